This design comes from an exercise in tuning for small area and few clock cycles on the open sky130 flow, not from production work.
At most, simulation tests tie the RTL to the original design; equivalence was not proved.
Runs are listed by start time; runs that overlapped did not see each other's results, and the first one shown may already differ from the original design.
The series may have gaps, and a smaller design here may also do less where the tests do not look.
No functional check of the RTL was part of run 1.
No activity file was given, so power comes from the tool's default toggle rates.

--- design/flow/run.sh ---
#!/bin/bash
# synth_recipe.tcl (not shown) runs the flow's synth.tcl, then flattens the netlist and writes it again
# the make line also repeats each setting of config.mk as NAME=value (left out here)
make -C /OpenROAD-flow-scripts/flow DESIGN_CONFIG=/design/flow/config.mk WORK_HOME=/design/flow/orfs CLKGATE_MAP_FILE= SYNTH_SCRIPT=/design/flow/synth_recipe.tcl finish
--- design/flow/config.mk ---
export PLATFORM = sky130hd
export DESIGN_NAME = mb_rtu_rx
export DESIGN_NICKNAME = mb_rtu_rx
export VERILOG_FILES = /design/flow/design.v
export SDC_FILE = /design/flow/constraint.sdc
export NUM_CORES = 4
export LEC_CHECK = 0
export CAP_MARGIN = 20
export CORE_MARGIN = 2
export CORE_UTILIZATION = 40
export SLEW_MARGIN = 20
export SYNTH_MEMORY_MAX_BITS = 4096
--- design/flow/constraint.sdc ---
create_clock -name core_clock -period 10.0 [get_ports {clk}]
set_input_delay 2.0000 -clock core_clock [delete_from_list [all_inputs] [get_ports {clk}]]
set_output_delay 2.0000 -clock core_clock [all_outputs]
set_load 0.01 [all_outputs]
--- design/flow/design.v ---
module mb_rtu_rx (
    input  wire       clk,
    input  wire       rst,           
    input  wire [7:0] cfg_unit_id,   
    input  wire       rx_valid,      
    input  wire [7:0] rx_byte,
    input  wire       rx_mid,        
    input  wire       rx_silence,    
    output wire       rx_ready,
    output reg        ev_valid,
    output reg  [3:0] ev_code,
    output wire       pdu_valid,
    output wire [7:0] pdu_data,
    output wire       pdu_last,
    output reg        pdu_bcast,
    input  wire       pdu_ready
);
    localparam [3:0] EV_ACCEPT   = 4'd1;
    localparam [3:0] EV_BCAST    = 4'd2;
    localparam [3:0] EV_OTHER    = 4'd3;
    localparam [3:0] EV_TIMEOUT  = 4'd4;
    localparam [3:0] EV_SHORT    = 4'd5;
    localparam [3:0] EV_CRC      = 4'd6;
    localparam [3:0] EV_T15      = 4'd7;
    localparam [3:0] EV_OVERFLOW = 4'd8;
    localparam [1:0] S_IDLE = 2'd0;
    localparam [1:0] S_RECV = 2'd1;
    localparam [1:0] S_DISC = 2'd2;
    localparam [1:0] S_SEND = 2'd3;
    localparam [8:0] MAX_FRAME = 9'd256;
    localparam [8:0] MIN_FRAME = 9'd4;
    reg  [1:0]  state;
    reg  [8:0]  rx_len;      
    reg  [15:0] crc;         
    reg  [3:0]  reason;      
    reg  [7:0]  rd_ptr;      
    reg  [7:0]  fb [0:255];
    reg  [15:0] crc_in;
    reg  [15:0] crc_upd;
    integer     i;
    always @(*) begin
        crc_in  = (state == S_IDLE) ? 16'hFFFF : crc;
        crc_upd = crc_in ^ {8'h00, rx_byte};
        for (i = 0; i < 8; i = i + 1)
            crc_upd = crc_upd[0] ? ((crc_upd >> 1) ^ 16'hA001) : (crc_upd >> 1);
    end
    wire store = rx_valid && ((state == S_IDLE) ||
                              (state == S_RECV && !rx_mid && rx_len != MAX_FRAME));
    wire [7:0] wr_ptr = (state == S_IDLE) ? 8'd0 : rx_len[7:0];
    always @(posedge clk) begin
        if (store)
            fb[wr_ptr] <= rx_byte;
    end
    wire [8:0] last_ptr = rx_len - 9'd3;    
    assign rx_ready  = (state != S_SEND);
    assign pdu_valid = (state == S_SEND);
    assign pdu_data  = fb[rd_ptr];
    assign pdu_last  = ({1'b0, rd_ptr} == last_ptr);
    always @(posedge clk) begin
        if (rst) begin
            state     <= S_IDLE;
            rx_len    <= 9'd0;
            crc       <= 16'hFFFF;
            reason    <= 4'd0;
            rd_ptr    <= 8'd0;
            ev_valid  <= 1'b0;
            ev_code   <= 4'd0;
            pdu_bcast <= 1'b0;
        end else begin
            ev_valid <= 1'b0;
            case (state)
                S_IDLE: begin
                    if (rx_valid) begin
                        rx_len <= 9'd1;
                        crc    <= crc_upd;
                        state  <= S_RECV;
                    end else if (rx_silence) begin
                        ev_valid <= 1'b1;
                        ev_code  <= EV_TIMEOUT;
                    end
                end
                S_RECV: begin
                    if (rx_valid) begin
                        if (rx_mid) begin
                            reason <= EV_T15;
                            state  <= S_DISC;
                        end else if (rx_len == MAX_FRAME) begin
                            reason <= EV_OVERFLOW;
                            state  <= S_DISC;
                        end else begin
                            rx_len <= rx_len + 9'd1;
                            crc    <= crc_upd;
                        end
                    end else if (rx_silence) begin
                        ev_valid <= 1'b1;
                        state    <= S_IDLE;
                        if (rx_len < MIN_FRAME) begin
                            ev_code <= EV_SHORT;
                        end else if (crc != 16'h0000) begin
                            ev_code <= EV_CRC;
                        end else if (fb[0] == 8'h00) begin
                            ev_code   <= EV_BCAST;
                            pdu_bcast <= 1'b1;
                            rd_ptr    <= 8'd1;
                            state     <= S_SEND;
                        end else if (fb[0] == cfg_unit_id) begin
                            ev_code   <= EV_ACCEPT;
                            pdu_bcast <= 1'b0;
                            rd_ptr    <= 8'd1;
                            state     <= S_SEND;
                        end else begin
                            ev_code <= EV_OTHER;
                        end
                    end
                end
                S_DISC: begin
                    if (rx_silence && !rx_valid) begin
                        ev_valid <= 1'b1;
                        ev_code  <= reason;
                        state    <= S_IDLE;
                    end
                end
                S_SEND: begin
                    if (pdu_ready) begin
                        if (pdu_last)
                            state <= S_IDLE;
                        else
                            rd_ptr <= rd_ptr + 8'd1;
                    end
                end
            endcase
        end
    end
endmodule
==> flow_summary.yaml, run 1 <==
synthesis:
  ys_seq_elements: 2099
  synth-adder-area-share_pct: 0.106
  ys.warnings.count: 1
  synth_top_flop_cell: "edfxtp_1"
  yosys.area.top_type: "edfxtp_1"
  synth_comb_area_leader: "multiplexers"
  synth-xor-area-share_pct: 0.594
  synth.avg_cell_area_um2: 20.6
  synthArstFlopShare_pct: 0
  yosysTopAreaCellShare_pct: 74.5
  syn_nets: 4025
  ys_types: 73
  synth_edf_count: 2048
  synth.most_common_cell: "edfxtp_1"
  ys_seq_area_share_pct: 75.8
  netlist_instances: 3996
  synth_compound_area_share_pct: 2.99
  synth_area_um2: 82500
  yosys-top-cells-area: "edfxtp_1 75%, mux4_2 14%, mux2i_1 1.9%"
  synthSimpleGateAreaFrac_pct: 3.13
  synthTopCellsByCount: "2,048 x edfxtp_1, 503 x mux4_2, 317 x nor2_1"
  muxShareOfSynthArea_pct: 15.8
timing:
  finClkSkew_ps: 39.4
  rsz0062_at_grt: "no"
  slew_viol_final: 0
  hold_viol: 0
  whs_ps: 464
  slew-limit-headroom_pct: 20.4
  fin_crit_sh_pct: 76.6
  period_needed_ps: 7660
  final.setup.tns_ps: 0
  worstMarginPinSlew_ps: 1180
  fmax_mhz: 131
  setup_viol_count_final: 0
floorplan:
  coreArea_um2: 205000
  start_util_pct: 40.3
  row_count: 166
  ios: 39
  dieArea_um2: 210000
  chipHeight_um: 458
  fp.dieW_um: 458
min_path:
  hold_start: "ev_code[3]"
  hold_path_depth: 2
  hold_path_class: "reg2reg"
  hold_end: "ev_code[3]"
cts:
  htree_levels: 4
  clk_latency_ps: 870
  cts-root-buf: "clkbuf_16"
  cts_setup_buffers: 0
  clkTransAtPathRegs_ps: 60
  cts.sinks: 2099
  tritoncts: "built"
  numCtsBuffers: 206
  cts.path.max_buffers: 3
  cts.repair.resized: 0
  cts_hold_buf: 0
routing:
  routed_wirelength_mm: 208
  vias_per_cell: 5.79
  wl_per_cell_um: 29.8
  drtAntennaViolNets: 0
  vias: 40300
  drtIter0Drc: 5254
  drc: 0
  drtPass1Iterations: 6
grt:
  grt_pass1_wl_mm: 298
  grt_max_degree: 205
  grt_usage_pct: 19.7
  grt_pass1_vias: 40300
  antenna_found_initial: 5
  grt-ovfl-total: 0
worst_setup_path:
  r2r_slack_ps: 5080
  cpMaxStageDelayCell: "dfxtp_4"
  r2r_start: "rx_len[0]"
  endpoint_kind: "output pin"
  crit_arrival_ps: 5660
  critPathMaxFanout: 54
  crit_top_cell: "buf_12"
  crit_required_ps: 8000
  max_stage_delay_ps: 880
  critPathKind: "reg2out"
  start_kind: "flip-flop"
  reg2reg_to: "fb[194][6]"
  cp_cell_sequence: "buf_12 > buf_12 > mux4_2 > mux2i_1 > o22ai_1 > a211o_1 > a221oi_1 > nor4_1 > buf_4 > clkdlybuf4s50_1"
  reg2regPathDepth: 9
power:
  p_leak_uw: 0.0275
  p_clk_share_pct: 38.8
  p_switching_uw: 4850
  ir_worst_vdd_v: 0.000189
  internal-power_uw: 15200
  p_comb_share_pct: 12.6
  power.density_nw_per_um2: 216
  seqPwrFrac_pct: 48.6
  swShare_pct: 24.1
finish:
  nFillCells: 17100
  drive_gt1_share_pct: 22.3
  final_cells: 6959
  antenna_cells: 0
  seqCellArea_um2: 62500
  fin_util_pct: 45.3
  stdcell_area_um2: 92800
  multiInputGateArea_um2: 18700
  syn_to_final_growth_pct: 12.4
  layout.nets: 4121
status:
  status: "complete, no violations"
placement:
  gp_congestion: 0.798
  dp_hpwl_mm: 124
  port_buffers: 38
  dp_cells: 6572
  place_area_um2: 86000
flow_run:
  max-cap-violations: 0
## registers in the layout, summed over array words and instances (netlist names), named ones only
name / flops
ev_code: 4
ev_valid: 1
crc: 16
fb: 2048
pdu_bcast: 1
reason: 2
state: 2
rd_ptr: 8
rx_len: 9
## per-stage QoR
| step | setup slack, ps | power (uW) |
|---|---|---|
| 6_report | 2340 | 20100 |
| 5_1_grt | 2070 | 20700 |
| 4_1_cts | 2120 | 20200 |
| 3_5_place_dp | 3060 | 12500 |
| 3_3_place_gp | 2910 | 12500 |
| 2_1_floorplan | 5720 | 11700 |
## critical path: cells and delay by family (launching register included)
kind | cells | cell delay, ps
muxes | 2 | 820
AOI/OAI and AO/OA | 3 | 1320
buffers and inverters | 4 | 1470
DFF | 1 | 880
and+or+nand+nor | 1 | 170
## worst max-delay path by stage
stage                         start           to  cells after the start
after detailed placement  flip-flop  pdu_data[1]                     10
after global placement    flip-flop  pdu_data[7]                      8
final                     flip-flop  pdu_data[1]                     10
after CTS                 flip-flop  pdu_data[1]                     10
after global routing      flip-flop  pdu_data[1]                     10
after floorplan           flip-flop  pdu_data[7]                     10
## metal layers
metal / global-route usage [%] / share of wire (%) / up-vias
met5: 0 / 0 / -
met3: 3.57 / 7.5 / 278
met2: 30.8 / 47 / 1596
met4: 5.15 / 2.4 / 0
li1: - / - / 16800
met1: 28.5 / 43 / 21600
## layout by cell type, fill, tap and decap left out, types with 43 or more instances in the layout
master and count:
a22oi_1 59, dfxtp_1 46, nand2_1 76, clkbuf_1 45, mux2i_1 158, clkbuf_16 208, clkinv_1 49, mux4_2 503
buf_4 75, o21ai_0 45, nor2_1 317, edfxtp_1 2048, a21oi_1 43
## final cells by class
| class | count | area share [%] |
|---|---|---|
| Inverter | 9 | 0.0364 |
| Clock inverter | 130 | 1.48 |
| Tap cell | 2688 | 3.63 |
| Clock buffer | 257 | 5.85 |
| Timing Repair Buffer | 130 | 1.41 |
| Sequential cell | 2099 | 67.4 |
| Multi-Input combinational cell | 1646 | 20.2 |
## power groups by stage
stage	Sequential [uW]	Clock, uW	Combinational, uW
floorplan	9890	0	1800
global placement	9960	0	2540
detailed placement	9960	0	2560
CTS	9770	7910	2560
global route	9770	8240	2680
finish	9770	7790	2520
## cell families after synthesis
logic type | Yosys count
muxes | 670
and+or+nand+nor | 581
xor gates and xnor gates | 52
buffers and inverters | 251
DFF | 2099
AOI/OAI and AO/OA | 336
adders and majority gates | 7
==> run 2: changes to the inputs <==
==> design/flow/design.v (replaced) <==
module mb_rtu_rx (
    input  wire       clk,
    input  wire       rst,           
    input  wire [7:0] cfg_unit_id,   
    input  wire       rx_valid,      
    input  wire [7:0] rx_byte,
    input  wire       rx_mid,        
    input  wire       rx_silence,    
    output wire       rx_ready,
    output reg        ev_valid,
    output reg  [3:0] ev_code,
    output wire       pdu_valid,
    output wire [7:0] pdu_data,
    output wire       pdu_last,
    output wire       pdu_bcast,
    input  wire       pdu_ready
);
    localparam [3:0] EV_ACCEPT   = 4'd1;
    localparam [3:0] EV_BCAST    = 4'd2;
    localparam [3:0] EV_OTHER    = 4'd3;
    localparam [3:0] EV_TIMEOUT  = 4'd4;
    localparam [3:0] EV_SHORT    = 4'd5;
    localparam [3:0] EV_CRC      = 4'd6;
    localparam [3:0] EV_T15      = 4'd7;
    localparam [3:0] EV_OVERFLOW = 4'd8;
    localparam [1:0] S_IDLE = 2'd0;
    localparam [1:0] S_RECV = 2'd1;
    localparam [1:0] S_DISC = 2'd2;
    localparam QW = 3;               
    localparam QD = 1 << QW;
    localparam OW = 4;               
    localparam RS = 1 << OW;         
    localparam RW = 8 - OW;          
    localparam RN = 1 << RW;         
    reg  [1:0]  state;
    reg  [15:0] crc;         
    reg         ovf;         
    reg         uid_b;       
    reg         uid_m;       
    reg  [8:0]  wr;          
    reg  [8:0]  fs;          
    reg  [8:0]  rd;          
    wire [RW:0] wr_r = wr[8:OW];
    wire [RW:0] rd_r = rd[8:OW];
    reg  [7:0]  q_end [0:QD-1];
    reg         q_bc  [0:QD-1];
    reg  [QW:0] q_wp;
    reg  [QW:0] q_rp;
    wire q_empty = (q_wp == q_rp);
    wire q_full  = (q_wp == {~q_rp[QW], q_rp[QW-1:0]});
    reg  [15:0] crc_in;
    reg  [15:0] crc_upd;
    integer     i;
    always @(*) begin
        crc_in  = (state == S_IDLE) ? 16'hFFFF : crc;
        crc_upd = crc_in ^ {8'h00, rx_byte};
        for (i = 0; i < 8; i = i + 1)
            crc_upd = crc_upd[0] ? ((crc_upd >> 1) ^ 16'hA001) : (crc_upd >> 1);
    end
    wire [7:0]  nstored = wr[7:0] - fs[7:0];     
    wire        at_max  = (nstored == 8'd255);   
    wire [RW:0] rdist   = wr_r - rd_r;
    wire        full    = rdist[RW];             
    wire append = (state == S_RECV) && !rx_mid && !at_max;
    assign rx_ready = rx_silence ? !q_full : !(rx_valid && append && full);
    wire take_byte = rx_valid && rx_ready;
    wire take_sil  = rx_silence && !rx_valid && rx_ready;
    wire wr_en     = take_byte && append;
    wire crc_ok  = (crc == 16'h0000);
    wire long_ok = (nstored >= 8'd3);
    wire commit  = take_sil && (state == S_RECV) && long_ok && crc_ok && (uid_b || uid_m);
    wire [8:0] f_end = wr - 9'd3;              
    reg  [8*RS-1:0] row [0:RN-1];
    reg  [OW-1:0]   pos [0:RN-1];              
    wire [RN-1:0]   aligned;
    wire            rd_go;
    genvar r;
    generate
        for (r = 0; r < RN; r = r + 1) begin : g_row
            wire is_wr = (wr_r[RW-1:0] == r);
            wire is_rd = (rd_r[RW-1:0] == r);
            assign aligned[r] = (pos[r] == RS - 1);
            wire do_wr = wr_en && is_wr;
            wire do_al = !is_wr && !aligned[r];
            wire shift = do_wr || do_al || (rd_go && is_rd);
            always @(posedge clk) begin
                if (shift)
                    row[r] <= {row[r][8*RS-9:0], rx_byte};
                if (do_wr)
                    pos[r] <= (wr[OW-1:0] == 0) ? {OW{1'b0}} : pos[r] + 1'b1;
                else if (do_al)
                    pos[r] <= pos[r] + 1'b1;
            end
        end
    endgenerate
    wire [8*RS-1:0] rd_row = row[rd_r[RW-1:0]];
    assign pdu_valid = !q_empty && aligned[rd_r[RW-1:0]];
    assign pdu_data  = rd_row[8*RS-1 -: 8];
    assign pdu_last  = (rd[7:0] == q_end[q_rp[QW-1:0]]);
    assign pdu_bcast = q_bc[q_rp[QW-1:0]];
    assign rd_go     = pdu_valid && pdu_ready;
    always @(posedge clk) begin
        if (commit) begin
            q_end[q_wp[QW-1:0]] <= f_end[7:0];
            q_bc[q_wp[QW-1:0]]  <= uid_b;
        end
    end
    always @(posedge clk) begin
        if (rst) begin
            state    <= S_IDLE;
            crc      <= 16'hFFFF;
            ovf      <= 1'b0;
            uid_b    <= 1'b0;
            uid_m    <= 1'b0;
            wr       <= 9'd0;
            fs       <= 9'd0;
            rd       <= 9'd0;
            q_wp     <= {(QW+1){1'b0}};
            q_rp     <= {(QW+1){1'b0}};
            ev_valid <= 1'b0;
            ev_code  <= 4'd0;
        end else begin
            ev_valid <= 1'b0;
            if (rd_go) begin
                if (pdu_last) begin
                    rd   <= {rd_r + 1'b1, {OW{1'b0}}};
                    q_rp <= q_rp + 1'b1;
                end else begin
                    rd   <= rd + 9'd1;
                end
            end
            if (commit)
                q_wp <= q_wp + 1'b1;
            case (state)
                S_IDLE: begin
                    if (take_byte) begin
                        crc   <= crc_upd;
                        uid_b <= (rx_byte == 8'h00);
                        uid_m <= (rx_byte == cfg_unit_id);
                        state <= S_RECV;
                    end else if (take_sil) begin
                        ev_valid <= 1'b1;
                        ev_code  <= EV_TIMEOUT;
                    end
                end
                S_RECV: begin
                    if (take_byte) begin
                        if (rx_mid) begin
                            ovf   <= 1'b0;
                            state <= S_DISC;
                            wr    <= fs;
                        end else if (at_max) begin
                            ovf   <= 1'b1;
                            state <= S_DISC;
                            wr    <= fs;
                        end else begin
                            wr    <= wr + 9'd1;
                            crc   <= crc_upd;
                        end
                    end else if (take_sil) begin
                        ev_valid <= 1'b1;
                        state    <= S_IDLE;
                        if (commit) begin
                            wr <= {f_end[8:OW] + 1'b1, {OW{1'b0}}};
                            fs <= {f_end[8:OW] + 1'b1, {OW{1'b0}}};
                        end else begin
                            wr <= fs;
                        end
                        if (!long_ok)
                            ev_code <= EV_SHORT;
                        else if (!crc_ok)
                            ev_code <= EV_CRC;
                        else if (uid_b)
                            ev_code <= EV_BCAST;
                        else if (uid_m)
                            ev_code <= EV_ACCEPT;
                        else
                            ev_code <= EV_OTHER;
                    end
                end
                default: begin
                    if (take_sil) begin
                        ev_valid <= 1'b1;
                        ev_code  <= ovf ? EV_OVERFLOW : EV_T15;
                        state    <= S_IDLE;
                    end
                end
            endcase
        end
    end
endmodule
==> run 2 against run 1 <==
Critical path depth rose by 1. Routed wire length fell by 47%. Clock skew rose by 14 ps. Clock power fell by 0.9%.
==> flow_summary.yaml, run 2 <==
status:
  status: "complete, no violations"
synthesis:
  synth_edf_count: 2184
  synth.most_common_cell: "edfxtp_1"
  ys_seq_elements: 2248
  synthArstFlopShare_pct: 0
  netlist_instances: 3116
  ys_types: 87
  yosysTopAreaCellShare_pct: 89.5
  yosys.area.top_type: "edfxtp_1"
  ys_seq_area_share_pct: 91.2
  synth.avg_cell_area_um2: 23.5
  yosys-top-cells-area: "edfxtp_1 89%, dfxtp_1 1.7%, xnor2_1 0.75%"
  ys.warnings.count: 3
  syn_nets: 3176
  synthTopCellsByCount: "2,184 x edfxtp_1, 125 x nor2_1, 64 x dfxtp_1"
  synth_area_um2: 73300
  synth_top_flop_cell: "edfxtp_1"
floorplan:
  chipHeight_um: 432
  dieArea_um2: 187000
  row_count: 157
  ios: 39
  start_util_pct: 40.2
  coreArea_um2: 182000
  fp.dieW_um: 432
finish:
  top_register: "row"
  drive_gt1_share_pct: 12.5
  final_cell_mix: "2,184 x edfxtp_1, 211 x clkbuf_16, 123 x nor2_1"
  syn_to_final_growth_pct: 14.3
  layout.nets: 3415
  nFillCells: 14700
  largest_reg_flops: 2048
  final_common_cell: "edfxtp_1"
  multiInputGateArea_um2: 6230
  seqCellArea_um2: 66900
grt:
  grt_pass1_wl_mm: 166
  grt-ovfl-total: 0
  grt_usage_pct: 11.8
  antenna_found_initial: 10
  grt_pass1_vias: 27400
  grt_max_degree: 93
routing:
  drtPass1Iterations: 7
  wl_per_cell_um: 18.5
  drtAntennaViolNets: 0
  routed_wirelength_mm: 110
  vias: 27700
  drtIter0Drc: 2841
  drc: 0
  vias_per_cell: 4.68
power:
  p_switching_uw: 5470
  p_leak_uw: 0.0292
  p_clk_share_pct: 29.9
  ir_worst_vdd_v: 0.000195
  power.density_nw_per_um2: 308
  p_comb_share_pct: 4.8
  internal-power_uw: 20300
  seqPwrFrac_pct: 65.3
  swShare_pct: 21.2
flow_run:
  max-cap-violations: 0
cts:
  cts.path.max_buffers: 3
  cts_setup_buffers: 0
  clk_latency_ps: 830
  tritoncts: "built"
  cts.repair.resized: 0
  clkTransAtPathRegs_ps: 60
  cts_hold_buf: 0
  cts-root-buf: "clkbuf_16"
  htree_levels: 4
  cts.sinks: 2248
  numCtsBuffers: 211
worst_setup_path:
  cp_cell_sequence: "inv_1 > ha_1 > inv_1 > fa_1 > a211o_1 > and2_1 > a311oi_2 > nor3b_2 > a21oi_2 > a41oi_1 > clkdlybuf4s50_1"
  start_kind: "flip-flop"
  critPathMaxFanout: 14
  crit_arrival_ps: 4680
  r2r_start: "wr[0]"
  cpMaxStageDelayCell: "a21oi_2"
  r2r_slack_ps: 3420
  reg2regPathDepth: 14
  max_stage_delay_ps: 670
  reg2reg_to: "row[15][23]"
  endpoint_kind: "output pin"
  crit_top_cell: "inv_1"
  crit_required_ps: 8000
  critPathKind: "reg2out"
min_path:
  hold_path_class: "reg2reg"
  hold_end: "row[5][117]"
  hold_path_depth: 0
  hold_start: "row[5][109]"
timing:
  period_needed_ps: 6680
  worstMarginPinSlew_ps: 1020
  slew-limit-headroom_pct: 31.7
  final.setup.tns_ps: 0
  setup_viol_count_final: 0
  hold_viol: 0
  slew_viol_final: 0
  whs_ps: 380
  rsz0062_at_grt: "no"
  fin_crit_sh_pct: 66.8
  fmax_mhz: 150
  finClkSkew_ps: 53.8
placement:
  port_buffers: 38
  dp_hpwl_mm: 61.9
  gp_congestion: 0.808
## run 2: cell count changes in the layout (fill, tap and decap cells not counted), moves of 25 or more
cell / change
a221oi_1: -29
a22oi_1: -38
buf_4: -25
edfxtp_1: +136
ha_1: +30
mux2i_1: -120
mux4_2: -493
nand2_1: -34
nor2_1: -194
o21ai_0: -28
o22ai_1: -30
xnor2_1: +29
xor2_1: +29
## run 2: worst max-delay path, delay by kind of cell, from the launching register on
kind,cells,cell delay [ps]
AO/OA/AOI/OAI,4,1710
buffers and inverters,3,890
adder cells (fa/ha/maj),2,610
flip-flops,1,370
AND/OR/NAND/NOR,2,280
## run 2: cell type report
cell class | count | area share (%)
Timing Repair Buffer | 89 | 0.904
Sequential cell | 2248 | 79.8
Multi-Input combinational cell | 786 | 7.44
Antenna cell | 3 | 0.00896
Clock buffer | 250 | 6.53
Clock inverter | 145 | 1.65
Inverter | 19 | 0.0851
Tap cell | 2385 | 3.56
## run 2: metrics by stage
step | worst slack (ps) | total power, uW | utilization, % | std cells | area [um2]
2_1_floorplan | 798 | 17500 | - | 3116 | 73300
3_3_place_gp | 3430 | 18100 | 42.1 | 5527 | 76900
3_5_place_dp | 3350 | 18300 | 42.1 | 5527 | 76900
4_1_cts | 3210 | 26200 | 45.9 | 5922 | 83700
5_1_grt | 3010 | 27000 | 45.9 | 5923 | 83800
6_report | 3320 | 25800 | 45.9 | 5925 | 83800
## run 2: cell families after synthesis
group,after synthesis,synth area share (%)
XOR/XNOR,107,1.28
AND/OR/NAND/NOR,362,2.68
adder cells (fa/ha/maj),38,0.659
buffers and inverters,82,0.558
AO/OA/AOI/OAI,207,2.12
multiplexers,72,1.48
flip-flops,2248,91.2
## run 2: worst max-delay path by stage
stage,start,endpoint,slack (ps),depth (start not counted)
6_report,wr[0],rx_ready,3320,11
5_1_grt,wr[0],rx_ready,3010,11
4_1_cts,wr[0],rx_ready,3210,11
3_5_place_dp,rx_mid,row[15][4],3350,7
3_3_place_gp,rx_mid,row[15][4],3430,7
2_1_floorplan,pdu_ready,row[0][0],800,5
## run 2: power by group through the flow
stage | Combinational [uW] | Sequential [uW] | Clock (uW)
CTS | 1280 | 16900 | 7980
detailed placement | 1270 | 17000 | 0
finish | 1240 | 16800 | 7720
global placement | 1220 | 16900 | 0
floorplan | 860 | 16700 | 0
global route | 1400 | 17200 | 8350
## run 2: per-layer routing
layer	up-vias	GRT usage [%]	wire length, um
li1	12900	-	-
met1	14000	16.1	48600
met2	567	18.1	51400
met3	260	2.36	5160
met4	0	5.77	4630
met5	-	0	0
Testbench counts for the RTL of run 2, summed over its fixed seeds: cycles 30,767.
==> run 3: changes to the inputs <==
==> design/flow/design.v (replaced) <==
module mb_rtu_rx (
    input  wire       clk,
    input  wire       rst,           
    input  wire [7:0] cfg_unit_id,   
    input  wire       rx_valid,      
    input  wire [7:0] rx_byte,
    input  wire       rx_mid,        
    input  wire       rx_silence,    
    output wire       rx_ready,
    output reg        ev_valid,
    output reg  [3:0] ev_code,
    output reg        pdu_valid,
    output reg  [7:0] pdu_data,
    output reg        pdu_last,
    output reg        pdu_bcast,
    input  wire       pdu_ready
);
    localparam [3:0] EV_ACCEPT   = 4'd1;
    localparam [3:0] EV_BCAST    = 4'd2;
    localparam [3:0] EV_OTHER    = 4'd3;
    localparam [3:0] EV_TIMEOUT  = 4'd4;
    localparam [3:0] EV_SHORT    = 4'd5;
    localparam [3:0] EV_CRC      = 4'd6;
    localparam [3:0] EV_T15      = 4'd7;
    localparam [3:0] EV_OVERFLOW = 4'd8;
    localparam [1:0] S_IDLE = 2'd0;
    localparam [1:0] S_RECV = 2'd1;
    localparam [1:0] S_DISC = 2'd2;
    localparam QW = 3;               
    localparam QD = 1 << QW;
    localparam OW = 4;               
    localparam RM = 1 << OW;         
    localparam KW = 8 - OW;          
    localparam RK = 1 << KW;         
    reg  [1:0]  state;
    reg  [15:0] crc;         
    reg         ovf;         
    reg         uid_b;       
    reg         uid_m;       
    reg  [7:0]  tc;          
    reg  [8:0]  nf;          
    reg  [8:0]  fs;          
    reg  [8:0]  ws;          
    reg  [8:0]  rs;          
    reg         rfirst;      
    reg  [OW-1:0] q_skip [0:QD-1];
    reg  [7:0]    q_end  [0:QD-1];
    reg           q_bc   [0:QD-1];
    reg  [QW:0]   q_wp;
    reg  [QW:0]   q_rp;
    wire [QW-1:0] qh = q_rp[QW-1:0];
    wire q_empty = (q_wp == q_rp);
    wire q_full  = (q_wp == {~q_rp[QW], q_rp[QW-1:0]});
    reg  [15:0] crc_in;
    reg  [15:0] crc_upd;
    integer     i;
    always @(*) begin
        crc_in  = (state == S_IDLE) ? 16'hFFFF : crc;
        crc_upd = crc_in ^ {8'h00, rx_byte};
        for (i = 0; i < 8; i = i + 1)
            crc_upd = crc_upd[0] ? ((crc_upd >> 1) ^ 16'hA001) : (crc_upd >> 1);
    end
    wire [8:0] cur   = rfirst ? rs + q_skip[qh] : rs;
    wire [7:0] rdist = tc - cur[7:0];            
    wire [8:0]  nstored = ws - fs;               
    wire        at_max  = (nstored[7:0] == 8'd255);
    wire [OW-1:0] skip  = tc[OW-1:0] + 1'b1 - nf[OW-1:0];
    wire [8:0]  wslot   = (nstored[7:0] == 8'd0) ? nf + skip : ws;
    wire [7:0]  wdist   = tc + 8'd1 - wslot[7:0];
    wire [8:0]  room    = wslot - cur;
    wire        w_ok    = (wdist[OW-1:0] == 0) && (q_empty || !room[8]);
    wire append = (state == S_RECV) && !rx_mid && !at_max;
    assign rx_ready = rx_silence ? !q_full : !(rx_valid && append && !w_ok);
    wire take_byte = rx_valid && rx_ready;
    wire take_sil  = rx_silence && !rx_valid && rx_ready;
    wire wr_en     = take_byte && append;
    wire crc_ok  = (crc == 16'h0000);
    wire long_ok = (nstored[7:0] >= 8'd3);
    wire commit  = take_sil && (state == S_RECV) && long_ok && crc_ok && (uid_b || uid_m);
    reg  [8*RM-1:0] seg [0:RK-1];
    wire [7:0]      tap [0:RK-1];
    genvar k;
    generate
        for (k = 0; k < RK; k = k + 1) begin : g_seg
            wire [7:0] prev = seg[(k + RK - 1) % RK][8*RM-1 -: 8];
            wire       ins  = wr_en && (wdist[7:OW] == k);
            assign tap[k] = seg[k][8*RM-1 -: 8];
            always @(posedge clk)
                seg[k] <= {seg[k][8*RM-9:0], ins ? rx_byte : prev};
        end
    endgenerate
    wire rd_ok = !q_empty && (rdist[OW-1:0] == RM - 1);
    wire rd_go = rd_ok && (!pdu_valid || pdu_ready);
    wire rd_last = (cur[7:0] == q_end[qh]);
    always @(posedge clk) begin
        if (commit) begin
            q_skip[q_wp[QW-1:0]] <= fs[OW-1:0] - nf[OW-1:0];
            q_end[q_wp[QW-1:0]]  <= ws[7:0] - 8'd3;
            q_bc[q_wp[QW-1:0]]   <= uid_b;
        end
        if (rd_go) begin
            pdu_data  <= tap[rdist[7:OW]];
            pdu_last  <= rd_last;
            pdu_bcast <= q_bc[qh];
        end
    end
    always @(posedge clk) begin
        if (rst) begin
            state     <= S_IDLE;
            crc       <= 16'hFFFF;
            ovf       <= 1'b0;
            uid_b     <= 1'b0;
            uid_m     <= 1'b0;
            tc        <= 8'd0;
            nf        <= 9'd0;
            fs        <= 9'd0;
            ws        <= 9'd0;
            rs        <= 9'd0;
            rfirst    <= 1'b1;
            q_wp      <= {(QW+1){1'b0}};
            q_rp      <= {(QW+1){1'b0}};
            ev_valid  <= 1'b0;
            ev_code   <= 4'd0;
            pdu_valid <= 1'b0;
        end else begin
            ev_valid <= 1'b0;
            tc       <= tc + 8'd1;
            if (rd_go) begin
                pdu_valid <= 1'b1;
                rs        <= cur + 9'd1;
                rfirst    <= rd_last;
                if (rd_last)
                    q_rp <= q_rp + 1'b1;
            end else if (pdu_ready) begin
                pdu_valid <= 1'b0;
            end
            if (commit)
                q_wp <= q_wp + 1'b1;
            case (state)
                S_IDLE: begin
                    if (take_byte) begin
                        crc   <= crc_upd;
                        uid_b <= (rx_byte == 8'h00);
                        uid_m <= (rx_byte == cfg_unit_id);
                        fs    <= nf;
                        ws    <= nf;
                        state <= S_RECV;
                    end else if (take_sil) begin
                        ev_valid <= 1'b1;
                        ev_code  <= EV_TIMEOUT;
                    end
                end
                S_RECV: begin
                    if (take_byte) begin
                        if (rx_mid) begin
                            ovf   <= 1'b0;
                            state <= S_DISC;
                        end else if (at_max) begin
                            ovf   <= 1'b1;
                            state <= S_DISC;
                        end else begin
                            if (nstored[7:0] == 8'd0)
                                fs <= wslot;
                            ws  <= wslot + 9'd1;
                            crc <= crc_upd;
                        end
                    end else if (take_sil) begin
                        ev_valid <= 1'b1;
                        state    <= S_IDLE;
                        if (commit)
                            nf <= ws - 9'd2;
                        if (!long_ok)
                            ev_code <= EV_SHORT;
                        else if (!crc_ok)
                            ev_code <= EV_CRC;
                        else if (uid_b)
                            ev_code <= EV_BCAST;
                        else if (uid_m)
                            ev_code <= EV_ACCEPT;
                        else
                            ev_code <= EV_OTHER;
                    end
                end
                default: begin
                    if (take_sil) begin
                        ev_valid <= 1'b1;
                        ev_code  <= ovf ? EV_OVERFLOW : EV_T15;
                        state    <= S_IDLE;
                    end
                end
            endcase
        end
    end
endmodule
==> run 3 against run 2 <==
Area after synthesis decreased by 25%. Non-clock buffer count decreased by 5. Global-route usage increased by 2.0 points. Clock power decreased by 2%. Register-to-register slack got worse by 560 ps. Routed wire length decreased by 12%. Critical path type unchanged. Critical endpoint unchanged. Highest routed layer unchanged.
==> flow_summary.yaml, run 3 <==
status:
  status: "complete, no violations"
power:
  ir_worst_vdd_v: 0.000212
  power.density_nw_per_um2: 266
  p_leak_uw: 0.0251
routing:
  vias_per_cell: 4.35
  drtAntennaViolNets: 0
  drc: 0
  drtIter0Drc: 1401
  drtPass1Iterations: 5
  routed_wirelength_mm: 96.6
  wl_per_cell_um: 17.3
  vias: 24300
worst_setup_path:
  crit_required_ps: 8000
  cp.depth: 23
  reg2regPathDepth: 23
  max_stage_delay_ps: 710
  path_delay_family: "simple AND/OR/NAND/NOR gates"
  cp_cell_sequence: "inv_1 > ha_1 > inv_1 > fa_1 > a211oi_2 > nor2_1 > xnor2_1 > o2111ai_4 > nor4_4 > nand2_1 > o21ai_0 > inv_1 > ha_1 > a21o_1 > a21oi_1 > nor2b_1 > nor3_1 > nand3_1 > mux2_2 > a211o_1 > nand2_4 > nor2_1 > clkdlybuf4s50_1"
  crit_top_cell: "inv_1"
  critPathKind: "reg2out"
  critPathMaxFanout: 17
  endpoint_kind: "output pin"
  start_kind: "flip-flop"
  cpMaxStageDelayCell: "nor4_4"
  crit_buf_inv: 4
  crit_arrival_ps: 7100
finish:
  fin_util_pct: 47.1
  top_register: "seg"
  nFillCells: 11700
  largest_reg_flops: 2048
  final_common_cell: "dfxtp_1"
  final_cells: 5586
  final_cell_mix: "2,130 x dfxtp_1, 194 x clkbuf_16, 139 x mux2_2"
  drive_gt1_share_pct: 15.2
  layout.nets: 3704
  syn_to_final_growth_pct: 17.2
floorplan:
  dieArea_um2: 141000
  ios: 39
  chipHeight_um: 375
  row_count: 136
  coreArea_um2: 137000
  start_util_pct: 40.2
  fp.dieW_um: 375
grt:
  antenna_found_initial: 2
  grt_pass1_vias: 24400
  grt_pass1_wl_mm: 147
  grt_max_degree: 68
  grt_usage_pct: 13.8
  grt-ovfl-total: 0
cts:
  htree_levels: 4
  cts.sinks: 2244
  cts-root-buf: "clkbuf_16"
  numCtsBuffers: 193
  cts_setup_buffers: 0
  cts.repair.resized: 0
  tritoncts: "built"
  clk_latency_ps: 790
  clkTransAtPathRegs_ps: 60
  cts_hold_buf: 0
  cts.path.max_buffers: 3
synthesis:
  synthArstFlopShare_pct: 0
  ys_types: 88
  yosys-top-cells-area: "dfxtp_1 77%, edfxtp_1 6.2%, mux2_2 2.8%"
  synth_area_um2: 55100
  yosysTopAreaCellShare_pct: 77.4
  syn_nets: 3505
  synth_edf_count: 114
  synth.avg_cell_area_um2: 16.1
  ys_seq_area_share_pct: 83.6
  synthTopCellsByCount: "2,130 x dfxtp_1, 139 x mux2_2, 118 x nor2_1"
  yosys.area.top_type: "dfxtp_1"
  netlist_instances: 3425
  ys_seq_elements: 2244
  synth.most_common_cell: "dfxtp_1"
  ys.warnings.count: 2
  synth_top_flop_cell: "dfxtp_1"
timing:
  fin_crit_sh_pct: 91.0
  final.setup.tns_ps: 0
  period_needed_ps: 9100
  whs_ps: 275
  worstMarginPinSlew_ps: 1160
  rsz0062_at_grt: "no"
  slew-limit-headroom_pct: 21.8
  finClkSkew_ps: 71.0
  setup_viol_count_final: 0
  slew_viol_final: 0
  fmax_mhz: 110
  hold_viol: 0
placement:
  port_buffers: 38
  dp_hpwl_mm: 59.2
  gp_congestion: 0.842
  dp_cells: 5223
min_path:
  hold_path_depth: 0
  hold_path_class: "reg2reg"
flow_run:
  max-cap-violations: 0
[run 3: changes by cell type after synthesis, moves of 17 or more]
cell and change:
clkbuf_1 +40, dfxtp_1 +2066, edfxtp_1 -2070, inv_1 +27, mux2_2 +129, mux4_2 +18
nand2_1 +40, nor2b_1 -19, nor4_4 +17, o21ai_0 +39, o21bai_1 -19
[run 3: report_power, final]
part	leakage (uW)	internal [uW]	switching, uW
Clock	0.00328	4350	3220
Sequential	0.0181	9130	45.9
Combinational	0.00365	140	286
Total	0.0251	13600	3550
[run 3: final timing paths]
check	from	to	slack, ps
min	seg[9][98]	seg[9][106]	270
max	ws[0]	rx_ready	900
max reg2reg	ws[0]	seg[11][5]	2860
min reg2reg	seg[9][98]	seg[9][106]	270
[run 3: stage by stage]
stage | power [uW] | setup WS (ps) | area [um2]
global placement | 9800 | 1710 | 57900
global route | 17800 | 285 | 64600
CTS | 17400 | 762 | 64600
finish | 17200 | 897 | 64600
detailed placement | 9800 | 1620 | 57900
floorplan | 9660 | 2040 | 55100
[run 3: layer usage]
metal | share of wire [%] | global-route usage [%] | vias to the layer above
met2 | 43 | 20.8 | 435
met1 | 50 | 19.7 | 11800
li1 | - | - | 11900
met5 | 0 | 0 | -
met3 | 3.9 | 2.71 | 188
met4 | 2.9 | 5.17 | 0
[run 3: logic make-up (layout without fill, tap and decap cells)]
kind of cell             after synthesis  count (layout)  synth area share [%]
AO/OA/AOI/OAI                        270             270                  3.35
adder cells (fa/ha/maj)               58              58                  1.40
buffers and inverters                125             489                 0.869
multiplexers                         209             209                  4.75
XOR/XNOR                             124             124                  2.10
other                                  0               3                     0
AND/OR/NAND/NOR                      395             395                  3.97
flip-flops                          2244            2244                  83.6
[run 3: cell type report]
cell class / count / area [um2] / share of cell area [%]
Timing Repair Buffer: 84 / 721 / 1.12
Clock buffer: 288 / 5680 / 8.79
Antenna cell: 3 / 7.51 / 0.0116
Multi-Input combinational cell: 1056 / 8660 / 13.4
Inverter: 45 / 169 / 0.262
Sequential cell: 2244 / 46100 / 71.3
Clock inverter: 72 / 1050 / 1.62
Tap cell: 1794 / 2240 / 3.48
Testbench counts for the RTL of run 3, summed over its fixed seeds: cycles 30,610.
==> run 4: changes to the inputs <==
--- a/design/flow/config.mk
+++ b/design/flow/config.mk
@@ -9,4 +9,6 @@
 export CORE_MARGIN = 2
 export CORE_UTILIZATION = 40
+export CTS_CLUSTER_DIAMETER = 100
+export CTS_CLUSTER_SIZE = 25
 export SLEW_MARGIN = 20
 export SYNTH_MEMORY_MAX_BITS = 4096
==> run 4 against run 3 <==
Total power down 18%. Still clean. Global-route usage down 0.48 points. Clock power is 41% lower.
==> flow_summary.yaml, run 4 <==
timing:
  setup_viol_count_final: 0
  final.setup.tns_ps: 0
  worstMarginPinSlew_ps: 1140
  hold_viol: 0
  fin_crit_sh_pct: 91.7
  period_needed_ps: 9170
  slew-limit-headroom_pct: 23.3
  rsz0062_at_grt: "no"
  slew_viol_final: 0
  finClkSkew_ps: 38.9
  fmax_mhz: 109
worst_setup_path:
  critPathMaxFanout: 17
  critPathKind: "reg2out"
  crit_arrival_ps: 7170
  crit_required_ps: 8000
  start_kind: "flip-flop"
  endpoint_kind: "output pin"
  r2r_slack_ps: 2900
  reg2regPathDepth: 20
  reg2reg_to: "pdu_data[7]"
power:
  p_switching_uw: 2920
  seqPwrFrac_pct: 65.1
  p_clk_share_pct: 31.8
  power.density_nw_per_um2: 232
  ir_worst_vdd_v: 0.000169
  p_leak_uw: 0.0232
  internal-power_uw: 11200
  p_comb_share_pct: 3.0
  swShare_pct: 20.8
cts:
  cts.path.max_buffers: 3
  clkTransAtPathRegs_ps: 110
  clk_latency_ps: 740
  tritoncts: "built"
  cts.sinks: 2244
  cts-root-buf: "clkbuf_16"
  cts.repair.resized: 0
  cts_hold_buf: 0
  htree_levels: 3
  cts_setup_buffers: 0
  numCtsBuffers: 101
min_path:
  hold_start: "seg[0][64]"
  hold_path_class: "reg2reg"
  hold_end: "seg[0][72]"
  hold_path_depth: 0
finish:
  final_cell_mix: "2,130 x dfxtp_1, 139 x mux2_2, 115 x nor2_1"
  top_register: "seg"
  final_common_cell: "dfxtp_1"
  drive_gt1_share_pct: 10.6
  syn_to_final_growth_pct: 10.1
  final_cells: 5351
  layout.nets: 3612
  stdcell_area_um2: 60700
  fin_util_pct: 44.2
  largest_reg_flops: 2048
placement:
  gp_congestion: 0.842
  port_buffers: 38
  place_area_um2: 57900
  dp_cells: 5223
  dp_hpwl_mm: 59.2
synthesis:
  synth.avg_cell_area_um2: 16.1
  synth_edf_count: 114
  ys_seq_area_share_pct: 83.6
  yosysTopAreaCellShare_pct: 77.4
  synthArstFlopShare_pct: 0
  synth.most_common_cell: "dfxtp_1"
  syn_nets: 3505
  yosys.area.top_type: "dfxtp_1"
  ys_seq_elements: 2244
  synth_area_um2: 55100
  ys.warnings.count: 2
  yosys-top-cells-area: "dfxtp_1 77%, edfxtp_1 6.2%, mux2_2 2.8%"
  ys_types: 88
  synthTopCellsByCount: "2,130 x dfxtp_1, 139 x mux2_2, 118 x nor2_1"
  netlist_instances: 3425
  synth_top_flop_cell: "dfxtp_1"
floorplan:
  coreArea_um2: 137000
  chipHeight_um: 375
  row_count: 136
  dieArea_um2: 141000
  ios: 39
  fp.dieW_um: 375
  start_util_pct: 40.2
routing:
  vias: 23500
  drtAntennaViolNets: 0
  drtIter0Drc: 1468
  drc: 0
  routed_wirelength_mm: 94.1
  wl_per_cell_um: 17.6
  vias_per_cell: 4.40
  drtPass1Iterations: 5
grt:
  antenna_found_initial: 3
  grt-ovfl-total: 0
  grt_pass1_vias: 23100
  grt_max_degree: 68
  grt_usage_pct: 13.3
  grt_pass1_wl_mm: 142
flow_run:
  max-cap-violations: 0
status:
  status: "complete, no violations"
## run 4: layout make-up
cell class	instances	area (um2)
clock inverters	11	213
multi-input cells	1056	8660
fillers	12000	76500
well taps	1794	2240
flip-flops and latches	2244	46100
inverters	45	169
clock buffers	115	2610
repair buffers	84	721
diodes	2	5.00
## run 4: worst max-delay path by stage
stage	from	end	slack (ps)	cells past startpoint
after floorplan	flip-flop	rx_ready	2040	21
after global placement	ws[0]	rx_ready	1710	23
after detailed placement	ws[0]	rx_ready	1620	23
after CTS	ws[0]	rx_ready	790	23
after global routing	ws[0]	rx_ready	310	23
final	ws[0]	rx_ready	830	22
## run 4: kinds of logic (layout without fill, tap and decap cells)
family	Yosys count	count (layout)	synth area share (%)
AO/OA/AOI/OAI	270	270	3.35
XOR/XNOR	124	124	2.10
adder cells (fa/ha/maj)	58	58	1.40
buffers and inverters	125	255	0.869
flip-flops	2244	2244	83.6
multiplexers	209	209	4.75
other	0	2	0
AND/OR/NAND/NOR	395	395	3.97
## run 4: worst max-delay path, stage by stage (launching register included)
cell	delay [ps]
dfxtp_1	400
inv_1	280
ha_1	200
inv_1	50
fa_1	410
a211oi_2	290
nor2_1	100
xnor2_1	290
o2111ai_4	260
nor4_4	710
o21ai_0	380
inv_1	120
ha_1	240
a21o_1	180
a21oi_1	150
nor2b_1	70
nor3_1	520
nand3_1	130
mux2_2	290
a211o_1	310
nand2_4	390
nor2_1	130
clkdlybuf4s50_1	500
## run 4: through the flow
stage | hold slack [ps] | setup WS [ps] | power [uW]
after floorplan | 310 | 2040 | 9660
after global placement | 310 | 1710 | 9800
after detailed placement | 312 | 1620 | 9800
after CTS | 302 | 792 | 14200
after global routing | 312 | 311 | 14600
final | 302 | 833 | 14100
## run 4: power by group through the flow
stage | sequential, uW | combinational, uW | clock, uW
after floorplan | 9360 | 302 | 0
after global placement | 9380 | 421 | 0
after global routing | 9180 | 462 | 4930
after CTS | 9170 | 425 | 4630
after detailed placement | 9380 | 423 | 0
final | 9170 | 426 | 4480
## run 4: layer usage
layer / wire length [um] / track usage [%]
met2: 40600 / 20.2
met4: 2630 / 4.25
met1: 47600 / 19.4
met5: 0 / 0
met3: 3300 / 2.29
==> run 5: changes to the inputs <==
--- a/design/flow/config.mk
+++ b/design/flow/config.mk
@@ -6,4 +6,5 @@
 export NUM_CORES = 4
 export LEC_CHECK = 0
+export ABC_AREA = 1
 export CAP_MARGIN = 20
 export CORE_MARGIN = 2
==> run 5 against run 4 <==
Via count up 3.3%. Sequential power up 3.5%. Clock skew down 6.0 ps. Sequential cell count unchanged. Clock power down 2%. Setup slack better by 1100 ps. Final cell count up 6.8%. Still clean. Combinational power up 54%. Largest power group unchanged. Hold slack better by 10 ps. Critical path depth up 7. Total power up 3.3%.
==> flow_summary.yaml, run 5 <==
floorplan:
  dieArea_um2: 138000
  row_count: 135
  ios: 39
  coreArea_um2: 135000
  chipHeight_um: 372
  fp.dieW_um: 372
  start_util_pct: 40.2
worst_setup_path:
  crit_required_ps: 8000
  cp.depth: 29
  endpoint_kind: "output pin"
  reg2regPathDepth: 29
  reg2reg_to: "pdu_data[5]"
  max_stage_delay_ps: 520
  path_delay_family: "buffers and inverters"
  critPathKind: "reg2out"
  crit_arrival_ps: 6070
  critical_path.endpoint: "rx_ready"
  r2r_slack_ps: 3070
  critPathMaxFanout: 49
  cpMaxStageDelayCell: "clkdlybuf4s50_1"
  crit_top_cell: "nand2_1"
  start_kind: "flip-flop"
  crit_buf_inv: 7
power:
  power.density_nw_per_um2: 245
  finalPower_uw: 14500
  p_leak_uw: 0.0235
  ir_worst_vdd_v: 0.000161
finish:
  syn_to_final_growth_pct: 9.57
  top_register: "seg"
  final_common_cell: "dfxtp_1"
  final_cells: 5715
  layout.nets: 3993
  nFillCells: 12100
  drive_gt1_share_pct: 4.68
  stdcell_area_um2: 59400
  final_cell_mix: "2,130 x dfxtp_1, 459 x nand2_1, 170 x nor2_1"
  largest_reg_flops: 2048
routing:
  vias_per_cell: 4.25
  wl_per_cell_um: 14.9
  drtAntennaViolNets: 0
  routed.top_layer: "met4"
  met3_length_mm: 3.59
  drc: 0
  vias: 24300
  routed_wirelength_mm: 85.3
  drtIter0Drc: 1579
  dr_wl_met2_mm: 35.4
  drtPass1Iterations: 7
  wl_met1_mm: 44.6
placement:
  dp_hpwl_mm: 55.2
  place_ws_ps: 2650
  dp_cells: 5592
  port_buffers: 38
  place_area_um2: 56700
  gp_congestion: 0.847
grt:
  grt_pass1_vias: 23300
  grt_usage_pct: 12.3
  grt-ovfl-total: 0
  grt_pass1_wl_mm: 132
  grt_max_degree: 50
  antenna_found_initial: 3
cts:
  numCtsBuffers: 100
  cts.path.max_buffers: 3
  cts.repair.resized: 0
  clk_latency_ps: 710
  cts-root-buf: "clkbuf_16"
  cts_setup_buffers: 0
  tritoncts: "built"
  clkTransAtPathRegs_ps: 110
  htree_levels: 3
  cts_hold_buf: 0
  cts.sinks: 2244
timing:
  setup_viol_count_final: 0
  finClkSkew_ps: 32.9
  slew_viol_final: 0
  final.setup.tns_ps: 0
  worstMarginPinSlew_ps: 1080
  setup_ws_ps: 1930
  period_needed_ps: 8070
  slew-limit-headroom_pct: 28.0
  fmax_mhz: 124
  hold_viol: 0
  fin_crit_sh_pct: 80.7
  rsz0062_at_grt: "no"
synthesis:
  syn_nets: 3895
  yosys-top-cells-area: "dfxtp_1 79%, edfxtp_1 6.3%, nand2_1 3.2%"
  ys_seq_area_share_pct: 85.0
  synth_top_flop_cell: "dfxtp_1"
  ys.warnings.count: 2
  synthTopCellsByCount: "2,130 x dfxtp_1, 459 x nand2_1, 170 x nor2_1"
  ys_seq_elements: 2244
  synth.avg_cell_area_um2: 14.2
  yosys.area.top_type: "dfxtp_1"
  yosysTopAreaCellShare_pct: 78.7
  netlist_instances: 3815
  synth_edf_count: 114
  synth_area_um2: 54200
  synthArstFlopShare_pct: 0
  synth.most_common_cell: "dfxtp_1"
  ys_types: 56
min_path:
  hold_path_class: "reg2reg"
status:
  status: "complete, no violations"
flow_run:
  max-cap-violations: 0
## run 5: changes by cell type after synthesis, sizes merged, moves of 28 or more
cell    change
mux2      -138
xnor2      -37
nand3      +38
nand4      +38
mux2i      -42
inv       +129
nor2       +61
nand2     +395
o21ai     +158
mux4       -28
clkbuf     -34
## run 5: cells by family after synthesis
family	share of synthesized area [%]
flip-flops	85.0
AND/OR/NAND/NOR	6.69
AO/OA/AOI/OAI	3.65
buffers and inverters	1.85
XOR/XNOR	1.39
adder cells (fa/ha/maj)	1.42
multiplexers	0.0208
## run 5: area by class of cell
cell class | instances | area [um2] | area share [%]
Multi-Input combinational cell | 1331 | 7150 | 12.0
Sequential cell | 2244 | 46100 | 77.6
Antenna cell | 2 | 5.00 | 0.00843
Tap cell | 1781 | 2230 | 3.75
Clock buffer | 113 | 2590 | 4.37
Clock inverter | 8 | 141 | 0.238
Inverter | 176 | 666 | 1.12
Timing Repair Buffer | 60 | 546 | 0.918
## run 5: metal layers
metal | global-route usage, % | vias to the layer above
li1 | - | 12300
met1 | 18.5 | 11500
met2 | 18.2 | 407
met3 | 2.09 | 118
met4 | 3.47 | 0
met5 | 0 | -
## run 5: report_power, final
group	switching [uW]	total, uW	internal, uW
registers	111	9490	9380
logic	455	657	202
clock network	2530	4390	1870
## run 5: worst min path at each step
stage	cells after the start	startpoint	end	slack, ps
after floorplan	0	seg[0][92]	seg[0][100]	310
after global placement	0	seg[7][12]	seg[7][20]	310
after detailed placement	0	seg[11][100]	seg[11][108]	310
after CTS	0	seg[10][57]	seg[10][65]	310
after global routing	0	seg[10][31]	seg[10][39]	320
final	0	seg[11][77]	seg[11][85]	310
## run 5: per-stage QoR
step	hold slack (ps)	utilization, %
after floorplan	310	-
after global placement	310	42.0
after detailed placement	312	42.0
after CTS	314	44.0
after global routing	323	44.0
final	313	44.0
==> run 6: changes to the inputs <==
--- a/design/flow/design.v
+++ b/design/flow/design.v
@@ -44,12 +44,33 @@
     reg  [8:0]  rs;          
     reg         rfirst;      
-    reg  [OW-1:0] q_skip [0:QD-1];
-    reg  [7:0]    q_end  [0:QD-1];
-    reg           q_bc   [0:QD-1];
+    localparam QB = OW + 9;
+    reg  [QB-1:0] qr [0:QD-1];
     reg  [QW:0]   q_wp;
     reg  [QW:0]   q_rp;
+    reg           p_v;         
+    reg  [OW-1:0] p_skip;
+    reg           p_bc;
     wire [QW-1:0] qh = q_rp[QW-1:0];
     wire q_empty = (q_wp == q_rp);
     wire q_full  = (q_wp == {~q_rp[QW], q_rp[QW-1:0]});
+    wire [QW-1:0] q_ins_d = tc[QW-1:0] + 1'b1 - q_wp[QW-1:0];
+    wire q_ins = p_v && !q_full && (q_ins_d == 0);
+    wire [QW-1:0] q_hpos = tc[QW-1:0] - qh;
+    wire [QB-1:0] q_head = qr[q_hpos];
+    wire [OW-1:0] h_skip = q_head[QB-1:9];
+    wire [7:0]    h_end  = q_head[8:1];
+    wire          h_bc   = q_head[0];
+    genvar qp;
+    generate
+        for (qp = 0; qp < QD; qp = qp + 1) begin : g_q
+            if (qp == 0) begin : g_wr
+                always @(posedge clk)
+                    qr[0] <= q_ins ? {p_skip, nf[7:0] - 8'd1, p_bc} : qr[QD-1];
+            end else begin : g_sh
+                always @(posedge clk)
+                    qr[qp] <= qr[qp - 1];
+            end
+        end
+    endgenerate
     reg  [15:0] crc_in;
     reg  [15:0] crc_upd;
@@ -61,5 +82,5 @@
             crc_upd = crc_upd[0] ? ((crc_upd >> 1) ^ 16'hA001) : (crc_upd >> 1);
     end
-    wire [8:0] cur   = rfirst ? rs + q_skip[qh] : rs;
+    wire [8:0] cur   = rfirst ? rs + h_skip : rs;
     wire [7:0] rdist = tc - cur[7:0];            
     wire [8:0]  nstored = ws - fs;               
@@ -68,14 +89,15 @@
     wire [8:0]  wslot   = (nstored[7:0] == 8'd0) ? nf + skip : ws;
     wire [7:0]  wdist   = tc + 8'd1 - wslot[7:0];
-    wire [8:0]  room    = wslot - cur;
-    wire        w_ok    = (wdist[OW-1:0] == 0) && (q_empty || !room[8]);
+    wire [8:0]  room    = wslot - (q_empty ? rs : cur);
+    wire        w_ok    = (wdist[OW-1:0] == 0) && ((q_empty && !p_v) || !room[8]);
     wire append = (state == S_RECV) && !rx_mid && !at_max;
-    assign rx_ready = rx_silence ? !q_full : !(rx_valid && append && !w_ok);
+    wire crc_ok  = (crc == 16'h0000);
+    wire long_ok = (nstored[7:0] >= 8'd3);
+    wire accept  = (state == S_RECV) && long_ok && crc_ok && (uid_b || uid_m);
+    assign rx_ready = rx_silence ? !(accept && p_v && !q_ins) : !(rx_valid && append && !w_ok);
     wire take_byte = rx_valid && rx_ready;
     wire take_sil  = rx_silence && !rx_valid && rx_ready;
     wire wr_en     = take_byte && append;
-    wire crc_ok  = (crc == 16'h0000);
-    wire long_ok = (nstored[7:0] >= 8'd3);
-    wire commit  = take_sil && (state == S_RECV) && long_ok && crc_ok && (uid_b || uid_m);
+    wire commit  = take_sil && accept;
     reg  [8*RM-1:0] seg [0:RK-1];
     wire [7:0]      tap [0:RK-1];
@@ -92,15 +114,14 @@
     wire rd_ok = !q_empty && (rdist[OW-1:0] == RM - 1);
     wire rd_go = rd_ok && (!pdu_valid || pdu_ready);
-    wire rd_last = (cur[7:0] == q_end[qh]);
+    wire rd_last = (cur[7:0] == h_end);
     always @(posedge clk) begin
         if (commit) begin
-            q_skip[q_wp[QW-1:0]] <= fs[OW-1:0] - nf[OW-1:0];
-            q_end[q_wp[QW-1:0]]  <= ws[7:0] - 8'd3;
-            q_bc[q_wp[QW-1:0]]   <= uid_b;
+            p_skip <= fs[OW-1:0] - nf[OW-1:0];
+            p_bc   <= uid_b;
         end
         if (rd_go) begin
             pdu_data  <= tap[rdist[7:OW]];
             pdu_last  <= rd_last;
-            pdu_bcast <= q_bc[qh];
+            pdu_bcast <= h_bc;
         end
     end
@@ -120,4 +141,5 @@
             q_wp      <= {(QW+1){1'b0}};
             q_rp      <= {(QW+1){1'b0}};
+            p_v       <= 1'b0;
             ev_valid  <= 1'b0;
             ev_code   <= 4'd0;
@@ -135,6 +157,10 @@
                 pdu_valid <= 1'b0;
             end
+            if (q_ins) begin
+                q_wp <= q_wp + 1'b1;
+                p_v  <= 1'b0;
+            end
             if (commit)
-                q_wp <= q_wp + 1'b1;
+                p_v <= 1'b1;
             case (state)
                 S_IDLE: begin
==> run 6 against run 5 <==
Final cell count fell by 1.3%. Critical path type unchanged. Critical endpoint unchanged. Largest power group unchanged. Clock-buffer cell count is 5 lower. Combinational power fell by 18%. Total power is 2.0% lower. Clock skew is 22 ps higher. Sequential cell count rose by 3. Register-to-register slack got worse by 1100 ps. Area after synthesis down 2.0%.
==> flow_summary.yaml, run 6 <==
status:
  status: "complete, no violations"
floorplan:
  start_util_pct: 40.4
  dieArea_um2: 136000
  row_count: 133
  coreArea_um2: 132000
  ios: 39
  fp.dieW_um: 368
  chipHeight_um: 368
finish:
  largest_reg_flops: 2048
  layout.nets: 3952
  top_register: "seg"
  drive_gt1_share_pct: 4.35
  syn_to_final_growth_pct: 9.67
  final_cell_mix: "2,232 x dfxtp_1, 470 x nand2_1, 170 x o21ai_0"
  final_common_cell: "dfxtp_1"
  nFillCells: 11700
cts:
  clkTransAtPathRegs_ps: 100
  cts.sinks: 2247
  htree_levels: 3
  cts_setup_buffers: 0
  tritoncts: "built"
  cts.path.max_buffers: 3
  cts-root-buf: "clkbuf_16"
  numCtsBuffers: 101
  cts.repair.resized: 0
  cts_hold_buf: 0
  clk_latency_ps: 730
grt:
  grt-ovfl-total: 0
  grt_max_degree: 44
  met3_usage_pct: 2.25
  grt_usage_pct: 12.7
  grt.busiest_layer: "met1"
  grt_pass1_wl_mm: 132
  grt_pass1_vias: 22600
  grt_use_met1_pct: 19.2
  antenna_found_initial: 5
  grtUsageMet2_pct: 18.3
power:
  power.density_nw_per_um2: 245
  p_leak_uw: 0.0231
  finalPower_uw: 14200
  ir_worst_vdd_v: 0.000136
flow_run:
  max-cap-violations: 0
worst_setup_path:
  start_kind: "flip-flop"
  critPathKind: "reg2out"
  cpMaxStageDelayCell: "nor2_1"
  max_stage_delay_ps: 690
  path_delay_family: "simple AND/OR/NAND/NOR gates"
  crit_buf_inv: 4
  critPathMaxFanout: 12
  crit_required_ps: 8000
  crit_arrival_ps: 7320
  endpoint_kind: "output pin"
routing:
  vias_per_cell: 4.23
  drc: 0
  drtIter0Drc: 1647
  vias: 23900
  drtAntennaViolNets: 0
  drtPass1Iterations: 5
  routed_wirelength_mm: 86.9
  wl_per_cell_um: 15.4
placement:
  port_buffers: 38
  gp_congestion: 0.836
  dp_hpwl_mm: 57.5
synthesis:
  synth.most_common_cell: "dfxtp_1"
  ys_seq_area_share_pct: 85.0
  synth_area_um2: 53100
  synth_top_flop_cell: "dfxtp_1"
  yosys-top-cells-area: "dfxtp_1 84%, nand2_1 3.3%, o21ai_0 1.6%"
  synth.avg_cell_area_um2: 14.1
  synthArstFlopShare_pct: 0
  synthTopCellsByCount: "2,232 x dfxtp_1, 470 x nand2_1, 170 x o21ai_0"
  ys_seq_elements: 2247
  ys_types: 48
  netlist_instances: 3772
  synth_edf_count: 15
  ys.warnings.count: 3
  syn_nets: 3855
  yosys.area.top_type: "dfxtp_1"
  yosysTopAreaCellShare_pct: 84.1
timing:
  fin_crit_sh_pct: 93.2
  fmax_mhz: 107
  slew_viol_final: 0
  worstMarginPinSlew_ps: 1150
  rsz0062_at_grt: "no"
  slew-limit-headroom_pct: 22.4
  final.setup.tns_ps: 0
  period_needed_ps: 9320
  setup_viol_count_final: 0
  finClkSkew_ps: 54.8
  hold_viol: 0
min_path:
  hold_path_class: "reg2reg"
## run 6: worst paths after layout
kind / endpoint / slack (ps) / start / cells past startpoint
worst max register to register: pdu_data[3] / 1940 / tc[0] / 31
worst min-delay path: seg[6][33] / 290 / seg[6][25] / 0
worst max-delay path: rx_ready / 680 / tc[0] / 27
worst min register to register: seg[6][33] / 290 / seg[6][25] / 0
## run 6: cell families after synthesis
group,count (synthesis),share of synthesized area (%)
AND/OR/NAND/NOR,752,5.93
adder cells (fa/ha/maj),61,1.54
buffers and inverters,226,1.75
flip-flops,2247,85.0
AO/OA/AOI/OAI,384,4.13
XOR/XNOR,102,1.68
## run 6: area by class of cell
| type | count | area [um2] | area share, % |
|---|---|---|---|
| antenna | 3 | 7.51 | 0.0129 |
| clock buffer | 108 | 2560 | 4.40 |
| clock inverter | 11 | 183 | 0.314 |
| inverter | 169 | 634 | 1.09 |
| multi-input combinational | 1299 | 7060 | 12.1 |
| sequential | 2247 | 45100 | 77.5 |
| tap | 1755 | 2200 | 3.77 |
| timing repair buffer | 51 | 478 | 0.820 |
## run 6: through the flow
step / hold slack, ps / setup slack, ps / std cells / utilization (%) / area (um2)
after global routing: 290 / 17.5 / 5640 / 44.2 / 58200
after global placement: 309 / 1450 / 5521 / 42.2 / 55500
after CTS: 282 / 579 / 5640 / 44.2 / 58200
after detailed placement: 312 / 1380 / 5521 / 42.2 / 55500
final: 293 / 682 / 5643 / 44.3 / 58300
after floorplan: 310 / 3180 / 3772 / - / 53100
## run 6: worst register-to-register path: cells and delay by family (launching register included)
kind	cells	cell delay, ps
AND/OR/NAND/NOR	11	2770
AO/OA/AOI/OAI	8	1560
buffers and inverters	6	1060
adder cells (fa/ha/maj)	5	1560
flip-flops	1	520
XOR/XNOR	1	450
## run 6: report_power, final
| group | leakage, uW | switching, uW | internal, uW |
|---|---|---|---|
| combinational | 0.00367 | 374 | 162 |
| clock | 0.00134 | 2550 | 1860 |
| sequential | 0.0181 | 84.4 | 9210 |
| total | 0.0231 | 3010 | 11200 |
## run 6: metal layers
metal | up-vias | wire (um) | part of all wire [%]
met5 | - | 0 | 0
met4 | 0 | 2060 | 2.4
met3 | 119 | 4100 | 4.7
met2 | 406 | 35100 | 40
met1 | 11200 | 45700 | 53
li1 | 12100 | - | -
Testbench counts for the RTL of run 6, summed over its fixed seeds: cycles 30,736.
==> run 7: changes to the inputs <==
--- a/design/flow/design.v
+++ b/design/flow/design.v
@@ -55,10 +55,12 @@
     wire q_full  = (q_wp == {~q_rp[QW], q_rp[QW-1:0]});
     wire [QW-1:0] q_ins_d = tc[QW-1:0] + 1'b1 - q_wp[QW-1:0];
-    wire q_ins = p_v && !q_full && (q_ins_d == 0);
+    wire q_ins = p_v && !q_full && (q_ins_d == 0) && !p_pop;
+    wire p_pop;                
     wire [QW-1:0] q_hpos = tc[QW-1:0] - qh;
     wire [QB-1:0] q_head = qr[q_hpos];
-    wire [OW-1:0] h_skip = q_head[QB-1:9];
-    wire [7:0]    h_end  = q_head[8:1];
-    wire          h_bc   = q_head[0];
+    wire [OW-1:0] h_skip = q_empty ? p_skip : q_head[QB-1:9];
+    wire [7:0]    h_endp = q_empty ? nf[7:0] : q_head[8:1];    
+    wire          h_bc   = q_empty ? p_bc : q_head[0];
+    wire          h_v    = !q_empty || p_v;
     genvar qp;
     generate
@@ -66,5 +68,5 @@
             if (qp == 0) begin : g_wr
                 always @(posedge clk)
-                    qr[0] <= q_ins ? {p_skip, nf[7:0] - 8'd1, p_bc} : qr[QD-1];
+                    qr[0] <= q_ins ? {p_skip, nf[7:0], p_bc} : qr[QD-1];
             end else begin : g_sh
                 always @(posedge clk)
@@ -112,7 +114,9 @@
         end
     endgenerate
-    wire rd_ok = !q_empty && (rdist[OW-1:0] == RM - 1);
+    wire rd_ok = h_v && (rdist[OW-1:0] == RM - 1);
     wire rd_go = rd_ok && (!pdu_valid || pdu_ready);
-    wire rd_last = (cur[7:0] == h_end);
+    wire [8:0] cur_n = cur + 9'd1;
+    wire rd_last = (cur_n[7:0] == h_endp);
+    assign p_pop = rd_go && rd_last && q_empty;
     always @(posedge clk) begin
         if (commit) begin
@@ -150,7 +154,7 @@
             if (rd_go) begin
                 pdu_valid <= 1'b1;
-                rs        <= cur + 9'd1;
+                rs        <= cur_n;
                 rfirst    <= rd_last;
-                if (rd_last)
+                if (rd_last && !q_empty)
                     q_rp <= q_rp + 1'b1;
             end else if (pdu_ready) begin
@@ -161,4 +165,6 @@
                 p_v  <= 1'b0;
             end
+            if (p_pop)
+                p_v <= 1'b0;
             if (commit)
                 p_v <= 1'b1;
==> run 7 against run 6 <==
Final cell count increased by 2.2%. First-iteration DRC count increased by 3.9%. Clock power about the same. Largest power group unchanged. Non-clock buffer count increased by 6. Die area increased by 1.2%. Sequential cell count unchanged. Total power decreased by 0.50%. Synthesized cell count increased by 3.1%. Register-to-register slack improved by 460 ps. Sequential power about the same. Final area increased by 1.1%.
==> flow_summary.yaml, run 7 <==
routing:
  routed_wirelength_mm: 87.6
  drc: 0
  wl_per_cell_um: 15.2
  drtIter0Drc: 1711
  drtPass1Iterations: 5
  vias_per_cell: 4.27
  vias: 24600
  drtAntennaViolNets: 0
synthesis:
  synthSimpleGateAreaFrac_pct: 7.19
  yosysTopAreaCellShare_pct: 83.1
  synth_edf_count: 15
  muxShareOfSynthArea_pct: 0.0186
  synthArstFlopShare_pct: 0
  synth_area_um2: 53800
  synth_compound_area_share_pct: 4.07
  synth.most_common_cell: "dfxtp_1"
  synth.avg_cell_area_um2: 13.8
  ys.warnings.count: 3
  ys_types: 57
  syn_nets: 3970
  netlist_instances: 3888
  yosys.area.top_type: "dfxtp_1"
  synth_top_flop_cell: "dfxtp_1"
  synthTopCellsByCount: "2,232 x dfxtp_1, 504 x nand2_1, 174 x inv_1"
  ys_seq_area_share_pct: 83.9
  yosys-top-cells-area: "dfxtp_1 83%, nand2_1 3.5%, ha_1 1.3%"
  synth_comb_area_leader: "simple AND/OR/NAND/NOR gates"
  synth-adder-area-share_pct: 1.48
  synth-xor-area-share_pct: 1.21
  ys_seq_elements: 2247
timing:
  period_needed_ps: 9330
  worstMarginPinSlew_ps: 952
  hold_viol: 0
  slew_viol_final: 0
  rsz0062_at_grt: "no"
  setup_viol_count_final: 0
  finClkSkew_ps: 53.1
  fin_crit_sh_pct: 93.3
  slew-limit-headroom_pct: 36.3
  fmax_mhz: 107
  final.setup.tns_ps: 0
flow_run:
  max-cap-violations: 0
placement:
  port_buffers: 38
  dp_cells: 5646
  dp_hpwl_mm: 58.1
  gp_congestion: 0.825
worst_setup_path:
  r2r_slack_ps: 2400
  r2r_start: "tc[0]"
  cpMaxStageDelayCell: "dfxtp_1"
  max_stage_delay_ps: 510
  reg2regPathDepth: 33
  start_kind: "flip-flop"
  startpoint: "tc[0]"
  critical_path.endpoint: "rx_ready"
  reg2reg_to: "pdu_data[5]"
  endpoint_kind: "output pin"
  crit_required_ps: 8000
  critPathKind: "reg2out"
  critPathMaxFanout: 31
  crit_arrival_ps: 7330
grt:
  grt_pass1_wl_mm: 135
  grt_usage_pct: 12.8
  antenna_found_initial: 2
  grt_pass1_vias: 23600
  grt_max_degree: 60
  grt-ovfl-total: 0
cts:
  cts.sinks: 2247
  clk_latency_ps: 730
  numCtsBuffers: 101
  cts.path.max_buffers: 3
  tritoncts: "built"
  htree_levels: 3
  cts_hold_buf: 0
  clkTransAtPathRegs_ps: 110
  cts-root-buf: "clkbuf_16"
power:
  power.density_nw_per_um2: 241
  ir_worst_vdd_v: 0.000157
  p_leak_uw: 0.0238
finish:
  multiInputGateArea_um2: 7530
  nFillCells: 12100
  drive_gt1_share_pct: 5.26
  final_common_cell: "dfxtp_1"
  top_register: "seg"
  final_cells: 5765
  largest_reg_flops: 2048
  final_cell_mix: "2,232 x dfxtp_1, 504 x nand2_1, 174 x inv_1"
  layout.nets: 4063
  seqCellArea_um2: 45100
  syn_to_final_growth_pct: 9.54
floorplan:
  ios: 39
  row_count: 134
  coreArea_um2: 133000
  dieArea_um2: 137000
  chipHeight_um: 371
  fp.dieW_um: 371
  start_util_pct: 40.3
min_path:
  hold_path_class: "reg2reg"
  hold_start: "seg[13][102]"
status:
  status: "complete, no violations"
run 7: cell types whose count changed in the layout (fill, tap and decap cells not counted), moves of 12 or more:
cell,delta
nand3_1,+41
o21ai_1,+49
a21oi_1,-18
nand2_1,+34
inv_2,+12
xor2_1,-17
o21ai_2,+13
o21ai_0,-49
run 7: through the flow:
| stage | hold WS [ps] | instance area [um2] | total power (uW) | utilization [%] | setup WS, ps |
|---|---|---|---|---|---|
| after floorplan | 310 | 53800 | 9780 | - | 2820 |
| after global placement | 309 | 56100 | 9940 | 42.1 | 1340 |
| after detailed placement | 312 | 56100 | 9950 | 42.1 | 1180 |
| after CTS | 300 | 58900 | 14300 | 44.1 | 363 |
| after global routing | 305 | 58900 | 14700 | 44.1 | 172 |
| final | 299 | 58900 | 14200 | 44.1 | 675 |
run 7: per-layer routing:
| metal | vias to the layer above | global-route usage (%) | share of wire (%) |
|---|---|---|---|
| li1 | 12500 | - | - |
| met3 | 151 | 2.35 | 3.4 |
| met5 | - | 0 | 0 |
| met4 | 0 | 4.22 | 2.8 |
| met2 | 349 | 20.0 | 44 |
| met1 | 11600 | 17.9 | 50 |
run 7: area by class of cell:
class | instances | area share (%)
inverters | 194 | 1.24
clock inverters | 10 | 0.329
flip-flops and latches | 2247 | 76.6
clock buffers | 108 | 4.37
diodes | 1 | 0.00425
repair buffers | 57 | 0.888
well taps | 1768 | 3.76
multi-input cells | 1380 | 12.8
run 7: how the worst min path moves through the flow:
stage,endpoint,depth (start not counted)
2_1_floorplan,seg[0][100],0
3_3_place_gp,seg[15][87],0
3_5_place_dp,seg[15][11],0
4_1_cts,seg[14][96],0
5_1_grt,seg[14][96],0
6_report,seg[13][110],0
run 7: cell families (layout without fill, tap and decap cells):
logic type	Yosys count	in the layout
compound gates	377	377
simple gates	868	868
xor+xnor	74	74
other cells	0	1
mux	1	1
flops	2247	2247
buf+inv	261	369
fa+ha+maj	60	60
run 7: worst max-delay path, delay by kind of cell (launching register included):
kind / cells / cell delay [ps]
compound gates: 7 / 1340
xor+xnor: 1 / 120
fa+ha+maj: 5 / 1560
buf+inv: 7 / 1200
flops: 1 / 510
simple gates: 12 / 1880
run 7: power by group:
part	internal [uW]	leakage [uW]	switching (uW)	total [uW]
Clock	1870	0.00134	2570	4440
Combinational	137	0.00431	326	463
Sequential	9200	0.0181	79.8	9280
run 7: what timing repair did:
item                       4_1_cts  5_1_grt
gates resized for setup          0        1
setup endpoints to repair        0        1
setup buffers                    0        0
Testbench counts for the RTL of run 7, summed over its fixed seeds: cycles 30,432.
==> run 8: changes to the inputs <==
--- a/design/flow/design.v
+++ b/design/flow/design.v
@@ -55,12 +55,10 @@
     wire q_full  = (q_wp == {~q_rp[QW], q_rp[QW-1:0]});
     wire [QW-1:0] q_ins_d = tc[QW-1:0] + 1'b1 - q_wp[QW-1:0];
-    wire q_ins = p_v && !q_full && (q_ins_d == 0) && !p_pop;
-    wire p_pop;                
+    wire q_ins = p_v && !q_full && (q_ins_d == 0);
     wire [QW-1:0] q_hpos = tc[QW-1:0] - qh;
     wire [QB-1:0] q_head = qr[q_hpos];
-    wire [OW-1:0] h_skip = q_empty ? p_skip : q_head[QB-1:9];
-    wire [7:0]    h_endp = q_empty ? nf[7:0] : q_head[8:1];    
-    wire          h_bc   = q_empty ? p_bc : q_head[0];
-    wire          h_v    = !q_empty || p_v;
+    wire [OW-1:0] h_skip = q_head[QB-1:9];
+    wire [7:0]    h_end  = q_head[8:1];
+    wire          h_bc   = q_head[0];
     genvar qp;
     generate
@@ -68,5 +66,5 @@
             if (qp == 0) begin : g_wr
                 always @(posedge clk)
-                    qr[0] <= q_ins ? {p_skip, nf[7:0], p_bc} : qr[QD-1];
+                    qr[0] <= q_ins ? {p_skip, nf[7:0] - 8'd1, p_bc} : qr[QD-1];
             end else begin : g_sh
                 always @(posedge clk)
@@ -92,5 +90,7 @@
     wire [7:0]  wdist   = tc + 8'd1 - wslot[7:0];
     wire [8:0]  room    = wslot - (q_empty ? rs : cur);
-    wire        w_ok    = (wdist[OW-1:0] == 0) && ((q_empty && !p_v) || !room[8]);
+    wire        rd_go;
+    wire        w_ok    = (wdist[OW-1:0] == 0) &&
+                          ((q_empty && !p_v) || !room[8] || (room == 9'h100 && rd_go));
     wire append = (state == S_RECV) && !rx_mid && !at_max;
     wire crc_ok  = (crc == 16'h0000);
@@ -114,9 +114,7 @@
         end
     endgenerate
-    wire rd_ok = h_v && (rdist[OW-1:0] == RM - 1);
-    wire rd_go = rd_ok && (!pdu_valid || pdu_ready);
-    wire [8:0] cur_n = cur + 9'd1;
-    wire rd_last = (cur_n[7:0] == h_endp);
-    assign p_pop = rd_go && rd_last && q_empty;
+    wire rd_ok = !q_empty && (rdist[OW-1:0] == RM - 1);
+    assign rd_go = rd_ok && (!pdu_valid || pdu_ready);
+    wire rd_last = (cur[7:0] == h_end);
     always @(posedge clk) begin
         if (commit) begin
@@ -154,7 +152,7 @@
             if (rd_go) begin
                 pdu_valid <= 1'b1;
-                rs        <= cur_n;
+                rs        <= cur + 9'd1;
                 rfirst    <= rd_last;
-                if (rd_last && !q_empty)
+                if (rd_last)
                     q_rp <= q_rp + 1'b1;
             end else if (pdu_ready) begin
@@ -165,6 +163,4 @@
                 p_v  <= 1'b0;
             end
-            if (p_pop)
-                p_v <= 1'b0;
             if (commit)
                 p_v <= 1'b1;
==> run 8 against run 7 <==
Still clean on timing, DRC and antenna. Synthesized cell count down 0.10%. Clock power is essentially flat. Fmax rose by 1.4%. Final area hardly changed. Sequential share of layout area hardly changed. Hold slack gained 9.7 ps. Final cell count is 0.14% higher. Clock-buffer cell count increased by 2. Sequential cell count unchanged.
==> flow_summary.yaml, run 8 <==
worst_setup_path:
  critPathKind: "reg2out"
  start_kind: "flip-flop"
  startpoint: "tc[0]"
  crit_top_cell: "nand2_1"
  crit_arrival_ps: 7200
  crit_required_ps: 8000
  cpMaxStageDelayCell: "clkdlybuf4s50_1"
  r2r_start: "tc[0]"
  critPathMaxFanout: 13
  max_stage_delay_ps: 570
  endpoint_kind: "output pin"
power:
  ir_worst_vdd_v: 0.000163
  p_clk_share_pct: 31.0
  p_leak_uw: 0.0235
  power.density_nw_per_um2: 243
  p_switching_uw: 3080
  internal-power_uw: 11200
  finalPower_uw: 14300
  seqPwrFrac_pct: 64.7
  p_comb_share_pct: 4.3
  swShare_pct: 21.6
floorplan:
  row_count: 134
  start_util_pct: 40.2
  chipHeight_um: 370
  dieArea_um2: 137000
  ios: 39
  coreArea_um2: 133000
  fp.dieW_um: 370
synthesis:
  synthArstFlopShare_pct: 0
  yosys.area.top_type: "dfxtp_1"
  synthSimpleGateAreaFrac_pct: 6.79
  synth.avg_cell_area_um2: 13.8
  synth_compound_area_share_pct: 3.62
  muxShareOfSynthArea_pct: 0.0373
  yosysTopAreaCellShare_pct: 83.4
  netlist_instances: 3884
  synth_edf_count: 15
  synth-xor-area-share_pct: 1.84
  ys_seq_area_share_pct: 84.2
  yosys-top-cells-area: "dfxtp_1 83%, nand2_1 3.3%, o21ai_0 1.9%"
  ys.warnings.count: 3
  synth_comb_area_leader: "simple AND/OR/NAND/NOR gates"
  syn_nets: 3970
  ys_types: 54
  synth_area_um2: 53600
  synth.most_common_cell: "dfxtp_1"
  ys_seq_elements: 2247
  synth_top_flop_cell: "dfxtp_1"
  synthTopCellsByCount: "2,232 x dfxtp_1, 475 x nand2_1, 208 x o21ai_0"
  synth-adder-area-share_pct: 1.61
routing:
  routed_wirelength_mm: 89.2
  drtPass1Iterations: 5
  drtAntennaViolNets: 0
  wl_per_cell_um: 15.4
  drc: 0
  vias_per_cell: 4.26
  drtIter0Drc: 1891
  vias: 24600
grt:
  antenna_found_initial: 4
  grt_max_degree: 51
  grt_pass1_vias: 23200
  grt_pass1_wl_mm: 136
  grt-ovfl-total: 0
  grt_usage_pct: 12.9
finish:
  final_cells: 5773
  final_common_cell: "dfxtp_1"
  top_register: "seg"
  multiInputGateArea_um2: 7460
  nFillCells: 12000
  syn_to_final_growth_pct: 9.81
  final_cell_mix: "2,232 x dfxtp_1, 474 x nand2_1, 207 x o21ai_0"
  drive_gt1_share_pct: 4.28
  layout.nets: 4068
  seqCellArea_um2: 45100
  fin_util_pct: 44.2
  largest_reg_flops: 2048
flow_run:
  max-cap-violations: 0
cts:
  cts.sinks: 2247
  clk_latency_ps: 720
  tritoncts: "built"
  htree_levels: 3
  cts.path.max_buffers: 3
  cts_setup_buffers: 0
  cts-root-buf: "clkbuf_16"
  clkTransAtPathRegs_ps: 110
  numCtsBuffers: 101
timing:
  slew_viol_final: 0
  hold_viol: 0
  slew-limit-headroom_pct: 27.5
  fin_crit_sh_pct: 92.0
  fmax_mhz: 109
  final.setup.tns_ps: 0
  rsz0062_at_grt: "no"
  worstMarginPinSlew_ps: 1080
  period_needed_ps: 9200
  finClkSkew_ps: 37.5
  setup_viol_count_final: 0
placement:
  dp_hpwl_mm: 58.2
  port_buffers: 38
  gp_congestion: 0.845
  dp_cells: 5647
min_path:
  hold_start: "seg[2][104]"
  hold_path_class: "reg2reg"
status:
  status: "complete, no violations"
==> run 8: final cells by class <==
| type | count | area share, % |
|---|---|---|
| multi-input combinational | 1378 | 12.7 |
| sequential | 2247 | 76.7 |
| tap | 1768 | 3.76 |
| inverter | 192 | 1.23 |
| timing repair buffer | 62 | 0.952 |
| antenna | 5 | 0.0213 |
| clock buffer | 110 | 4.35 |
| clock inverter | 11 | 0.340 |
==> run 8: through the flow <==
| stage | area, um2 | hold WS, ps | worst slack [ps] |
|---|---|---|---|
| final | 58900 | 309 | 800 |
| after global placement | 56100 | 310 | 1230 |
| after global routing | 58900 | 312 | 138 |
| after CTS | 58800 | 308 | 383 |
| after detailed placement | 56100 | 312 | 1220 |
| after floorplan | 53600 | 310 | 2660 |
==> run 8: kinds of logic (layout without fill, tap and decap cells) <==
group,after synthesis,count (layout)
DFF,2247,2247
and+or+nand+nor,849,849
AOI/OAI and AO/OA,357,357
buffers and inverters,259,375
xor gates and xnor gates,106,106
adders and majority gates,64,64
muxes,2,2
other,0,5
==> run 8: repair_timing <==
action / in CTS / in global routing
hold buffers: 0 / 0
resized for setup: 0 / 3
setup endpoints to repair: 0 / 1
==> run 8: layer usage <==
metal	global-route usage (%)	share of wire [%]	up-vias
met5	0	0	-
met4	4.18	2.9	0
met3	2.03	4.2	136
met2	18.9	41	434
met1	19.5	52	11600
li1	-	-	12500
==> run 8: power groups by stage <==
stage	clock [uW]	combinational [uW]	sequential [uW]
finish	4440	614	9240
global route	4900	677	9270
CTS	4590	609	9240
detailed placement	0	605	9450
global placement	0	604	9450
floorplan	0	403	9420
==> run 8: worst max-delay path, delay by kind of cell (launching register included) <==
family / cells / cell delay (ps)
DFF: 1 / 520
buffers and inverters: 6 / 1290
adders and majority gates: 5 / 1780
and+or+nand+nor: 17 / 1680
AOI/OAI and AO/OA: 6 / 1010
xor gates and xnor gates: 1 / 170
==> run 8: worst paths after layout <==
path	slack [ps]	cells past startpoint	end
max	800	35	rx_ready
min	310	0	seg[2][112]
max reg2reg	2140	32	pdu_data[1]
min reg2reg	310	0	seg[2][112]
Testbench counts for the RTL of run 8, summed over its fixed seeds: cycles 30,463.
==> run 9: changes to the inputs <==
--- a/design/flow/design.v
+++ b/design/flow/design.v
@@ -55,10 +55,12 @@
     wire q_full  = (q_wp == {~q_rp[QW], q_rp[QW-1:0]});
     wire [QW-1:0] q_ins_d = tc[QW-1:0] + 1'b1 - q_wp[QW-1:0];
-    wire q_ins = p_v && !q_full && (q_ins_d == 0);
+    wire q_ins = p_v && !q_full && (q_ins_d == 0) && !p_pop;
+    wire p_pop;                
     wire [QW-1:0] q_hpos = tc[QW-1:0] - qh;
     wire [QB-1:0] q_head = qr[q_hpos];
-    wire [OW-1:0] h_skip = q_head[QB-1:9];
-    wire [7:0]    h_end  = q_head[8:1];
-    wire          h_bc   = q_head[0];
+    wire [OW-1:0] h_skip = q_empty ? p_skip : q_head[QB-1:9];
+    wire [7:0]    h_endp = q_empty ? nf[7:0] : q_head[8:1];    
+    wire          h_bc   = q_empty ? p_bc : q_head[0];
+    wire          h_v    = !q_empty || p_v;
     genvar qp;
     generate
@@ -66,5 +68,5 @@
             if (qp == 0) begin : g_wr
                 always @(posedge clk)
-                    qr[0] <= q_ins ? {p_skip, nf[7:0] - 8'd1, p_bc} : qr[QD-1];
+                    qr[0] <= q_ins ? {p_skip, nf[7:0], p_bc} : qr[QD-1];
             end else begin : g_sh
                 always @(posedge clk)
@@ -89,5 +91,5 @@
     wire [8:0]  wslot   = (nstored[7:0] == 8'd0) ? nf + skip : ws;
     wire [7:0]  wdist   = tc + 8'd1 - wslot[7:0];
-    wire [8:0]  room    = wslot - (q_empty ? rs : cur);
+    wire [8:0]  room    = wslot - cur;
     wire        rd_go;
     wire        w_ok    = (wdist[OW-1:0] == 0) &&
@@ -114,7 +116,9 @@
         end
     endgenerate
-    wire rd_ok = !q_empty && (rdist[OW-1:0] == RM - 1);
+    wire rd_ok = h_v && (rdist[OW-1:0] == RM - 1);
     assign rd_go = rd_ok && (!pdu_valid || pdu_ready);
-    wire rd_last = (cur[7:0] == h_end);
+    wire [8:0] cur_n = cur + 9'd1;
+    wire rd_last = (cur_n[7:0] == h_endp);
+    assign p_pop = rd_go && rd_last && q_empty;
     always @(posedge clk) begin
         if (commit) begin
@@ -152,7 +156,7 @@
             if (rd_go) begin
                 pdu_valid <= 1'b1;
-                rs        <= cur + 9'd1;
+                rs        <= cur_n;
                 rfirst    <= rd_last;
-                if (rd_last)
+                if (rd_last && !q_empty)
                     q_rp <= q_rp + 1'b1;
             end else if (pdu_ready) begin
@@ -163,4 +167,6 @@
                 p_v  <= 1'b0;
             end
+            if (p_pop)
+                p_v <= 1'b0;
             if (commit)
                 p_v <= 1'b1;
==> run 9 against run 8 <==
Still clean on timing, DRC and antenna. Clock-buffer cell count grew 1. Fmax down 0.77%. Sequential power hardly changed. Setup slack lost 72 ps. Critical path type unchanged. Critical endpoint unchanged. Highest routed layer is now met5.
==> flow_summary.yaml, run 9 <==
cts:
  clkTransAtPathRegs_ps: 90
  htree_levels: 3
  tritoncts: "built"
  clk_latency_ps: 720
  numCtsBuffers: 101
  cts_setup_buffers: 0
  cts.path.max_buffers: 3
  cts-root-buf: "clkbuf_16"
  cts.sinks: 2247
worst_setup_path:
  critPathKind: "reg2out"
  reg2reg_to: "pdu_data[0]"
  endpoint_kind: "output pin"
  critPathMaxFanout: 19
  cpMaxStageDelayCell: "clkdlybuf4s50_1"
  crit_top_cell: "nand2_1"
  reg2regPathDepth: 35
  crit_arrival_ps: 7270
  path_delay_family: "simple AND/OR/NAND/NOR gates"
  max_stage_delay_ps: 540
  start_kind: "flip-flop"
  crit_buf_inv: 8
  r2r_start: "tc[0]"
  r2r_slack_ps: 2270
  crit_required_ps: 8000
timing:
  slew_viol_final: 0
  period_needed_ps: 9270
  rsz0062_at_grt: "no"
  final.setup.tns_ps: 0
  fmax_mhz: 108
  finClkSkew_ps: 38.8
  setup_viol_count_final: 0
  worstMarginPinSlew_ps: 1030
  fin_crit_sh_pct: 92.7
  hold_viol: 0
  slew-limit-headroom_pct: 31.0
  setup_ws_ps: 728
finish:
  top_register: "seg"
  drive_gt1_share_pct: 6.42
  nFillCells: 12100
  seqCellArea_um2: 45100
  multiInputGateArea_um2: 7990
  layout.nets: 4177
  final_common_cell: "dfxtp_1"
  final_cell_mix: "2,232 x dfxtp_1, 665 x nand2_1, 185 x nor2_1"
  largest_reg_flops: 2048
  syn_to_final_growth_pct: 9.57
  fin_util_pct: 44.0
  final_cells: 5899
grt:
  grt_pass1_wl_mm: 137
  grt_pass1_vias: 23300
  grt-ovfl-total: 0
  antenna_found_initial: 7
  grt_max_degree: 64
  grt_usage_pct: 13.2
power:
  p_comb_share_pct: 3.6
  power.density_nw_per_um2: 239
  internal-power_uw: 11200
  p_switching_uw: 2990
  swShare_pct: 21.1
  seqPwrFrac_pct: 65.1
  p_clk_share_pct: 31.3
  ir_worst_vdd_v: 0.000152
  finalPower_uw: 14200
  p_leak_uw: 0.0241
placement:
  gp_congestion: 0.841
  dp_hpwl_mm: 61.1
  place_ws_ps: 1120
  dp_cells: 5775
  port_buffers: 38
synthesis:
  netlist_instances: 3993
  yosysTopAreaCellShare_pct: 82.4
  synthArstFlopShare_pct: 0
  synth_top_flop_cell: "dfxtp_1"
  yosys-top-cells-area: "dfxtp_1 82%, nand2_1 4.6%, nor2_1 1.3%"
  synth.most_common_cell: "dfxtp_1"
  ys_seq_area_share_pct: 83.3
  yosys.area.top_type: "dfxtp_1"
  ys_seq_elements: 2247
  synth.avg_cell_area_um2: 13.6
  ys_types: 54
  ys.warnings.count: 3
  synth_edf_count: 15
  synth_area_um2: 54200
  synthTopCellsByCount: "2,232 x dfxtp_1, 665 x nand2_1, 185 x nor2_1"
  syn_nets: 4073
routing:
  drtPass1Iterations: 7
  vias_per_cell: 4.21
  wl_per_cell_um: 15.5
  routed_wirelength_mm: 91.3
  vias: 24900
  drc: 0
  drtIter0Drc: 1584
  drtAntennaViolNets: 0
min_path:
  hold_end: "seg[1][45]"
  hold_path_depth: 0
  hold_path_class: "reg2reg"
  hold_start: "seg[1][37]"
flow_run:
  max-cap-violations: 0
floorplan:
  coreArea_um2: 135000
  row_count: 135
  fp.dieW_um: 372
  ios: 39
  chipHeight_um: 372
  start_util_pct: 40.2
  dieArea_um2: 138000
status:
  status: "complete, no violations"
## run 9: cell type report
class	count	share of cell area (%)
diodes	4	0.0169
multi-input cells	1497	13.5
flip-flops and latches	2247	76.0
well taps	1781	3.75
clock inverters	9	0.261
inverters	189	1.19
clock buffers	111	4.39
repair buffers	61	0.931
## run 9: repair_timing
| action | 4_1_cts | 5_1_grt |
|---|---|---|
| resized for setup | 0 | 1 |
| hold buffers | 0 | 0 |
| endpoints found under the setup margin | 0 | 1 |
## run 9: logic make-up after synthesis
group	share of synthesized area (%)
AOI/OAI and AO/OA	3.43
xor gates and xnor gates	1.37
adders and majority gates	1.44
buffers and inverters	1.99
DFF	83.3
muxes	0.0369
and+or+nand+nor	8.47
## run 9: worst register-to-register path, delay by kind of cell, from the launching register on
kind            cells  cell delay [ps]
compound gates      5              940
simple gates       18             3430
buf+inv             6              870
xor+xnor            1              300
flops               1              490
fa+ha+maj           5             1540
## run 9: worst max-delay path by stage
stage	end	startpoint	slack, ps	cells after the start
after detailed placement	rx_ready	tc[0]	1120	36
after floorplan	rx_ready	tc[0]	2620	35
after CTS	rx_ready	tc[0]	290	36
after global routing	rx_ready	tc[0]	7	36
after global placement	rx_ready	tc[0]	1100	36
final	rx_ready	tc[0]	730	34
## run 9: power groups by stage
stage / Clock, uW / Combinational, uW / Sequential (uW)
floorplan: 0 / 371 / 9420
global placement: 0 / 500 / 9440
detailed placement: 0 / 506 / 9450
CTS: 4600 / 510 / 9240
global route: 4930 / 567 / 9260
finish: 4440 / 513 / 9240
## run 9: through the flow
step	hold WS, ps	area, um2
2_1_floorplan	310	54200
3_3_place_gp	310	56600
3_5_place_dp	312	56600
4_1_cts	302	59400
5_1_grt	299	59400
6_report	301	59400
## run 9: metal layers
metal	GRT usage [%]	wire (um)
met3	2.84	4030
met1	19.1	46500
met5	0	12
met2	19.4	37800
met4	4.69	3020
Testbench counts for the RTL of run 9, summed over its fixed seeds: cycles 30,227.
==> run 10: changes to the inputs <==
--- a/design/flow/design.v
+++ b/design/flow/design.v
@@ -29,8 +29,6 @@
     localparam QW = 3;               
     localparam QD = 1 << QW;
-    localparam OW = 4;               
-    localparam RM = 1 << OW;         
-    localparam KW = 8 - OW;          
-    localparam RK = 1 << KW;         
+    localparam OW = 5;               
+    localparam RW = 5;               
     reg  [1:0]  state;
     reg  [15:0] crc;         
@@ -104,17 +102,23 @@
     wire wr_en     = take_byte && append;
     wire commit  = take_sil && accept;
-    reg  [8*RM-1:0] seg [0:RK-1];
-    wire [7:0]      tap [0:RK-1];
-    genvar k;
+    reg  [7:0] ring [0:255];
+    wire [7:0] tap  [0:(256>>RW)-1];
+    genvar p;
     generate
-        for (k = 0; k < RK; k = k + 1) begin : g_seg
-            wire [7:0] prev = seg[(k + RK - 1) % RK][8*RM-1 -: 8];
-            wire       ins  = wr_en && (wdist[7:OW] == k);
-            assign tap[k] = seg[k][8*RM-1 -: 8];
-            always @(posedge clk)
-                seg[k] <= {seg[k][8*RM-9:0], ins ? rx_byte : prev};
+        for (p = 0; p < 256; p = p + 1) begin : g_pos
+            if (p % (1 << OW) == 0) begin : g_wr
+                wire ins = wr_en && (wdist[7:OW] == (p >> OW));
+                always @(posedge clk)
+                    ring[p] <= ins ? rx_byte : ring[(p + 255) % 256];
+            end else begin : g_sh
+                always @(posedge clk)
+                    ring[p] <= ring[p - 1];
+            end
+            if (p % (1 << RW) == (1 << RW) - 1) begin : g_rd
+                assign tap[p >> RW] = ring[p];
+            end
         end
     endgenerate
-    wire rd_ok = h_v && (rdist[OW-1:0] == RM - 1);
+    wire rd_ok = h_v && (rdist[RW-1:0] == {RW{1'b1}});
     assign rd_go = rd_ok && (!pdu_valid || pdu_ready);
     wire [8:0] cur_n = cur + 9'd1;
@@ -127,5 +131,5 @@
         end
         if (rd_go) begin
-            pdu_data  <= tap[rdist[7:OW]];
+            pdu_data  <= tap[rdist[7:RW]];
             pdu_last  <= rd_last;
             pdu_bcast <= h_bc;
==> run 10 against run 9 <==
Still clean. Global-route usage down 1.1 points. Sequential cell count up 9. First-iteration DRC count down 1.8%. Die area down 1.8%. Fmax down 0.18%. Sequential share of layout area up 1.4 points.
==> flow_summary.yaml, run 10 <==
grt:
  grt_usage_pct: 12.1
  grt_pass1_vias: 22800
  grt-ovfl-total: 0
  antenna_found_initial: 9
  grt_pass1_wl_mm: 128
  grt_max_degree: 48
synthesis:
  synth_comb_area_leader: "simple AND/OR/NAND/NOR gates"
  synth_edf_count: 16
  yosys-top-cells-area: "dfxtp_1 84%, nand2_1 2.8%, inv_1 1.6%"
  muxShareOfSynthArea_pct: 0
  synth_top_flop_cell: "dfxtp_1"
  yosys.area.top_type: "dfxtp_1"
  synthTopCellsByCount: "2,240 x dfxtp_1, 391 x nand2_1, 222 x inv_1"
  synth.most_common_cell: "dfxtp_1"
  ys.warnings.count: 3
  netlist_instances: 3784
  syn_nets: 3868
  synth_area_um2: 53200
  ys_types: 54
  synth.avg_cell_area_um2: 14.1
  yosysTopAreaCellShare_pct: 84.2
  ys_seq_elements: 2256
  synthArstFlopShare_pct: 0
  ys_seq_area_share_pct: 85.1
  synthSimpleGateAreaFrac_pct: 6.44
  synth-xor-area-share_pct: 1.33
  synth-adder-area-share_pct: 1.56
  synth_compound_area_share_pct: 3.32
routing:
  vias: 23700
  drc: 0
  wl_per_cell_um: 14.5
  drtAntennaViolNets: 0
  routed_wirelength_mm: 82.3
  drtIter0Drc: 1556
  vias_per_cell: 4.19
  drtPass1Iterations: 9
worst_setup_path:
  cpMaxStageDelayCell: "fa_1"
  max_stage_delay_ps: 560
  start_kind: "flip-flop"
  crit_required_ps: 8000
  critPathKind: "reg2out"
  critPathMaxFanout: 14
  startpoint: "tc[0]"
  endpoint_kind: "output pin"
  crit_arrival_ps: 7290
  r2r_start: "tc[0]"
  crit_top_cell: "nand2_1"
finish:
  final_cell_mix: "2,239 x dfxtp_1, 391 x nand2_1, 222 x inv_1"
  syn_to_final_growth_pct: 10.0
  drive_gt1_share_pct: 4.84
  layout.nets: 3975
  largest_reg_flops: 2048
  final_common_cell: "dfxtp_1"
  top_register: "ring"
cts:
  htree_levels: 3
  numCtsBuffers: 102
  cts-root-buf: "clkbuf_16"
  cts.sinks: 2256
  tritoncts: "built"
  cts.path.max_buffers: 3
  cts_setup_buffers: 0
  cts_hold_buf: 0
  clkTransAtPathRegs_ps: 100
  clk_latency_ps: 740
timing:
  slew-limit-headroom_pct: 30.5
  setup_viol_count_final: 0
  slew_viol_final: 0
  fmax_mhz: 108
  hold_viol: 0
  final.setup.tns_ps: 0
  finClkSkew_ps: 56.8
  whs_ps: 295
  period_needed_ps: 9290
  rsz0062_at_grt: "no"
  worstMarginPinSlew_ps: 1040
  fin_crit_sh_pct: 92.9
status:
  status: "complete, no violations"
floorplan:
  fp.dieW_um: 369
  chipHeight_um: 369
  coreArea_um2: 132000
  dieArea_um2: 136000
  row_count: 133
  ios: 39
  start_util_pct: 40.4
power:
  power.density_nw_per_um2: 245
  swShare_pct: 20.7
  p_comb_share_pct: 3.2
  p_clk_share_pct: 31.4
  ir_worst_vdd_v: 0.000174
  p_leak_uw: 0.0238
  p_switching_uw: 2970
  internal-power_uw: 11400
  seqPwrFrac_pct: 65.5
min_path:
  hold_start: "ring[153][5]"
  hold_path_class: "reg2reg"
placement:
  port_buffers: 38
  dp_hpwl_mm: 54.2
  gp_congestion: 0.858
flow_run:
  max-cap-violations: 0
-- run 10: changes by cell type in the layout (fill, tap and decap cells not counted), sizes merged, moves of 18 or more --
| cell | previous run | this run |
|---|---|---|
| inv | 191 | 232 |
| a21oi | 53 | 107 |
| nand3 | 83 | 135 |
| o21ai | 196 | 134 |
| nand2 | 691 | 404 |
| nand4 | 43 | 25 |
-- run 10: cell families after synthesis --
logic type                 Yosys count
AOI/OAI and AO/OA                  310
xor gates and xnor gates            80
adders and majority gates           62
buffers and inverters              292
DFF                               2256
and+or+nand+nor                    784
-- run 10: through the flow --
step | cells | util (%) | total power, uW | cell area (um2) | worst slack, ps
2_1_floorplan | 3784 | - | 9890 | 53200 | 2500
3_3_place_gp | 5542 | 42.3 | 10100 | 55700 | 1210
3_5_place_dp | 5542 | 42.3 | 10100 | 55700 | 1110
4_1_cts | 5662 | 44.4 | 14500 | 58500 | 247
5_1_grt | 5662 | 44.4 | 14900 | 58600 | 93.4
6_report | 5667 | 44.4 | 14400 | 58600 | 712
-- run 10: layer usage --
metal	track usage (%)	part of all wire [%]	vias to the layer above
met2	16.7	39	396
met4	4.10	2.9	4
met3	2.89	5.7	145
met5	0	0.017	-
met1	18.5	53	11100
li1	-	-	12100
-- run 10: what timing repair did --
action                                  in CTS  in global routing
resized for setup                            0                  3
hold endpoints to repair                     0                  0
endpoints found under the setup margin       0                  1
-- run 10: final timing paths --
| check | end | slack, ps | depth (start not counted) |
|---|---|---|---|
| min reg2reg | ring[154][5] | 290 | 0 |
| max | rx_ready | 710 | 36 |
| min | ring[154][5] | 290 | 0 |
| max reg2reg | ring[160][6] | 2480 | 38 |
-- run 10: power by group through the flow --
stage	Combinational, uW	Clock, uW	Sequential [uW]
after floorplan	321	0	9570
after global placement	449	0	9610
after detailed placement	452	0	9610
after CTS	455	4680	9410
after global routing	509	4990	9440
final	453	4500	9400
-- run 10: final cells by class --
| class | instances | area [um2] |
|---|---|---|
| fillers | 11900 | 73200 |
| diodes | 5 | 12.5 |
| clock buffers | 109 | 2610 |
| clock inverters | 11 | 244 |
| inverters | 232 | 871 |
| well taps | 1755 | 2200 |
| multi-input cells | 1236 | 6740 |
| repair buffers | 63 | 568 |
| flip-flops and latches | 2256 | 45300 |
-- run 10: worst max-delay path: cells and delay by family, from the launching register on --
| family | cells | cell delay, ps |
|---|---|---|
| compound gates | 6 | 1170 |
| fa+ha+maj | 5 | 1780 |
| buf+inv | 6 | 1330 |
| flops | 1 | 440 |
| simple gates | 19 | 1830 |
Testbench counts for the RTL of run 10, summed over its fixed seeds: cycles 30,259.
==> run 11: changes to the inputs <==
--- a/design/flow/config.mk
+++ b/design/flow/config.mk
@@ -11,5 +11,5 @@
 export CORE_UTILIZATION = 40
 export CTS_CLUSTER_DIAMETER = 100
-export CTS_CLUSTER_SIZE = 25
+export CTS_CLUSTER_SIZE = 30
 export SLEW_MARGIN = 20
 export SYNTH_MEMORY_MAX_BITS = 4096
==> run 11 against run 10 <==
Sequential cell count unchanged. First-iteration DRC count decreased by 4.9%. Setup slack got worse by 12 ps. Critical path type unchanged. Utilization decreased by 0.27 points. Area after synthesis unchanged. Still clean.
==> flow_summary.yaml, run 11 <==
power:
  ir_worst_vdd_v: 0.000173
  p_leak_uw: 0.0236
  power.density_nw_per_um2: 242
synthesis:
  ys_types: 54
  ys_seq_area_share_pct: 85.1
  synth.avg_cell_area_um2: 14.1
  yosysTopAreaCellShare_pct: 84.2
  synth.most_common_cell: "dfxtp_1"
  ys_seq_elements: 2256
  ys.warnings.count: 3
  netlist_instances: 3784
  synth_top_flop_cell: "dfxtp_1"
  syn_nets: 3868
  synth_area_um2: 53200
  synthTopCellsByCount: "2,240 x dfxtp_1, 391 x nand2_1, 222 x inv_1"
  synthArstFlopShare_pct: 0
  yosys-top-cells-area: "dfxtp_1 84%, nand2_1 2.8%, inv_1 1.6%"
  yosys.area.top_type: "dfxtp_1"
  synth_edf_count: 16
grt:
  grt_pass1_wl_mm: 127
  met3_usage_pct: 2.90
  grt_use_met1_pct: 18.4
  grt_max_degree: 48
  grtUsageMet2_pct: 16.6
  grt_pass1_vias: 22600
  grt.busiest_layer: "met1"
  antenna_found_initial: 9
  grt_usage_pct: 12.1
  grt-ovfl-total: 0
worst_setup_path:
  crit_buf_inv: 6
  path_delay_family: "simple AND/OR/NAND/NOR gates"
  startpoint: "tc[0]"
  crit_top_cell: "nand2_1"
  r2r_start: "tc[0]"
  crit_arrival_ps: 7300
  cpMaxStageDelayCell: "fa_1"
  max_stage_delay_ps: 560
  endpoint_kind: "output pin"
  start_kind: "flip-flop"
  reg2reg_to: "ring[0][7]"
  critPathMaxFanout: 14
  critPathKind: "reg2out"
  r2r_slack_ps: 2490
  crit_required_ps: 8000
  reg2regPathDepth: 38
floorplan:
  fp.dieW_um: 369
  ios: 39
  chipHeight_um: 369
  coreArea_um2: 132000
  dieArea_um2: 136000
  start_util_pct: 40.4
  row_count: 133
cts:
  cts_hold_buf: 0
  cts_setup_buffers: 0
  cts.path.max_buffers: 3
  tritoncts: "built"
  numCtsBuffers: 88
  cts-root-buf: "clkbuf_16"
  htree_levels: 3
  cts.sinks: 2256
  clkTransAtPathRegs_ps: 100
  clk_latency_ps: 720
timing:
  hold_viol: 0
  setup_viol_count_final: 0
  period_needed_ps: 9300
  finClkSkew_ps: 34.4
  slew-limit-headroom_pct: 29.6
  worstMarginPinSlew_ps: 1060
  setup_ws_ps: 700
  rsz0062_at_grt: "no"
  final.setup.tns_ps: 0
  slew_viol_final: 0
  fmax_mhz: 108
  fin_crit_sh_pct: 93.0
placement:
  place_ws_ps: 1110
  port_buffers: 38
  gp_congestion: 0.858
  dp_hpwl_mm: 54.2
routing:
  wl_per_cell_um: 14.5
  drtAntennaViolNets: 0
  drtPass1Iterations: 5
  drtIter0Drc: 1480
  drc: 0
  vias_per_cell: 4.19
  vias: 23600
  routed_wirelength_mm: 82.1
min_path:
  hold_path_depth: 0
  hold_end: "ring[95][3]"
  hold_start: "ring[94][3]"
  hold_path_class: "reg2reg"
finish:
  final_cell_mix: "2,239 x dfxtp_1, 391 x nand2_1, 222 x inv_1"
  final_common_cell: "dfxtp_1"
  largest_reg_flops: 2048
  top_register: "ring"
  layout.nets: 3961
  drive_gt1_share_pct: 4.47
  syn_to_final_growth_pct: 9.36
status:
  status: "complete, no violations"
flow_run:
  max-cap-violations: 0
run 11: report_power, final:
part           internal [uW]  leakage, uW  switching, uW  total, uW
sequential              9310       0.0183           88.4       9400
clock                   1670      0.00121           2550       4210
combinational            151      0.00412            301        452
run 11: final cells by class:
class / count / area, um2
Antenna cell: 3 / 7.51
Inverter: 232 / 871
Multi-Input combinational cell: 1236 / 6740
Clock inverter: 11 / 263
Timing Repair Buffer: 63 / 568
Tap cell: 1755 / 2200
Fill cell: 11900 / 73600
Sequential cell: 2256 / 45300
Clock buffer: 92 / 2240
run 11: per-layer routing:
layer / share of wire (%) / wire length, um
met5: 0.017 / 14
met4: 2.9 / 2420
met2: 38 / 31500
met3: 5.2 / 4290
met1: 53 / 43800
run 11: per-stage QoR:
step	total power (uW)	instances	util (%)	instance area (um2)	hold WS (ps)
final	14100	5648	44.2	58200	307
after global routing	14600	5645	44.2	58200	312
after CTS	14200	5645	44.2	58200	314
after detailed placement	10100	5542	42.3	55700	312
after global placement	10100	5542	42.3	55700	310
after floorplan	9890	3784	-	53200	310
run 11: timing repair:
| item | 4_1_cts | 5_1_grt |
|---|---|---|
| hold endpoints to repair | 0 | 0 |
| setup endpoints to repair | 0 | 1 |
| gates resized for setup | 0 | 3 |
run 11: kinds of logic (layout without fill, tap and decap cells):
family                   after synthesis  in the layout  synth area share (%)
flip-flops                          2256           2256                  85.1
XOR/XNOR                              80             80                  1.33
other                                  0              3                     0
AND/OR/NAND/NOR                      784            784                  6.44
buffers and inverters                292            398                  2.20
adder cells (fa/ha/maj)               62             62                  1.56
AO/OA/AOI/OAI                        310            310                  3.32
run 11: worst register-to-register path, delay by kind of cell (launching register included):
| kind | cells | cell delay (ps) |
|---|---|---|
| AND/OR/NAND/NOR | 21 | 2740 |
| flip-flops | 1 | 450 |
| AO/OA/AOI/OAI | 7 | 1610 |
| adder cells (fa/ha/maj) | 5 | 1780 |
| buffers and inverters | 5 | 780 |
run 11: worst max path at each step:
stage               end  slack (ps)  depth (start not counted)
4_1_cts        rx_ready         270                         36
2_1_floorplan  rx_ready        2500                         34
5_1_grt        rx_ready         120                         36
6_report       rx_ready         700                         36
3_3_place_gp   rx_ready        1210                         36
3_5_place_dp   rx_ready        1110                         36
==> run 12: changes to the inputs <==
--- a/design/flow/design.v
+++ b/design/flow/design.v
@@ -42,4 +42,5 @@
     reg  [8:0]  rs;          
     reg         rfirst;      
+    reg  [1:0]  nsh;         
     localparam QB = OW + 9;
     reg  [QB-1:0] qr [0:QD-1];
@@ -82,18 +83,20 @@
             crc_upd = crc_upd[0] ? ((crc_upd >> 1) ^ 16'hA001) : (crc_upd >> 1);
     end
-    wire [8:0] cur   = rfirst ? rs + h_skip : rs;
-    wire [7:0] rdist = tc - cur[7:0];            
-    wire [8:0]  nstored = ws - fs;               
-    wire        at_max  = (nstored[7:0] == 8'd255);
-    wire [OW-1:0] skip  = tc[OW-1:0] + 1'b1 - nf[OW-1:0];
-    wire [8:0]  wslot   = (nstored[7:0] == 8'd0) ? nf + skip : ws;
-    wire [7:0]  wdist   = tc + 8'd1 - wslot[7:0];
+    wire [7:0] tc1 = tc + 8'd1;
+    wire [8:0]    cur    = rfirst ? rs + h_skip : rs;
+    wire          r_al   = (cur[RW-1:0] == tc1[RW-1:0]);
+    wire [7-RW:0] r_pt   = tc1[7:RW] - cur[7:RW] - 1'b1;
+    wire        first   = (nsh == 2'd0);         
+    wire [7:0]  ws_n    = ws[7:0] + 8'd1;
+    wire        at_max  = !first && (ws_n == fs[7:0]);   
+    wire [8:0]  wslot   = {ws[8:OW] + (tc1[OW-1:0] < ws[OW-1:0]), tc1[OW-1:0]};
+    wire [7-OW:0] w_pt  = tc1[7:OW] - wslot[7:OW];
     wire [8:0]  room    = wslot - cur;
     wire        rd_go;
-    wire        w_ok    = (wdist[OW-1:0] == 0) &&
+    wire        w_ok    = (first || ws[OW-1:0] == tc1[OW-1:0]) &&
                           ((q_empty && !p_v) || !room[8] || (room == 9'h100 && rd_go));
     wire append = (state == S_RECV) && !rx_mid && !at_max;
     wire crc_ok  = (crc == 16'h0000);
-    wire long_ok = (nstored[7:0] >= 8'd3);
+    wire long_ok = (nsh == 2'd3);
     wire accept  = (state == S_RECV) && long_ok && crc_ok && (uid_b || uid_m);
     assign rx_ready = rx_silence ? !(accept && p_v && !q_ins) : !(rx_valid && append && !w_ok);
@@ -108,5 +111,5 @@
         for (p = 0; p < 256; p = p + 1) begin : g_pos
             if (p % (1 << OW) == 0) begin : g_wr
-                wire ins = wr_en && (wdist[7:OW] == (p >> OW));
+                wire ins = wr_en && (w_pt == (p >> OW));
                 always @(posedge clk)
                     ring[p] <= ins ? rx_byte : ring[(p + 255) % 256];
@@ -120,5 +123,5 @@
         end
     endgenerate
-    wire rd_ok = h_v && (rdist[RW-1:0] == {RW{1'b1}});
+    wire rd_ok = h_v && r_al;
     assign rd_go = rd_ok && (!pdu_valid || pdu_ready);
     wire [8:0] cur_n = cur + 9'd1;
@@ -131,5 +134,5 @@
         end
         if (rd_go) begin
-            pdu_data  <= tap[rdist[7:RW]];
+            pdu_data  <= tap[r_pt];
             pdu_last  <= rd_last;
             pdu_bcast <= h_bc;
@@ -146,4 +149,5 @@
             nf        <= 9'd0;
             fs        <= 9'd0;
+            nsh       <= 2'd0;
             ws        <= 9'd0;
             rs        <= 9'd0;
@@ -183,4 +187,5 @@
                         fs    <= nf;
                         ws    <= nf;
+                        nsh   <= 2'd0;
                         state <= S_RECV;
                     end else if (take_sil) begin
@@ -198,6 +203,8 @@
                             state <= S_DISC;
                         end else begin
-                            if (nstored[7:0] == 8'd0)
+                            if (first)
                                 fs <= wslot;
+                            if (nsh != 2'd3)
+                                nsh <= nsh + 2'd1;
                             ws  <= wslot + 9'd1;
                             crc <= crc_upd;
==> run 12 against run 11 <==
Total power shrank 2.4%. Fmax fell by 0.70%. Setup slack got worse by 66 ps. Clock-buffer cell count down 1. Largest cell class unchanged. Still clean. Sequential share of layout area grew 1.4 points. Highest routed layer is now met4. Hold slack improved by 7.6 ps. Clock power down 1%.
==> flow_summary.yaml, run 12 <==
placement:
  dp_cells: 5344
  gp_congestion: 0.835
  dp_hpwl_mm: 49.5
  port_buffers: 38
  place_area_um2: 54800
worst_setup_path:
  r2r_slack_ps: 2680
  critPathKind: "reg2out"
  startpoint: "tc[0]"
  endpoint_kind: "output pin"
  start_kind: "flip-flop"
  critPathMaxFanout: 30
  crit_arrival_ps: 7370
  reg2reg_to: "nsh[1]"
  cpMaxStageDelayCell: "nor3_1"
  crit_required_ps: 8000
  crit_top_cell: "nand2_1"
  r2r_start: "tc[0]"
  reg2regPathDepth: 37
  max_stage_delay_ps: 770
timing:
  period_needed_ps: 9370
  worstMarginPinSlew_ps: 1070
  finClkSkew_ps: 42.5
  final.setup.tns_ps: 0
  fin_crit_sh_pct: 93.7
  whs_ps: 315
  fmax_mhz: 107
  slew-limit-headroom_pct: 28.2
  hold_viol: 0
  slew_viol_final: 0
  setup_viol_count_final: 0
  rsz0062_at_grt: "no"
finish:
  largest_reg_flops: 2048
  final_cells: 5452
  drive_gt1_share_pct: 4.10
  stdcell_area_um2: 57200
  top_register: "ring"
  nFillCells: 11600
  final_cell_mix: "2,241 x dfxtp_1, 356 x nand2_1, 176 x inv_1"
  final_common_cell: "dfxtp_1"
  syn_to_final_growth_pct: 9.26
  layout.nets: 3757
grt:
  antenna_found_initial: 4
  grt-ovfl-total: 0
  grt_pass1_wl_mm: 120
  grt_usage_pct: 11.4
  grt_pass1_vias: 21500
  grt_max_degree: 59
floorplan:
  fp.dieW_um: 366
  ios: 39
  dieArea_um2: 134000
  row_count: 132
  start_util_pct: 40.4
  chipHeight_um: 366
  coreArea_um2: 130000
synthesis:
  ys_seq_elements: 2258
  netlist_instances: 3607
  synthTopCellsByCount: "2,242 x dfxtp_1, 356 x nand2_1, 177 x inv_1"
  ys_seq_area_share_pct: 86.6
  ys.warnings.count: 3
  synth.most_common_cell: "dfxtp_1"
  synthArstFlopShare_pct: 0
  yosys-top-cells-area: "dfxtp_1 86%, nand2_1 2.6%, nand3_1 1.3%"
  synth.avg_cell_area_um2: 14.5
  yosysTopAreaCellShare_pct: 85.7
  synth_edf_count: 16
  yosys.area.top_type: "dfxtp_1"
  synth_top_flop_cell: "dfxtp_1"
  ys_types: 56
  synth_area_um2: 52400
  syn_nets: 3673
cts:
  cts.path.max_buffers: 3
  cts.sinks: 2258
  cts-root-buf: "clkbuf_16"
  clkTransAtPathRegs_ps: 110
  cts_hold_buf: 0
  cts_setup_buffers: 0
  clk_latency_ps: 700
  tritoncts: "built"
  cts.repair.resized: 0
  htree_levels: 3
  numCtsBuffers: 87
routing:
  drtPass1Iterations: 5
  vias_per_cell: 4.12
  drtAntennaViolNets: 0
  wl_per_cell_um: 14.0
  drtIter0Drc: 1625
  routed_wirelength_mm: 76.5
  vias: 22500
  drc: 0
power:
  p_comb_share_pct: 2.3
  swShare_pct: 20.3
  p_leak_uw: 0.0228
  p_clk_share_pct: 30.3
  p_switching_uw: 2790
  seqPwrFrac_pct: 67.4
  ir_worst_vdd_v: 0.000142
  power.density_nw_per_um2: 240
  internal-power_uw: 10900
status:
  status: "complete, no violations"
min_path:
  hold_end: "ring[112][0]"
  hold_path_class: "reg2reg"
  hold_path_depth: 0
  hold_start: "ring[111][0]"
flow_run:
  max-cap-violations: 0
-- run 12: cell types whose count changed after synthesis, moves of 16 or more --
cell / delta
a21oi_1: -43
o21ai_0: -21
inv_1: -45
o21ai_1: +61
ha_1: -16
nor2_1: -49
nand2_1: -35
-- run 12: worst max-delay path: cells and delay by family, from the launching register on --
kind / cells / cell delay [ps]
AO/OA/AOI/OAI: 5 / 790
buffers and inverters: 3 / 750
XOR/XNOR: 1 / 180
flip-flops: 1 / 440
AND/OR/NAND/NOR: 20 / 3010
adder cells (fa/ha/maj): 4 / 1480
-- run 12: how the worst max path moves through the flow --
stage,endpoint,slack (ps)
3_5_place_dp,rx_ready,1000
3_3_place_gp,rx_ready,1110
4_1_cts,rx_ready,190
6_report,rx_ready,630
5_1_grt,rx_ready,100
2_1_floorplan,rx_ready,2840
-- run 12: power by group through the flow --
| stage | Combinational (uW) | Clock [uW] | Sequential (uW) |
|---|---|---|---|
| 2_1_floorplan | 234 | 0 | 9430 |
| 4_1_cts | 317 | 4330 | 9250 |
| 5_1_grt | 358 | 4640 | 9270 |
| 6_report | 317 | 4160 | 9250 |
| 3_3_place_gp | 312 | 0 | 9450 |
| 3_5_place_dp | 316 | 0 | 9450 |
-- run 12: per-layer routing --
| metal | vias up | wire [um] | GRT usage (%) |
|---|---|---|---|
| met4 | 0 | 1930 | 3.37 |
| met1 | 10500 | 40900 | 17.3 |
| li1 | 11500 | - | - |
| met5 | - | 0 | 0 |
| met2 | 331 | 30300 | 16.1 |
| met3 | 118 | 3400 | 2.32 |
-- run 12: per-stage QoR --
step	worst slack [ps]	power (uW)	utilization (%)
after floorplan	2840	9660	-
after global placement	1110	9760	42.2
after detailed placement	998	9770	42.2
after CTS	187	13900	44.1
after global routing	96.6	14300	44.1
final	634	13700	44.1
-- run 12: cell families (layout without fill, tap and decap cells) --
kind of cell,count (synthesis),count (layout),share of synthesized area (%)
AOI/OAI and AO/OA,300,300,3.26
xor gates and xnor gates,71,71,1.19
adders and majority gates,44,44,1.12
buffers and inverters,242,341,1.92
DFF,2258,2258,86.6
other,0,4,0
and+or+nand+nor,692,692,5.92
-- run 12: final cells by class --
type	instances	area, um2	area share, %
multi-input combinational	1107	6050	10.6
antenna	4	10.0	0.0175
tap	1742	2180	3.81
sequential	2258	45400	79.3
clock inverter	13	230	0.402
inverter	186	703	1.23
clock buffer	91	2220	3.88
timing repair buffer	51	478	0.835
Testbench counts for the RTL of run 12, summed over its fixed seeds: cycles 30,259.

re-timing with driven ports:
Ports are ideal in the flow. The routed layouts listed here were re-timed in OpenROAD.
Step 1 assumes that a clkbuf_16 drives the clock port and a buf_2 every other input.
Step 2 moves the port delays by t, midway between the first and last clock arrival at a register: inputs arrive t later, outputs are due t later. That takes back most of the time a late clock gives input paths.
Slacks: ideal / step 1 / step 2; pairs: ideal / step 1.
| run | shift t [ns] | setup WS [ns] | worst setup path after step 2 |
|---|---|---|---|
| run 1 | 0.924 | 2.343 / 2.257 / 3.181 | register to output |
| run 2 | 0.885 | 3.322 / 3.244 / 3.294 | input to register |
| run 3 | 0.827 | 0.897 / 0.828 / 1.655 | register to output |
| run 4 | 0.786 | 0.833 / 0.764 / 1.549 | register to output |
| run 5 | 0.760 | 1.933 / 1.859 / 2.619 | register to output |
| run 6 | 0.771 | 0.682 / 0.607 / 1.378 | register to output |
| run 7 | 0.782 | 0.675 / 0.599 / 1.381 | register to output |
| run 8 | 0.764 | 0.800 / 0.737 / 1.502 | register to output |
| run 9 | 0.773 | 0.728 / 0.656 / 1.429 | register to output |
| run 10 | 0.782 | 0.712 / 0.643 / 1.425 | register to output |
| run 11 | 0.766 | 0.700 / 0.626 / 1.391 | register to output |
| run 12 | 0.746 | 0.634 / 0.569 / 1.315 | register to output |
After both steps every run listed still meets setup and hold. The setup slack of run 2, which loses most, moves by -0.078 ns with the drivers and by -0.028 ns with both steps.
